Background: an optimization exercise with open tools, aiming at small area, a short achievable clock period and few clock cycles. Do not read the settings as production practice.
In this exercise RTL edits were held to simulation tests only and were not proved equivalent to the original.
Runs are listed by start time; runs that overlapped did not see each other's results, and the first one shown may already differ from the original design.
Not every run is shown, and edits may drop behaviour that the tests do not exercise.

===== design.v =====
module fbseq (
  input  wire        clk,
  input  wire        rst,           
  input  wire        cmd_valid,
  input  wire [31:0] cmd_data,
  output wire        cmd_ready,
  output reg         rsp_valid,
  output reg  [31:0] rsp_data,
  input  wire        rsp_ready,
  output wire        bus_valid,
  output reg  [7:0]  bus_data,
  input  wire        bus_ready,
  output reg         cs_n,
  output reg         dc,
  output reg         panel_rst_n,
  input  wire        busy,
  output wire        dly_req,
  output reg  [9:0]  dly_ms,
  input  wire        dly_done
);
  localparam integer W0 = 64, H0 = 16, C0 = 64, R0 = 16;
  localparam integer W1 = 24, H1 = 32, C1 = 32, R1 = 32;
  localparam integer BPR0 = C0 / 8, BPR1 = C1 / 8;
  localparam integer L0 = BPR0 * R0, L1 = BPR1 * R1;
  localparam integer LMAX = (L0 > L1) ? L0 : L1;    
  localparam BUSY_ACTIVE = 1'b1;
  localparam [7:0] CMD_SW_RESET        = 8'h12;
  localparam [7:0] CMD_ANALOG_BLOCK    = 8'h74;
  localparam [7:0] CMD_DIGITAL_BLOCK   = 8'h7E;
  localparam [7:0] CMD_DRIVER_OUTPUT   = 8'h01;
  localparam [7:0] CMD_DUMMY_LINE      = 8'h3A;
  localparam [7:0] CMD_GATE_LINE       = 8'h3B;
  localparam [7:0] CMD_DATA_ENTRY      = 8'h11;
  localparam [7:0] CMD_RAM_X_WINDOW    = 8'h44;
  localparam [7:0] CMD_RAM_Y_WINDOW    = 8'h45;
  localparam [7:0] CMD_VCOM            = 8'h2C;
  localparam [7:0] CMD_SOURCE_VOLTAGE  = 8'h04;
  localparam [7:0] CMD_WRITE_LUT       = 8'h32;
  localparam [7:0] CMD_BORDER          = 8'h3C;
  localparam [7:0] CMD_RAM_X_COUNTER   = 8'h4E;
  localparam [7:0] CMD_RAM_Y_COUNTER   = 8'h4F;
  localparam [7:0] CMD_WRITE_RAM       = 8'h24;
  localparam [7:0] CMD_WRITE_RAM_ALT   = 8'h26;
  localparam [7:0] CMD_ACTIVATE        = 8'h20;
  localparam [7:0] ANALOG_VAL     = 8'h54;
  localparam [7:0] DIGITAL_VAL    = 8'h3B;
  localparam [7:0] DUMMY_VAL      = 8'h1A;
  localparam [7:0] GATE_VAL       = 8'h08;
  localparam [7:0] DATA_ENTRY_VAL = 8'h03;
  localparam [7:0] VCOM_VAL       = 8'h70;
  localparam [7:0] ACTIVATION_VAL = 8'hC7;
  localparam [23:0] SV_RED    = 24'h41_A8_32;     
  localparam [23:0] SV_YELLOW = 24'h41_B0_32;
  localparam [7:0] BORDER_WHITE         = 8'h05;
  localparam [7:0] BORDER_BLACK         = 8'h00;
  localparam [7:0] BORDER_ACCENT_RED    = 8'h33;
  localparam [7:0] BORDER_ACCENT_YELLOW = 8'h31;
  localparam [1:0] PV_WHITE = 2'd0, PV_BLACK = 2'd1, PV_ACCENT = 2'd2;
  localparam [1:0] MODE_BWR = 2'd0, MODE_BWY = 2'd1, MODE_BW = 2'd2;
  localparam integer F_ILL = 0, F_BAD = 1, F_ADDR = 2, F_CFG = 3, F_NC = 4;
  reg        cfg;
  reg        var_r;
  reg [1:0]  mode_r;
  reg [1:0]  border_r;
  reg [4:0]  fault;
  reg [8*LMAX-1:0] plane_p;
  reg [8*LMAX-1:0] plane_a;
  localparam [3:0] S_IDLE = 4'd0,   
                   S_W1   = 4'd1,   
                   S_W2   = 4'd2,   
                   S_FSET = 4'd3,   
                   S_FILL = 4'd4,   
                   S_BMW  = 4'd5,   
                   S_BMP  = 4'd6,   
                   S_RUN  = 4'd7;   
  reg [3:0] state;
  reg [3:0]  opc_r;
  reg [1:0]  pv_r;
  reg        abort_r;            
  reg [15:0] x_r, y_r, w_r, h_r;
  reg [16:0] cx, cy, xe, ye;
  reg [31:0] bm_word;
  reg [16:0] bm_col;             
  reg [15:0] bm_left;            
  reg [1:0]  bj;                 
  reg [2:0]  bk;                 
  wire        cmd_fire = cmd_valid & cmd_ready;
  wire [3:0]  c_opc  = cmd_data[31:28];
  wire [1:0]  c_pv   = cmd_data[27:26];
  wire [1:0]  c_var  = cmd_data[25:24];
  wire [1:0]  c_mode = cmd_data[23:22];
  reg [31:0] c_mask, c_match;
  reg        c_reserved;
  always @* begin
    c_reserved = 1'b0;
    c_match    = {c_opc, 28'h0};
    case (c_opc)
      4'h1:                   c_mask = 32'hFC3FFFFF;
      4'h3, 4'h4, 4'h5, 4'h6: c_mask = 32'hF3FFFFFF;
      4'h2, 4'h7, 4'h8, 4'h9, 4'hA: c_mask = 32'hFFFFFFFF;
      default: begin
        c_mask     = 32'hFFFFFFFF;
        c_reserved = 1'b1;
      end
    endcase
  end
  wire c_illegal = c_reserved | ((cmd_data & c_mask) != c_match);
  wire [15:0] width_q  = var_r ? W1[15:0] : W0[15:0];
  wire [15:0] height_q = var_r ? H1[15:0] : H0[15:0];
  wire [31:0] status_word = {19'd0, fault, 1'b0,
                             cfg ? {border_r, mode_r, 1'b0, var_r} : 6'd0, cfg};
  reg         wp_en;
  reg  [16:0] wp_x, wp_y;
  wire        wp_in = (wp_x <= {1'b0, width_q}) && (wp_y <= {1'b0, height_q});
  reg  [16:0] t_col;
  reg  [16:0] t_idx;
  reg         t_err;
  always @* begin
    if (!var_r) begin
      t_col = wp_x;
      t_idx = (wp_x >> 3) + 17'd1 + wp_y * BPR0;
      t_err = (t_idx >= L0);
    end else begin
      t_col = (W1 - 1) - wp_y;
      t_idx = (t_col >> 3) + 17'd1 + wp_x * BPR1;
      t_err = (wp_y > W1 - 1) || (t_idx >= L1);
    end
  end
  wire [2:0] t_bit = 3'd7 - t_col[2:0];
  wire [9:0] t_pos = {t_idx[6:0], t_bit};
  wire enc_p = (pv_r == PV_WHITE) || (pv_r == PV_ACCENT);
  wire enc_a = (pv_r == PV_ACCENT);
  always @* begin
    wp_en = 1'b0;
    wp_x  = cx;
    wp_y  = cy;
    if (state == S_FILL) begin
      wp_en = 1'b1;
    end else if (state == S_BMP) begin
      wp_x  = {1'b0, x_r} + bm_col + {15'd0, bj};
      wp_y  = {1'b0, y_r} + {14'd0, bk};
      wp_en = !abort_r && ({1'b0, bk} < h_r[3:0]) && bm_word[{bj, bk}];
    end
  end
  localparam [2:0] K_PIN0 = 3'd0, K_PIN1 = 3'd1, K_DELAY = 3'd2, K_TX = 3'd3,
                   K_SYNC = 3'd4, K_SKIP = 3'd5, K_END = 3'd6;
  localparam [2:0] R_DISP  = 3'd0,   
                   R_DLY   = 3'd1,   
                   R_DWAIT = 3'd2,   
                   R_SYNC  = 3'd3,   
                   R_CS    = 3'd4,   
                   R_CMD   = 3'd5,   
                   R_DATA  = 3'd6,   
                   R_END   = 3'd7;   
  reg [4:0] spc;
  reg [2:0] rs;
  reg [6:0] bidx;           
  reg       in_sync;        
  wire [15:0] rows_m1  = var_r ? (R1 - 1) : (R0 - 1);
  wire [7:0]  xwin_end = var_r ? (BPR1 - 1) : (BPR0 - 1);
  wire [6:0]  plane_last = var_r ? (L1 - 2) : (L0 - 2);    
  reg [2:0]  st_kind;
  reg [9:0]  st_ms;
  reg [7:0]  st_cmd;
  reg [6:0]  st_len;        
  always @* begin
    st_kind = K_TX;
    st_ms   = 10'd0;
    st_cmd  = 8'h00;
    st_len  = 7'd0;
    case (spc)
      5'd0:  st_kind = K_PIN0;
      5'd1:  begin st_kind = K_DELAY; st_ms = 10'd500;  end
      5'd2:  st_kind = K_PIN1;
      5'd3:  begin st_kind = K_DELAY; st_ms = 10'd500;  end
      5'd4:  st_cmd = CMD_SW_RESET;
      5'd5:  begin st_kind = K_DELAY; st_ms = 10'd1000; end
      5'd6:  st_kind = K_SYNC;
      5'd7:  begin st_cmd = CMD_ANALOG_BLOCK;   st_len = 7'd1; end
      5'd8:  begin st_cmd = CMD_DIGITAL_BLOCK;  st_len = 7'd1; end
      5'd9:  begin st_cmd = CMD_DRIVER_OUTPUT;  st_len = 7'd3; end
      5'd10: begin st_cmd = CMD_DUMMY_LINE;     st_len = 7'd1; end
      5'd11: begin st_cmd = CMD_GATE_LINE;      st_len = 7'd1; end
      5'd12: begin st_cmd = CMD_DATA_ENTRY;     st_len = 7'd1; end
      5'd13: begin st_cmd = CMD_RAM_X_WINDOW;   st_len = 7'd2; end
      5'd14: begin st_cmd = CMD_RAM_Y_WINDOW;   st_len = 7'd4; end
      5'd15: begin st_cmd = CMD_VCOM;           st_len = 7'd1; end
      5'd16: begin
        st_cmd = CMD_SOURCE_VOLTAGE; st_len = 7'd3;
        if (mode_r == MODE_BW) st_kind = K_SKIP;
      end
      5'd17: begin st_cmd = CMD_WRITE_LUT;      st_len = 7'd70; end
      5'd18: begin
        st_cmd = CMD_BORDER; st_len = 7'd1;
        if (border_r == PV_ACCENT && mode_r == MODE_BW) st_kind = K_SKIP;
      end
      5'd19, 5'd23: begin st_cmd = CMD_RAM_X_COUNTER; st_len = 7'd1; end
      5'd20, 5'd24: begin st_cmd = CMD_RAM_Y_COUNTER; st_len = 7'd2; end
      5'd21: begin st_cmd = CMD_WRITE_RAM;      st_len = plane_last + 7'd1; end
      5'd22: st_kind = K_SYNC;
      5'd25: begin st_cmd = CMD_WRITE_RAM_ALT;  st_len = plane_last + 7'd1; end
      5'd26: st_kind = K_SYNC;
      5'd27: begin st_cmd = CMD_ACTIVATE;       st_len = 7'd1; end
      5'd28: st_cmd = CMD_ACTIVATE;
      default: st_kind = K_END;
    endcase
  end
  reg [7:0] lut_q;
  always @* begin
    case ({mode_r, bidx})
      {2'd0, 7'd0}: lut_q = 8'hCB;
      {2'd0, 7'd1}: lut_q = 8'hBE;
      {2'd0, 7'd2}: lut_q = 8'hD3;
      {2'd0, 7'd3}: lut_q = 8'hA6;
      {2'd0, 7'd4}: lut_q = 8'h81;
      {2'd0, 7'd5}: lut_q = 8'h10;
      {2'd0, 7'd6}: lut_q = 8'h58;
      {2'd0, 7'd7}: lut_q = 8'hDF;
      {2'd0, 7'd8}: lut_q = 8'h34;
      {2'd0, 7'd9}: lut_q = 8'h43;
      {2'd0, 7'd10}: lut_q = 8'hA6;
      {2'd0, 7'd11}: lut_q = 8'h76;
      {2'd0, 7'd12}: lut_q = 8'hC6;
      {2'd0, 7'd13}: lut_q = 8'h21;
      {2'd0, 7'd14}: lut_q = 8'hD1;
      {2'd0, 7'd15}: lut_q = 8'hE6;
      {2'd0, 7'd16}: lut_q = 8'hB4;
      {2'd0, 7'd17}: lut_q = 8'h44;
      {2'd0, 7'd18}: lut_q = 8'h4F;
      {2'd0, 7'd19}: lut_q = 8'hCC;
      {2'd0, 7'd20}: lut_q = 8'h13;
      {2'd0, 7'd21}: lut_q = 8'h64;
      {2'd0, 7'd22}: lut_q = 8'h52;
      {2'd0, 7'd23}: lut_q = 8'h0D;
      {2'd0, 7'd24}: lut_q = 8'h4C;
      {2'd0, 7'd25}: lut_q = 8'h61;
      {2'd0, 7'd26}: lut_q = 8'hE7;
      {2'd0, 7'd27}: lut_q = 8'hC7;
      {2'd0, 7'd28}: lut_q = 8'h97;
      {2'd0, 7'd29}: lut_q = 8'h0F;
      {2'd0, 7'd30}: lut_q = 8'hD3;
      {2'd0, 7'd31}: lut_q = 8'hF8;
      {2'd0, 7'd32}: lut_q = 8'h38;
      {2'd0, 7'd33}: lut_q = 8'hC5;
      {2'd0, 7'd34}: lut_q = 8'h28;
      {2'd0, 7'd35}: lut_q = 8'hF0;
      {2'd0, 7'd36}: lut_q = 8'h7C;
      {2'd0, 7'd37}: lut_q = 8'hA4;
      {2'd0, 7'd38}: lut_q = 8'hAB;
      {2'd0, 7'd39}: lut_q = 8'h78;
      {2'd0, 7'd40}: lut_q = 8'h72;
      {2'd0, 7'd41}: lut_q = 8'hA8;
      {2'd0, 7'd42}: lut_q = 8'hE5;
      {2'd0, 7'd43}: lut_q = 8'hC0;
      {2'd0, 7'd44}: lut_q = 8'h6A;
      {2'd0, 7'd45}: lut_q = 8'h70;
      {2'd0, 7'd46}: lut_q = 8'h0B;
      {2'd0, 7'd47}: lut_q = 8'h09;
      {2'd0, 7'd48}: lut_q = 8'h2F;
      {2'd0, 7'd49}: lut_q = 8'hCD;
      {2'd0, 7'd50}: lut_q = 8'h8F;
      {2'd0, 7'd51}: lut_q = 8'h17;
      {2'd0, 7'd52}: lut_q = 8'h04;
      {2'd0, 7'd53}: lut_q = 8'h0C;
      {2'd0, 7'd54}: lut_q = 8'h82;
      {2'd0, 7'd55}: lut_q = 8'h54;
      {2'd0, 7'd56}: lut_q = 8'h5F;
      {2'd0, 7'd57}: lut_q = 8'h04;
      {2'd0, 7'd58}: lut_q = 8'hB0;
      {2'd0, 7'd59}: lut_q = 8'hC4;
      {2'd0, 7'd60}: lut_q = 8'h67;
      {2'd0, 7'd61}: lut_q = 8'hDE;
      {2'd0, 7'd62}: lut_q = 8'h7A;
      {2'd0, 7'd63}: lut_q = 8'hAD;
      {2'd0, 7'd64}: lut_q = 8'h2F;
      {2'd0, 7'd65}: lut_q = 8'hA7;
      {2'd0, 7'd66}: lut_q = 8'h71;
      {2'd0, 7'd67}: lut_q = 8'h02;
      {2'd0, 7'd68}: lut_q = 8'hB0;
      {2'd0, 7'd69}: lut_q = 8'h97;
      {2'd1, 7'd0}: lut_q = 8'hB7;
      {2'd1, 7'd1}: lut_q = 8'h93;
      {2'd1, 7'd2}: lut_q = 8'h88;
      {2'd1, 7'd3}: lut_q = 8'h1F;
      {2'd1, 7'd4}: lut_q = 8'h16;
      {2'd1, 7'd5}: lut_q = 8'hF7;
      {2'd1, 7'd6}: lut_q = 8'h75;
      {2'd1, 7'd7}: lut_q = 8'hB4;
      {2'd1, 7'd8}: lut_q = 8'hDD;
      {2'd1, 7'd9}: lut_q = 8'h35;
      {2'd1, 7'd10}: lut_q = 8'h90;
      {2'd1, 7'd11}: lut_q = 8'h5E;
      {2'd1, 7'd12}: lut_q = 8'h7F;
      {2'd1, 7'd13}: lut_q = 8'h35;
      {2'd1, 7'd14}: lut_q = 8'h49;
      {2'd1, 7'd15}: lut_q = 8'hFF;
      {2'd1, 7'd16}: lut_q = 8'hE9;
      {2'd1, 7'd17}: lut_q = 8'hE9;
      {2'd1, 7'd18}: lut_q = 8'h26;
      {2'd1, 7'd19}: lut_q = 8'h64;
      {2'd1, 7'd20}: lut_q = 8'hA6;
      {2'd1, 7'd21}: lut_q = 8'h3A;
      {2'd1, 7'd22}: lut_q = 8'h3B;
      {2'd1, 7'd23}: lut_q = 8'h0D;
      {2'd1, 7'd24}: lut_q = 8'hB5;
      {2'd1, 7'd25}: lut_q = 8'hB5;
      {2'd1, 7'd26}: lut_q = 8'h68;
      {2'd1, 7'd27}: lut_q = 8'hBC;
      {2'd1, 7'd28}: lut_q = 8'h26;
      {2'd1, 7'd29}: lut_q = 8'hF2;
      {2'd1, 7'd30}: lut_q = 8'h55;
      {2'd1, 7'd31}: lut_q = 8'hC0;
      {2'd1, 7'd32}: lut_q = 8'h77;
      {2'd1, 7'd33}: lut_q = 8'hC8;
      {2'd1, 7'd34}: lut_q = 8'h2E;
      {2'd1, 7'd35}: lut_q = 8'hFE;
      {2'd1, 7'd36}: lut_q = 8'hB0;
      {2'd1, 7'd37}: lut_q = 8'h32;
      {2'd1, 7'd38}: lut_q = 8'h1F;
      {2'd1, 7'd39}: lut_q = 8'hC4;
      {2'd1, 7'd40}: lut_q = 8'h40;
      {2'd1, 7'd41}: lut_q = 8'h00;
      {2'd1, 7'd42}: lut_q = 8'h8F;
      {2'd1, 7'd43}: lut_q = 8'h4E;
      {2'd1, 7'd44}: lut_q = 8'h96;
      {2'd1, 7'd45}: lut_q = 8'h3D;
      {2'd1, 7'd46}: lut_q = 8'h1C;
      {2'd1, 7'd47}: lut_q = 8'h14;
      {2'd1, 7'd48}: lut_q = 8'h7F;
      {2'd1, 7'd49}: lut_q = 8'h63;
      {2'd1, 7'd50}: lut_q = 8'h59;
      {2'd1, 7'd51}: lut_q = 8'hD9;
      {2'd1, 7'd52}: lut_q = 8'h42;
      {2'd1, 7'd53}: lut_q = 8'h41;
      {2'd1, 7'd54}: lut_q = 8'h49;
      {2'd1, 7'd55}: lut_q = 8'h74;
      {2'd1, 7'd56}: lut_q = 8'h7D;
      {2'd1, 7'd57}: lut_q = 8'hA8;
      {2'd1, 7'd58}: lut_q = 8'h9B;
      {2'd1, 7'd59}: lut_q = 8'h5D;
      {2'd1, 7'd60}: lut_q = 8'hBE;
      {2'd1, 7'd61}: lut_q = 8'hD9;
      {2'd1, 7'd62}: lut_q = 8'hA3;
      {2'd1, 7'd63}: lut_q = 8'hF7;
      {2'd1, 7'd64}: lut_q = 8'hE0;
      {2'd1, 7'd65}: lut_q = 8'hAE;
      {2'd1, 7'd66}: lut_q = 8'h1C;
      {2'd1, 7'd67}: lut_q = 8'h9F;
      {2'd1, 7'd68}: lut_q = 8'h2C;
      {2'd1, 7'd69}: lut_q = 8'h8B;
      {2'd2, 7'd0}: lut_q = 8'hA0;
      {2'd2, 7'd1}: lut_q = 8'h78;
      {2'd2, 7'd2}: lut_q = 8'h2B;
      {2'd2, 7'd3}: lut_q = 8'h02;
      {2'd2, 7'd4}: lut_q = 8'hE3;
      {2'd2, 7'd5}: lut_q = 8'hF5;
      {2'd2, 7'd6}: lut_q = 8'h4C;
      {2'd2, 7'd7}: lut_q = 8'h48;
      {2'd2, 7'd8}: lut_q = 8'hB3;
      {2'd2, 7'd9}: lut_q = 8'h23;
      {2'd2, 7'd10}: lut_q = 8'h3B;
      {2'd2, 7'd11}: lut_q = 8'h5C;
      {2'd2, 7'd12}: lut_q = 8'hB0;
      {2'd2, 7'd13}: lut_q = 8'hBC;
      {2'd2, 7'd14}: lut_q = 8'hFB;
      {2'd2, 7'd15}: lut_q = 8'hF1;
      {2'd2, 7'd16}: lut_q = 8'hCB;
      {2'd2, 7'd17}: lut_q = 8'hEC;
      {2'd2, 7'd18}: lut_q = 8'hC9;
      {2'd2, 7'd19}: lut_q = 8'h20;
      {2'd2, 7'd20}: lut_q = 8'h7F;
      {2'd2, 7'd21}: lut_q = 8'hE0;
      {2'd2, 7'd22}: lut_q = 8'hB1;
      {2'd2, 7'd23}: lut_q = 8'hCF;
      {2'd2, 7'd24}: lut_q = 8'hD2;
      {2'd2, 7'd25}: lut_q = 8'h14;
      {2'd2, 7'd26}: lut_q = 8'hED;
      {2'd2, 7'd27}: lut_q = 8'hDE;
      {2'd2, 7'd28}: lut_q = 8'h0A;
      {2'd2, 7'd29}: lut_q = 8'h59;
      {2'd2, 7'd30}: lut_q = 8'h00;
      {2'd2, 7'd31}: lut_q = 8'h18;
      {2'd2, 7'd32}: lut_q = 8'h30;
      {2'd2, 7'd33}: lut_q = 8'hA9;
      {2'd2, 7'd34}: lut_q = 8'h97;
      {2'd2, 7'd35}: lut_q = 8'hD4;
      {2'd2, 7'd36}: lut_q = 8'h46;
      {2'd2, 7'd37}: lut_q = 8'hAB;
      {2'd2, 7'd38}: lut_q = 8'h1A;
      {2'd2, 7'd39}: lut_q = 8'h6E;
      {2'd2, 7'd40}: lut_q = 8'h47;
      {2'd2, 7'd41}: lut_q = 8'h04;
      {2'd2, 7'd42}: lut_q = 8'h15;
      {2'd2, 7'd43}: lut_q = 8'h6A;
      {2'd2, 7'd44}: lut_q = 8'hE3;
      {2'd2, 7'd45}: lut_q = 8'h63;
      {2'd2, 7'd46}: lut_q = 8'h4A;
      {2'd2, 7'd47}: lut_q = 8'h61;
      {2'd2, 7'd48}: lut_q = 8'hF7;
      {2'd2, 7'd49}: lut_q = 8'h4B;
      {2'd2, 7'd50}: lut_q = 8'h92;
      {2'd2, 7'd51}: lut_q = 8'hB3;
      {2'd2, 7'd52}: lut_q = 8'hCE;
      {2'd2, 7'd53}: lut_q = 8'h9F;
      {2'd2, 7'd54}: lut_q = 8'h78;
      {2'd2, 7'd55}: lut_q = 8'hEB;
      {2'd2, 7'd56}: lut_q = 8'h1A;
      {2'd2, 7'd57}: lut_q = 8'hEF;
      {2'd2, 7'd58}: lut_q = 8'h93;
      {2'd2, 7'd59}: lut_q = 8'hF0;
      {2'd2, 7'd60}: lut_q = 8'hB0;
      {2'd2, 7'd61}: lut_q = 8'h85;
      {2'd2, 7'd62}: lut_q = 8'hA7;
      {2'd2, 7'd63}: lut_q = 8'hF1;
      {2'd2, 7'd64}: lut_q = 8'h07;
      {2'd2, 7'd65}: lut_q = 8'h2E;
      {2'd2, 7'd66}: lut_q = 8'h7A;
      {2'd2, 7'd67}: lut_q = 8'h0E;
      {2'd2, 7'd68}: lut_q = 8'h6F;
      {2'd2, 7'd69}: lut_q = 8'hC8;
      default: lut_q = 8'h00;
    endcase
  end
  reg [7:0] data_q;
  always @* begin
    data_q = 8'h00;
    case (spc)
      5'd7:  data_q = ANALOG_VAL;
      5'd8:  data_q = DIGITAL_VAL;
      5'd9:  case (bidx[1:0])
               2'd0: data_q = rows_m1[7:0];
               2'd1: data_q = rows_m1[15:8];
               default: data_q = 8'h00;
             endcase
      5'd10: data_q = DUMMY_VAL;
      5'd11: data_q = GATE_VAL;
      5'd12: data_q = DATA_ENTRY_VAL;
      5'd13: data_q = (bidx[0] == 1'b0) ? 8'h00 : xwin_end;
      5'd14: case (bidx[1:0])
               2'd2: data_q = rows_m1[7:0];
               2'd3: data_q = rows_m1[15:8];
               default: data_q = 8'h00;
             endcase
      5'd15: data_q = VCOM_VAL;
      5'd16: begin
        case (bidx[1:0])
          2'd0: data_q = (mode_r == MODE_BWR) ? SV_RED[23:16] : SV_YELLOW[23:16];
          2'd1: data_q = (mode_r == MODE_BWR) ? SV_RED[15:8]  : SV_YELLOW[15:8];
          default: data_q = (mode_r == MODE_BWR) ? SV_RED[7:0] : SV_YELLOW[7:0];
        endcase
      end
      5'd17: data_q = lut_q;
      5'd18: case (border_r)
               PV_WHITE: data_q = BORDER_WHITE;
               PV_BLACK: data_q = BORDER_BLACK;
               default:  data_q = (mode_r == MODE_BWR) ? BORDER_ACCENT_RED
                                                       : BORDER_ACCENT_YELLOW;
             endcase
      5'd21: data_q = plane_p[bidx*8 +: 8];
      5'd25: data_q = plane_a[bidx*8 +: 8];
      5'd27: data_q = ACTIVATION_VAL;
      default: data_q = 8'h00;
    endcase
  end
  wire rendering = (state == S_RUN);
  assign bus_valid = rendering && (rs == R_CMD || rs == R_DATA);
  assign dly_req   = rendering && (rs == R_DLY);
  always @* bus_data = (rs == R_CMD) ? st_cmd : data_q;
  assign cmd_ready = !rsp_valid &&
                     (state == S_IDLE || state == S_W1 ||
                      state == S_W2   || state == S_BMW);
  wire [16:0] x_end_req = {1'b0, x_r} + {1'b0, w_r} - 17'd1;
  wire [16:0] y_end_req = {1'b0, y_r} + {1'b0, h_r} - 17'd1;
  wire        row_done  = abort_r || (h_r[3:0] == 4'd0) || ({1'b0, bk} == h_r[3:0] - 4'd1);
  always @(posedge clk) begin
    if (rst) begin
      state       <= S_IDLE;
      cfg         <= 1'b0;
      fault       <= 5'd0;
      rsp_valid   <= 1'b0;
      rsp_data    <= 32'd0;
      cs_n        <= 1'b1;
      dc          <= 1'b0;
      panel_rst_n <= 1'b1;
      rs          <= R_DISP;
      spc         <= 5'd0;
      bidx        <= 7'd0;
      in_sync     <= 1'b0;
      dly_ms      <= 10'd0;
      abort_r     <= 1'b0;
    end else begin
      if (rsp_valid && rsp_ready)
        rsp_valid <= 1'b0;
      if (wp_en && wp_in) begin
        if (t_err) begin
          fault[F_ADDR] <= 1'b1;
        end else begin
          plane_p[t_pos] <= enc_p;
          plane_a[t_pos] <= enc_a;
        end
      end
      case (state)
        S_IDLE: if (cmd_fire) begin
          opc_r   <= c_opc;
          pv_r    <= c_pv;
          abort_r <= 1'b0;
          case (c_opc)
            4'h1: begin  
              if (c_illegal)                            fault[F_ILL] <= 1'b1;
              else if (c_var[1] || c_mode == 2'b11)     fault[F_CFG] <= 1'b1;
              else begin
                cfg      <= 1'b1;
                var_r    <= c_var[0];
                mode_r   <= c_mode;
                border_r <= PV_WHITE;
                plane_p  <= {8*LMAX{1'b0}};
                plane_a  <= {8*LMAX{1'b0}};
              end
            end
            4'h2: begin  
              if (c_illegal)  fault[F_ILL] <= 1'b1;
              else if (!cfg)  fault[F_NC]  <= 1'b1;
              else            cfg <= 1'b0;
            end
            4'h3, 4'h4, 4'h5: begin  
              state <= S_W1;
              if (c_illegal) begin
                fault[F_ILL] <= 1'b1; abort_r <= 1'b1;
              end else if (!cfg) begin
                fault[F_NC] <= 1'b1;  abort_r <= 1'b1;
              end else if (c_pv == 2'b11) begin
                fault[F_BAD] <= 1'b1; abort_r <= 1'b1;
              end
            end
            4'h6: begin  
              if (c_illegal)             fault[F_ILL] <= 1'b1;
              else if (!cfg)             fault[F_NC]  <= 1'b1;
              else if (c_pv == 2'b11)    fault[F_BAD] <= 1'b1;
              else                       border_r <= c_pv;
            end
            4'h7, 4'h8: begin  
              rsp_valid <= 1'b1;
              rsp_data  <= 32'd0;
              if (c_illegal)   fault[F_ILL] <= 1'b1;
              else if (!cfg)   fault[F_NC]  <= 1'b1;
              else             rsp_data <= {16'd0, (c_opc == 4'h7) ? width_q : height_q};
            end
            4'h9: begin  
              if (c_illegal)   fault[F_ILL] <= 1'b1;
              else if (!cfg)   fault[F_NC]  <= 1'b1;
              else begin
                state <= S_RUN;
                rs    <= R_DISP;
                spc   <= 5'd0;
              end
            end
            4'hA: begin  
              rsp_valid <= 1'b1;
              if (c_illegal) begin
                fault[F_ILL] <= 1'b1;
                rsp_data     <= 32'd0;
              end else begin
                rsp_data     <= status_word;
              end
            end
            default: fault[F_ILL] <= 1'b1;
          endcase
        end
        S_W1: if (cmd_fire) begin
          x_r <= cmd_data[15:0];
          y_r <= cmd_data[31:16];
          if (opc_r == 4'h3) begin
            w_r   <= 16'd1;
            h_r   <= 16'd1;
            state <= abort_r ? S_IDLE : S_FSET;
          end else begin
            state <= S_W2;
          end
        end
        S_W2: if (cmd_fire) begin
          w_r <= cmd_data[15:0];
          h_r <= cmd_data[31:16];
          if (opc_r == 4'h4) begin
            state <= abort_r ? S_IDLE : S_FSET;
          end else begin
            if (!abort_r && cmd_data[31:16] > 16'd8) begin
              fault[F_BAD] <= 1'b1;
              abort_r      <= 1'b1;
            end
            bm_col  <= 17'd0;
            bm_left <= cmd_data[15:0];
            state   <= (cmd_data[15:0] == 16'd0) ? S_IDLE : S_BMW;
          end
        end
        S_FSET: begin
          if (w_r == 16'd0 || h_r == 16'd0 ||
              x_r > width_q || y_r > height_q) begin
            state <= S_IDLE;
          end else begin
            cx    <= {1'b0, x_r};
            cy    <= {1'b0, y_r};
            xe    <= (x_end_req > {1'b0, width_q})  ? {1'b0, width_q}  : x_end_req;
            ye    <= (y_end_req > {1'b0, height_q}) ? {1'b0, height_q} : y_end_req;
            state <= S_FILL;
          end
        end
        S_FILL: begin
          if (cx == xe) begin
            cx <= {1'b0, x_r};
            if (cy == ye) state <= S_IDLE;
            else          cy <= cy + 17'd1;
          end else begin
            cx <= cx + 17'd1;
          end
        end
        S_BMW: if (cmd_fire) begin
          bm_word <= cmd_data;
          bj      <= 2'd0;
          bk      <= 3'd0;
          state   <= S_BMP;
        end
        S_BMP: begin
          if (row_done) begin
            bk      <= 3'd0;
            bm_left <= bm_left - 16'd1;
            if (bm_left == 16'd1) begin
              state <= S_IDLE;
            end else if (bj == 2'd3) begin
              bj     <= 2'd0;
              bm_col <= bm_col + 17'd4;
              state  <= S_BMW;
            end else begin
              bj <= bj + 2'd1;
            end
          end else begin
            bk <= bk + 3'd1;
          end
        end
        S_RUN: begin
          case (rs)
            R_DISP: begin
              case (st_kind)
                K_PIN0:  begin panel_rst_n <= 1'b0; spc <= spc + 5'd1; end
                K_PIN1:  begin panel_rst_n <= 1'b1; spc <= spc + 5'd1; end
                K_DELAY: begin dly_ms <= st_ms; in_sync <= 1'b0; rs <= R_DLY; end
                K_SYNC:  rs <= R_SYNC;
                K_TX:    rs <= R_CS;
                K_SKIP:  spc <= spc + 5'd1;
                default: state <= S_IDLE;    
              endcase
            end
            R_DLY:   rs <= R_DWAIT;
            R_DWAIT: if (dly_done) begin
              if (in_sync) begin
                rs <= R_SYNC;
              end else begin
                spc <= spc + 5'd1;
                rs  <= R_DISP;
              end
            end
            R_SYNC: begin
              if (busy == BUSY_ACTIVE) begin
                dly_ms  <= 10'd10;
                in_sync <= 1'b1;
                rs      <= R_DLY;
              end else begin
                spc <= spc + 5'd1;
                rs  <= R_DISP;
              end
            end
            R_CS: begin
              cs_n <= 1'b0;
              dc   <= 1'b0;
              rs   <= R_CMD;
            end
            R_CMD: if (bus_ready) begin
              bidx <= 7'd0;
              if (st_len != 7'd0) begin
                dc <= 1'b1;
                rs <= R_DATA;
              end else begin
                rs <= R_END;
              end
            end
            R_DATA: if (bus_ready) begin
              if (bidx == st_len - 7'd1) rs <= R_END;
              else                       bidx <= bidx + 7'd1;
            end
            R_END: begin
              cs_n <= 1'b1;
              spc  <= spc + 5'd1;
              rs   <= R_DISP;
            end
            default: rs <= R_DISP;
          endcase
        end
        default: state <= S_IDLE;
      endcase
    end
  end
endmodule

===== run.sh =====
#!/bin/bash
# synth_recipe.tcl (not shown) runs the flow's synth.tcl, then flattens the netlist and writes it again
# the make line also repeats each setting of config.mk as NAME=value (left out here)
make -C /OpenROAD-flow-scripts/flow DESIGN_CONFIG=/design/flow/config.mk WORK_HOME=/design/flow/orfs CLKGATE_MAP_FILE= SYNTH_SCRIPT=/design/flow/synth_recipe.tcl finish

===== config.mk =====
export PLATFORM = sky130hd
export DESIGN_NAME = fbseq
export DESIGN_NICKNAME = fbseq
export VERILOG_FILES = /design/flow/design.v
export SDC_FILE = /design/flow/constraint.sdc
export NUM_CORES = 4
export LEC_CHECK = 0
export CAP_MARGIN = 20
export CORE_MARGIN = 2
export CORE_UTILIZATION = 30
export PLACE_DENSITY = 0.5
export SLEW_MARGIN = 20

===== constraint.sdc =====
create_clock -name core_clock -period 10.0 [get_ports {clk}]
set_input_delay 2.0000 -clock core_clock [delete_from_list [all_inputs] [get_ports {clk}]]
set_output_delay 2.0000 -clock core_clock [all_outputs]
set_load 0.01 [all_outputs]

==> results.yml, run 1 <==
logic_synthesis:
  ys_ff_latch: 2304
  yosysUniqueCellTypes: 121
  syn_inst: 11800
  synth_edf_count: 2259
  yosysSeqAreaShare: 0.504
  syn_area_per_cell_um2: 11.5
  async_flop_share: 0
  synthesis.area_mm2: 0.136
  synthFlopType: "edfxtp_1"
  yosysWarnings: 1
setup_path:
  start_kind: "flop"
  path_max_fanout: 16
  crit_path_end_kind: "flop"
  worstPathRequired_ps: 10670
  worstSetupPathType: "flop to flop"
  cp.arrival_ps: 10130
cells_and_area:
  fillers: 44900
  finalNonFillerCells: 17600
  drive_gt1_frac: 0.146
  nNetsFinal: 11600
  area_delta_synth_final_pct: 12.1
route:
  ant_nets: 0
  routed_wl_um: 523000
  viasPerCell: 6.14
  first_pass_iters: 6
  drt_iter0_drc: 14700
  wl_per_cell_um: 29.8
  drc_errors: 0
  vias: 108000
sta:
  max_freq_mhz: 106
  fin_crit_sh: 0.946
  finClkSkew_ps: 57.2
  hold_violations: 0
  setup_violations: 0
  slew_viol_final: 0
  tightest_slew_ps: 1170
  min_period_ps: 9460
  relSlewSlack: 0.201
  tns_ps: 0
  rsz0062_at_grt: "false"
die:
  die-area_mm2: 0.460
  rows: 247
  coreArea_mm2: 0.453
  io_pins: 96
  die-width_um: 678
  start_util: 0.301
  die_y_um: 678
grt:
  grt_use_total: 0.219
  grt_max_degree: 186
  grt_pass1_wl_um: 758000
  antenna_found_initial: 30
  grt_pass1_vias: 103000
  grt_overflow: 0
clock_tree:
  root_buffer: "clkbuf_16"
  cts_buffers: 284
  hold_buffers: 0
  insertion_delay_ps: 960
  h-tree-depth: 5
  postCtsSetupBuffers: 0
  cts_resized: 0
  cts_sinks: 2304
  cts_buffer_depth: 4
  cts_tree: "done"
  clkTransAtPathRegs_ps: 60
worst_hold_path:
  min_path_type: "flop to flop"
flow_run:
  maxCapViolCount: 0
place:
  place.port_buffers: 73
  hpwl_um: 328000
  gp_congestion: 0.909
  dp_cells: 17000
outcome:
  status: "finished clean"
[per-stage QoR]
stage | setup slack (ps) | util | cell area (µm²) | hold slack (ps)
detailed placement | 881 | 0.318 | 144000 | 467
global placement | 1000 | 0.318 | 144000 | 456
global route | 214 | 0.337 | 153000 | 498
CTS | 823 | 0.337 | 153000 | 480
finish | 535 | 0.338 | 153000 | 475
floorplan | 1600 | - | 137000 | 438
[area by class of cell]
class | count | area (µm²) | area share
diodes | 21 | 52.6 | 0.000344
clock buffers | 361 | 7480 | 0.0490
clock inverters | 148 | 1090 | 0.00712
inverters | 240 | 927 | 0.00607
multi-input cells | 8027 | 62400 | 0.408
flip-flops and latches | 2304 | 68800 | 0.450
well taps | 5976 | 7480 | 0.0489
repair buffers | 492 | 4660 | 0.0305
[sequential cells by signal (all words and copies together), names as in the netlist, 3 cells and up]
name and cells:
bidx 7, bk 3, bm_col 15, bm_left 16, bm_word 32, cx 17, cy 17, dly_ms 5
fault 5, h_r 16, opc_r 4, plane_a 1024, plane_p 1024, rs 3, rsp_data 11, spc 5
state 3, w_r 16, x_r 16, xe 17, y_r 16, ye 17
[worst paths after layout]
kind,from,endpoint,slack (ps),cells past startpoint
max,bk[0],plane_p[133],540,20
max reg2reg,bk[0],plane_p[133],540,20
min reg2reg,dly_ms[3],dly_ms[3],480,2
min,dly_ms[3],dly_ms[3],480,2
[placed cells by master (no fill, tap or decap), types with 39 or more instances in the layout]
| cell | instances |
|---|---|
| a21oi_1 | 343 |
| mux4_2 | 668 |
| clkbuf_1 | 73 |
| o21ai_1 | 199 |
| or3_1 | 116 |
| clkinv_1 | 68 |
| nand2b_1 | 48 |
| clkdlybuf4s50_1 | 72 |
| ha_1 | 190 |
| nand2_1 | 1075 |
| buf_12 | 60 |
| o22ai_1 | 96 |
| nand4_1 | 57 |
| and3_1 | 64 |
| nor3_2 | 43 |
| xnor2_1 | 75 |
| o21ai_0 | 1180 |
| nor2_1 | 307 |
| buf_4 | 357 |
| xor2_1 | 87 |
| o31ai_1 | 451 |
| nand3_1 | 242 |
| o211ai_1 | 1480 |
| dfxtp_1 | 39 |
| edfxtp_1 | 2259 |
| inv_1 | 233 |
| a31oi_1 | 87 |
| nor4_1 | 53 |
| clkbuf_16 | 288 |
| mux2i_1 | 240 |
| nor3_1 | 122 |
| o2bb2ai_1 | 124 |
| conb_1 | 43 |
[Yosys cell counts (124+ instances only)]
cell	count	area, µm²
nand2_1	1080	4050
o31ai_1	451	3390
ha_1	190	2380
nor3_1	141	706
o21ai_0	1180	5910
nand3_1	247	1240
inv_1	236	886
o2bb2ai_1	124	1090
edfxtp_1	2259	67800
mux2i_1	241	2410
buf_2	198	991
nor2_1	322	1210
mux4_2	668	15000
clkbuf_1	961	3610
o211ai_1	1480	11100
a21oi_1	344	1720
o21ai_1	211	1060
[layer usage]
| metal | wire (µm) | track usage | share of wire | vias up |
|---|---|---|---|---|
| met5 | 92 | 0 | 0.00018 | - |
| met1 | 218000 | 0.302 | 0.42 | 54900 |
| met4 | 21900 | 0.0819 | 0.042 | 14 |
| met3 | 49400 | 0.0477 | 0.094 | 1017 |
| li1 | - | - | - | 46500 |
| met2 | 234000 | 0.335 | 0.45 | 5456 |
[cell families (layout without fill, tap and decap cells)]
logic type,after synthesis,after routing,synth area share
AOI/OAI and AO/OA,4353,4353,0.212
xor gates and xnor gates,166,166,0.0107
adders and majority gates,194,194,0.0180
buffers and inverters,1529,1241,0.0453
DFF,2304,2304,0.504
muxes,924,924,0.129
other,1,64,0.0000275
and+or+nand+nor,2347,2347,0.0811
[worst max-delay path, cell delays in order (launching register included)]
cell and delay [ps]:
edfxtp_1 830, ha_1 370, inv_1 80, fa_1 420, nand2b_1 230, a21oi_1 220, xnor2_1 110, o21ai_0 580
ha_1 360, xor2_1 100, ha_1 370, or3b_2 450, nor4_1 280, or3_1 290, mux2_2 390, o31a_1 310
nor4bb_1 650, o31a_1 950, and3_1 1050, a41oi_1 700, a2bb2o_1 450
Testbench counts, summed over its fixed seeds: cycles 92,516.
Power of run 1 is not shown: the default activity estimate is doubtful for this run.
==> run 2: changes to the inputs <==
==> design.v (replaced) <==
module fbseq (
  input  wire        clk,
  input  wire        rst,           
  input  wire        cmd_valid,
  input  wire [31:0] cmd_data,
  output reg         cmd_ready,
  output reg         rsp_valid,
  output reg  [31:0] rsp_data,
  input  wire        rsp_ready,
  output reg         bus_valid,
  output reg  [7:0]  bus_data,
  input  wire        bus_ready,
  output reg         cs_n,
  output reg         dc,
  output reg         panel_rst_n,
  input  wire        busy,
  output reg         dly_req,
  output reg  [9:0]  dly_ms,
  input  wire        dly_done
);
  localparam integer NQ = 1008;
  localparam [1:0] PV_WHITE = 2'd0, PV_BLACK = 2'd1, PV_ACCENT = 2'd2;
  localparam [1:0] MODE_BWR = 2'd0, MODE_BWY = 2'd1, MODE_BW = 2'd2;
  localparam integer F_ILL = 0, F_BAD = 1, F_ADDR = 2, F_CFG = 3, F_NC = 4;
  reg        cfg;
  reg        var_r;
  reg [1:0]  mode_r;
  reg [1:0]  border_r;
  reg [4:0]  fault;
  reg [NQ-1:0] pq;      
  reg [NQ-1:0] aq;      
  localparam [2:0] F_IDLE = 3'd0,   
                   F_W1   = 3'd1,   
                   F_W2   = 3'd2,   
                   F_BMW  = 3'd3,   
                   F_BMC  = 3'd4,   
                   F_WAIT = 3'd5;   
  reg [2:0]  fe;
  reg [3:0]  d_opc;        
  reg [1:0]  d_pv, d_var, d_mode;
  reg        d_illegal;
  reg        dv;           
  reg        abort_r;
  reg [15:0] x_r, y_r;
  reg        xin_r, yin_r;    
  reg [6:0]  rx1, ry1;     
  reg [15:0] bm_left;      
  reg [6:0]  bx;           
  reg        bx_in;
  reg [7:0]  pmask;        
  reg [23:0] pw;           
  reg [1:0]  bj;           
  reg        st_wait;      
  wire       cmd_fire = cmd_valid & cmd_ready;
  wire [3:0] c_opc    = cmd_data[31:28];
  reg        c_illegal;
  always @* begin
    case (c_opc)
      4'h1:                   c_illegal = (cmd_data[27:26] != 2'd0) || (cmd_data[21:0] != 22'd0);
      4'h3, 4'h4, 4'h5, 4'h6: c_illegal = (cmd_data[25:0] != 26'd0);
      4'h2, 4'h7, 4'h8, 4'h9, 4'hA: c_illegal = (cmd_data[27:0] != 28'd0);
      default:                c_illegal = 1'b1;
    endcase
  end
  wire d_abort   = d_illegal || !cfg || (d_pv == 2'b11);
  wire abort_now = dv ? d_abort : abort_r;
  wire enc_p = (d_pv == PV_WHITE) || (d_pv == PV_ACCENT);
  wire enc_a = (d_pv == PV_ACCENT);
  wire [15:0] width_q  = var_r ? 16'd24 : 16'd64;
  wire [15:0] height_q = var_r ? 16'd32 : 16'd16;
  wire [31:0] status_word = {19'd0, fault, 1'b0,
                             cfg ? {border_r, mode_r, 1'b0, var_r} : 6'd0, cfg};
  reg        s2_v, s2_clr, s2_bmp, s2_var, s2_vp, s2_va;
  reg [6:0]  s2_xa, s2_xb;
  reg [5:0]  s2_ya, s2_yb;
  reg [7:0]  s2_pat;
  wire [15:0] c_x = cmd_data[15:0];
  wire [15:0] c_y = cmd_data[31:16];
  wire        px_in = (c_x <= width_q) && (c_y <= height_q);
  wire        rx_big = (c_x[15:7] != 9'd0) || (c_x[6:0] > rx1);
  wire        ry_big = (c_y[15:7] != 9'd0) || (c_y[6:0] > ry1);
  wire [6:0]  rc_x1 = rx_big ? width_q[6:0]  : x_r[6:0] + c_x[6:0] - 7'd1;
  wire [5:0]  rc_y1 = ry_big ? height_q[5:0] : y_r[5:0] + c_y[5:0] - 6'd1;
  wire        rc_ok = (c_x != 16'd0) && (c_y != 16'd0) && xin_r && yin_r;
  reg [32:0] m_a;      
  reg [63:0] m_b;      
  integer i;
  always @* begin
    for (i = 0; i < 64; i = i + 1)
      m_b[i] = (i >= s2_xa) && (i <= s2_xb);
    if (s2_bmp)
      m_a = {25'd0, s2_pat} << s2_ya;
    else
      for (i = 0; i < 33; i = i + 1)
        m_a[i] = (i >= s2_ya) && (i <= s2_yb);
  end
  wire m_wrap = (s2_xb == 7'd64);
  reg [31:0] m_h, m_la, m_lb;
  reg [15:0] m_wr;
  reg        m_fault;
  always @* begin
    if (!s2_v) begin
      m_h = 32'd0; m_la = 32'd0; m_lb = 32'd0;
      m_wr = 16'd0; m_fault = 1'b0;
    end else if (s2_clr) begin
      m_h = 32'hFFFFFFFF; m_la = 32'hFFFFFFFF; m_lb = 32'hFFFFFFFF;
      m_wr = 16'd0; m_fault = 1'b0;
    end else if (!s2_var) begin
      for (i = 0; i < 32; i = i + 1) m_h[i] = m_a[i/2];
      m_la = m_b[31:0];
      m_lb = m_b[63:32];
      m_wr = m_wrap ? {m_a[14:0], 1'b0} : 16'd0;
      m_fault = m_a[16] || (m_a[15] && (s2_xb >= 7'd56));
    end else begin
      m_h = m_b[31:0];
      for (i = 0; i < 32; i = i + 1) begin
        m_la[i] = (i <= 23) ? m_a[23 - i] : 1'b0;
        m_lb[i] = (i <= 23) ? m_a[23 - i] : 1'b0;
      end
      m_wr = 16'd0;
      m_fault = |m_a[32:24];
    end
  end
  genvar gq;
  generate
    for (gq = 0; gq < NQ; gq = gq + 1) begin : g_bit
      localparam integer HI = gq / 32;
      localparam integer LO = gq % 32;
      wire m;
      if (LO == 0 && (HI % 2) == 0) begin : g_wr
        assign m = (m_h[HI] & m_la[LO]) | m_wr[HI / 2];
      end else if (HI % 2 == 0) begin : g_a
        assign m = m_h[HI] & m_la[LO];
      end else begin : g_b
        assign m = m_h[HI] & m_lb[LO];
      end
      always @(posedge clk) begin
        if (m) begin
          pq[gq] <= s2_vp;
          aq[gq] <= s2_va;
        end
      end
    end
  endgenerate
  localparam [1:0] R_IDLE = 2'd0, R_DLY = 2'd1, R_TX = 2'd2, R_GAP = 2'd3;
  reg [1:0] rs;
  reg [4:0] spc;         
  reg       poll;        
  reg [6:0] bi;          
  reg [15:0] hsel;       
  reg [7:0]  lsel;       
  reg [7:0]  nb;         
  reg        lastb;      
  wire [7:0] rows_m1  = var_r ? 8'd31 : 8'd15;
  wire [7:0] xwin_end = var_r ? 8'd3 : 8'd7;
  wire skip14 = (mode_r == MODE_BW);
  wire [7:0] lut0 = (mode_r == MODE_BWR) ? 8'hCB : (mode_r == MODE_BWY) ? 8'hB7 : 8'hA0;
  reg  [7:0] border_b;
  always @* begin
    case (border_r)
      PV_WHITE: border_b = 8'h05;
      PV_BLACK: border_b = 8'h00;
      default:  border_b = (mode_r == MODE_BWR) ? 8'h33 : 8'h31;
    endcase
  end
  wire skip16 = (mode_r == MODE_BW) && (border_r == PV_ACCENT);
  localparam [1:0] K_DLY = 2'd0, K_TX = 2'd1, K_SYNC = 2'd2, K_END = 2'd3;
  reg [1:0] n_kind;
  reg [4:0] n_s;
  reg [7:0] n_cmd;
  reg       n_ms1000;
  always @* begin
    n_kind   = K_TX;
    n_s      = spc + 5'd1;
    n_cmd    = 8'h00;
    n_ms1000 = 1'b0;
    case (spc)
      5'd0:  begin n_kind = K_DLY; n_s = 5'd1; end
      5'd1:  begin n_s = 5'd2;  n_cmd = 8'h12; end
      5'd2:  begin n_kind = K_DLY; n_s = 5'd3; n_ms1000 = 1'b1; end
      5'd3:  begin n_kind = K_SYNC; n_s = 5'd4; n_cmd = 8'h74; end
      5'd4:  begin n_s = 5'd5;  n_cmd = 8'h74; end
      5'd5:  begin n_s = 5'd6;  n_cmd = 8'h7E; end
      5'd6:  begin n_s = 5'd7;  n_cmd = 8'h01; end
      5'd7:  begin n_s = 5'd8;  n_cmd = 8'h3A; end
      5'd8:  begin n_s = 5'd9;  n_cmd = 8'h3B; end
      5'd9:  begin n_s = 5'd10; n_cmd = 8'h11; end
      5'd10: begin n_s = 5'd11; n_cmd = 8'h44; end
      5'd11: begin n_s = 5'd12; n_cmd = 8'h45; end
      5'd12: begin n_s = 5'd13; n_cmd = 8'h2C; end
      5'd13: begin
        n_s   = skip14 ? 5'd15 : 5'd14;
        n_cmd = skip14 ? 8'h32 : 8'h04;
      end
      5'd14: begin n_s = 5'd15; n_cmd = 8'h32; end
      5'd15: begin
        n_s   = skip16 ? 5'd17 : 5'd16;
        n_cmd = skip16 ? 8'h4E : 8'h3C;
      end
      5'd16: begin n_s = 5'd17; n_cmd = 8'h4E; end
      5'd17: begin n_s = 5'd18; n_cmd = 8'h4F; end
      5'd18: begin n_s = 5'd19; n_cmd = 8'h24; end
      5'd19: begin n_kind = K_SYNC; n_s = 5'd20; n_cmd = 8'h4E; end
      5'd20: begin n_s = 5'd21; n_cmd = 8'h4E; end
      5'd21: begin n_s = 5'd22; n_cmd = 8'h4F; end
      5'd22: begin n_s = 5'd23; n_cmd = 8'h26; end
      5'd23: begin n_kind = K_SYNC; n_s = 5'd24; n_cmd = 8'h20; end
      5'd24: begin n_s = 5'd25; n_cmd = 8'h20; end
      5'd25: begin n_s = 5'd26; n_cmd = 8'h20; end
      default: begin n_kind = K_END; n_s = 5'd27; end
    endcase
  end
  reg [6:0] t_last1;
  always @* begin
    case (spc)
      5'd7, 5'd14:   t_last1 = 7'd3;
      5'd11, 5'd18, 5'd22: t_last1 = 7'd2;
      5'd12:         t_last1 = 7'd4;
      5'd15:         t_last1 = 7'd70;
      5'd19, 5'd23:  t_last1 = 7'd127;
      default:       t_last1 = 7'd1;
    endcase
  end
  reg [7:0] n_d0;
  always @* begin
    case (spc)
      5'd3, 5'd4:    n_d0 = 8'h54;
      5'd5:          n_d0 = 8'h3B;
      5'd6:          n_d0 = rows_m1;
      5'd7:          n_d0 = 8'h1A;
      5'd8:          n_d0 = 8'h08;
      5'd9:          n_d0 = 8'h03;
      5'd12:         n_d0 = 8'h70;
      5'd13:         n_d0 = skip14 ? lut0 : 8'h41;
      5'd14:         n_d0 = lut0;
      5'd15:         n_d0 = skip16 ? 8'h00 : border_b;
      5'd23, 5'd24:  n_d0 = 8'hC7;
      default:       n_d0 = 8'h00;
    endcase
  end
  reg [7:0] lut_q;
  always @* begin
    case ({mode_r, bi})
      {2'd0, 7'd0}: lut_q = 8'hCB;
      {2'd0, 7'd1}: lut_q = 8'hBE;
      {2'd0, 7'd2}: lut_q = 8'hD3;
      {2'd0, 7'd3}: lut_q = 8'hA6;
      {2'd0, 7'd4}: lut_q = 8'h81;
      {2'd0, 7'd5}: lut_q = 8'h10;
      {2'd0, 7'd6}: lut_q = 8'h58;
      {2'd0, 7'd7}: lut_q = 8'hDF;
      {2'd0, 7'd8}: lut_q = 8'h34;
      {2'd0, 7'd9}: lut_q = 8'h43;
      {2'd0, 7'd10}: lut_q = 8'hA6;
      {2'd0, 7'd11}: lut_q = 8'h76;
      {2'd0, 7'd12}: lut_q = 8'hC6;
      {2'd0, 7'd13}: lut_q = 8'h21;
      {2'd0, 7'd14}: lut_q = 8'hD1;
      {2'd0, 7'd15}: lut_q = 8'hE6;
      {2'd0, 7'd16}: lut_q = 8'hB4;
      {2'd0, 7'd17}: lut_q = 8'h44;
      {2'd0, 7'd18}: lut_q = 8'h4F;
      {2'd0, 7'd19}: lut_q = 8'hCC;
      {2'd0, 7'd20}: lut_q = 8'h13;
      {2'd0, 7'd21}: lut_q = 8'h64;
      {2'd0, 7'd22}: lut_q = 8'h52;
      {2'd0, 7'd23}: lut_q = 8'h0D;
      {2'd0, 7'd24}: lut_q = 8'h4C;
      {2'd0, 7'd25}: lut_q = 8'h61;
      {2'd0, 7'd26}: lut_q = 8'hE7;
      {2'd0, 7'd27}: lut_q = 8'hC7;
      {2'd0, 7'd28}: lut_q = 8'h97;
      {2'd0, 7'd29}: lut_q = 8'h0F;
      {2'd0, 7'd30}: lut_q = 8'hD3;
      {2'd0, 7'd31}: lut_q = 8'hF8;
      {2'd0, 7'd32}: lut_q = 8'h38;
      {2'd0, 7'd33}: lut_q = 8'hC5;
      {2'd0, 7'd34}: lut_q = 8'h28;
      {2'd0, 7'd35}: lut_q = 8'hF0;
      {2'd0, 7'd36}: lut_q = 8'h7C;
      {2'd0, 7'd37}: lut_q = 8'hA4;
      {2'd0, 7'd38}: lut_q = 8'hAB;
      {2'd0, 7'd39}: lut_q = 8'h78;
      {2'd0, 7'd40}: lut_q = 8'h72;
      {2'd0, 7'd41}: lut_q = 8'hA8;
      {2'd0, 7'd42}: lut_q = 8'hE5;
      {2'd0, 7'd43}: lut_q = 8'hC0;
      {2'd0, 7'd44}: lut_q = 8'h6A;
      {2'd0, 7'd45}: lut_q = 8'h70;
      {2'd0, 7'd46}: lut_q = 8'h0B;
      {2'd0, 7'd47}: lut_q = 8'h09;
      {2'd0, 7'd48}: lut_q = 8'h2F;
      {2'd0, 7'd49}: lut_q = 8'hCD;
      {2'd0, 7'd50}: lut_q = 8'h8F;
      {2'd0, 7'd51}: lut_q = 8'h17;
      {2'd0, 7'd52}: lut_q = 8'h04;
      {2'd0, 7'd53}: lut_q = 8'h0C;
      {2'd0, 7'd54}: lut_q = 8'h82;
      {2'd0, 7'd55}: lut_q = 8'h54;
      {2'd0, 7'd56}: lut_q = 8'h5F;
      {2'd0, 7'd57}: lut_q = 8'h04;
      {2'd0, 7'd58}: lut_q = 8'hB0;
      {2'd0, 7'd59}: lut_q = 8'hC4;
      {2'd0, 7'd60}: lut_q = 8'h67;
      {2'd0, 7'd61}: lut_q = 8'hDE;
      {2'd0, 7'd62}: lut_q = 8'h7A;
      {2'd0, 7'd63}: lut_q = 8'hAD;
      {2'd0, 7'd64}: lut_q = 8'h2F;
      {2'd0, 7'd65}: lut_q = 8'hA7;
      {2'd0, 7'd66}: lut_q = 8'h71;
      {2'd0, 7'd67}: lut_q = 8'h02;
      {2'd0, 7'd68}: lut_q = 8'hB0;
      {2'd0, 7'd69}: lut_q = 8'h97;
      {2'd1, 7'd0}: lut_q = 8'hB7;
      {2'd1, 7'd1}: lut_q = 8'h93;
      {2'd1, 7'd2}: lut_q = 8'h88;
      {2'd1, 7'd3}: lut_q = 8'h1F;
      {2'd1, 7'd4}: lut_q = 8'h16;
      {2'd1, 7'd5}: lut_q = 8'hF7;
      {2'd1, 7'd6}: lut_q = 8'h75;
      {2'd1, 7'd7}: lut_q = 8'hB4;
      {2'd1, 7'd8}: lut_q = 8'hDD;
      {2'd1, 7'd9}: lut_q = 8'h35;
      {2'd1, 7'd10}: lut_q = 8'h90;
      {2'd1, 7'd11}: lut_q = 8'h5E;
      {2'd1, 7'd12}: lut_q = 8'h7F;
      {2'd1, 7'd13}: lut_q = 8'h35;
      {2'd1, 7'd14}: lut_q = 8'h49;
      {2'd1, 7'd15}: lut_q = 8'hFF;
      {2'd1, 7'd16}: lut_q = 8'hE9;
      {2'd1, 7'd17}: lut_q = 8'hE9;
      {2'd1, 7'd18}: lut_q = 8'h26;
      {2'd1, 7'd19}: lut_q = 8'h64;
      {2'd1, 7'd20}: lut_q = 8'hA6;
      {2'd1, 7'd21}: lut_q = 8'h3A;
      {2'd1, 7'd22}: lut_q = 8'h3B;
      {2'd1, 7'd23}: lut_q = 8'h0D;
      {2'd1, 7'd24}: lut_q = 8'hB5;
      {2'd1, 7'd25}: lut_q = 8'hB5;
      {2'd1, 7'd26}: lut_q = 8'h68;
      {2'd1, 7'd27}: lut_q = 8'hBC;
      {2'd1, 7'd28}: lut_q = 8'h26;
      {2'd1, 7'd29}: lut_q = 8'hF2;
      {2'd1, 7'd30}: lut_q = 8'h55;
      {2'd1, 7'd31}: lut_q = 8'hC0;
      {2'd1, 7'd32}: lut_q = 8'h77;
      {2'd1, 7'd33}: lut_q = 8'hC8;
      {2'd1, 7'd34}: lut_q = 8'h2E;
      {2'd1, 7'd35}: lut_q = 8'hFE;
      {2'd1, 7'd36}: lut_q = 8'hB0;
      {2'd1, 7'd37}: lut_q = 8'h32;
      {2'd1, 7'd38}: lut_q = 8'h1F;
      {2'd1, 7'd39}: lut_q = 8'hC4;
      {2'd1, 7'd40}: lut_q = 8'h40;
      {2'd1, 7'd41}: lut_q = 8'h00;
      {2'd1, 7'd42}: lut_q = 8'h8F;
      {2'd1, 7'd43}: lut_q = 8'h4E;
      {2'd1, 7'd44}: lut_q = 8'h96;
      {2'd1, 7'd45}: lut_q = 8'h3D;
      {2'd1, 7'd46}: lut_q = 8'h1C;
      {2'd1, 7'd47}: lut_q = 8'h14;
      {2'd1, 7'd48}: lut_q = 8'h7F;
      {2'd1, 7'd49}: lut_q = 8'h63;
      {2'd1, 7'd50}: lut_q = 8'h59;
      {2'd1, 7'd51}: lut_q = 8'hD9;
      {2'd1, 7'd52}: lut_q = 8'h42;
      {2'd1, 7'd53}: lut_q = 8'h41;
      {2'd1, 7'd54}: lut_q = 8'h49;
      {2'd1, 7'd55}: lut_q = 8'h74;
      {2'd1, 7'd56}: lut_q = 8'h7D;
      {2'd1, 7'd57}: lut_q = 8'hA8;
      {2'd1, 7'd58}: lut_q = 8'h9B;
      {2'd1, 7'd59}: lut_q = 8'h5D;
      {2'd1, 7'd60}: lut_q = 8'hBE;
      {2'd1, 7'd61}: lut_q = 8'hD9;
      {2'd1, 7'd62}: lut_q = 8'hA3;
      {2'd1, 7'd63}: lut_q = 8'hF7;
      {2'd1, 7'd64}: lut_q = 8'hE0;
      {2'd1, 7'd65}: lut_q = 8'hAE;
      {2'd1, 7'd66}: lut_q = 8'h1C;
      {2'd1, 7'd67}: lut_q = 8'h9F;
      {2'd1, 7'd68}: lut_q = 8'h2C;
      {2'd1, 7'd69}: lut_q = 8'h8B;
      {2'd2, 7'd0}: lut_q = 8'hA0;
      {2'd2, 7'd1}: lut_q = 8'h78;
      {2'd2, 7'd2}: lut_q = 8'h2B;
      {2'd2, 7'd3}: lut_q = 8'h02;
      {2'd2, 7'd4}: lut_q = 8'hE3;
      {2'd2, 7'd5}: lut_q = 8'hF5;
      {2'd2, 7'd6}: lut_q = 8'h4C;
      {2'd2, 7'd7}: lut_q = 8'h48;
      {2'd2, 7'd8}: lut_q = 8'hB3;
      {2'd2, 7'd9}: lut_q = 8'h23;
      {2'd2, 7'd10}: lut_q = 8'h3B;
      {2'd2, 7'd11}: lut_q = 8'h5C;
      {2'd2, 7'd12}: lut_q = 8'hB0;
      {2'd2, 7'd13}: lut_q = 8'hBC;
      {2'd2, 7'd14}: lut_q = 8'hFB;
      {2'd2, 7'd15}: lut_q = 8'hF1;
      {2'd2, 7'd16}: lut_q = 8'hCB;
      {2'd2, 7'd17}: lut_q = 8'hEC;
      {2'd2, 7'd18}: lut_q = 8'hC9;
      {2'd2, 7'd19}: lut_q = 8'h20;
      {2'd2, 7'd20}: lut_q = 8'h7F;
      {2'd2, 7'd21}: lut_q = 8'hE0;
      {2'd2, 7'd22}: lut_q = 8'hB1;
      {2'd2, 7'd23}: lut_q = 8'hCF;
      {2'd2, 7'd24}: lut_q = 8'hD2;
      {2'd2, 7'd25}: lut_q = 8'h14;
      {2'd2, 7'd26}: lut_q = 8'hED;
      {2'd2, 7'd27}: lut_q = 8'hDE;
      {2'd2, 7'd28}: lut_q = 8'h0A;
      {2'd2, 7'd29}: lut_q = 8'h59;
      {2'd2, 7'd30}: lut_q = 8'h00;
      {2'd2, 7'd31}: lut_q = 8'h18;
      {2'd2, 7'd32}: lut_q = 8'h30;
      {2'd2, 7'd33}: lut_q = 8'hA9;
      {2'd2, 7'd34}: lut_q = 8'h97;
      {2'd2, 7'd35}: lut_q = 8'hD4;
      {2'd2, 7'd36}: lut_q = 8'h46;
      {2'd2, 7'd37}: lut_q = 8'hAB;
      {2'd2, 7'd38}: lut_q = 8'h1A;
      {2'd2, 7'd39}: lut_q = 8'h6E;
      {2'd2, 7'd40}: lut_q = 8'h47;
      {2'd2, 7'd41}: lut_q = 8'h04;
      {2'd2, 7'd42}: lut_q = 8'h15;
      {2'd2, 7'd43}: lut_q = 8'h6A;
      {2'd2, 7'd44}: lut_q = 8'hE3;
      {2'd2, 7'd45}: lut_q = 8'h63;
      {2'd2, 7'd46}: lut_q = 8'h4A;
      {2'd2, 7'd47}: lut_q = 8'h61;
      {2'd2, 7'd48}: lut_q = 8'hF7;
      {2'd2, 7'd49}: lut_q = 8'h4B;
      {2'd2, 7'd50}: lut_q = 8'h92;
      {2'd2, 7'd51}: lut_q = 8'hB3;
      {2'd2, 7'd52}: lut_q = 8'hCE;
      {2'd2, 7'd53}: lut_q = 8'h9F;
      {2'd2, 7'd54}: lut_q = 8'h78;
      {2'd2, 7'd55}: lut_q = 8'hEB;
      {2'd2, 7'd56}: lut_q = 8'h1A;
      {2'd2, 7'd57}: lut_q = 8'hEF;
      {2'd2, 7'd58}: lut_q = 8'h93;
      {2'd2, 7'd59}: lut_q = 8'hF0;
      {2'd2, 7'd60}: lut_q = 8'hB0;
      {2'd2, 7'd61}: lut_q = 8'h85;
      {2'd2, 7'd62}: lut_q = 8'hA7;
      {2'd2, 7'd63}: lut_q = 8'hF1;
      {2'd2, 7'd64}: lut_q = 8'h07;
      {2'd2, 7'd65}: lut_q = 8'h2E;
      {2'd2, 7'd66}: lut_q = 8'h7A;
      {2'd2, 7'd67}: lut_q = 8'h0E;
      {2'd2, 7'd68}: lut_q = 8'h6F;
      {2'd2, 7'd69}: lut_q = 8'hC8;
      default: lut_q = 8'h00;
    endcase
  end
  wire [7:0] p_byte [0:127];
  wire [7:0] a_byte [0:127];
  assign p_byte[0]   = 8'h00;
  assign a_byte[0]   = 8'h00;
  assign p_byte[127] = 8'h00;
  assign a_byte[127] = 8'h00;
  genvar gb, gk;
  generate
    for (gb = 1; gb < 127; gb = gb + 1) begin : g_byte
      for (gk = 0; gk < 8; gk = gk + 1) begin : g_k
        assign p_byte[gb][7 - gk] = pq[8 * (gb - 1) + gk];
        assign a_byte[gb][7 - gk] = aq[8 * (gb - 1) + gk];
      end
    end
  endgenerate
  reg [7:0] p_grp [0:15];
  reg [7:0] a_grp [0:15];
  reg [7:0] p_rd, a_rd;
  integer gh, gl;
  always @* begin
    for (gh = 0; gh < 16; gh = gh + 1) begin
      p_grp[gh] = 8'h00;
      a_grp[gh] = 8'h00;
      for (gl = 0; gl < 8; gl = gl + 1) begin
        p_grp[gh] = p_grp[gh] | ({8{lsel[gl]}} & p_byte[gh * 8 + gl]);
        a_grp[gh] = a_grp[gh] | ({8{lsel[gl]}} & a_byte[gh * 8 + gl]);
      end
    end
    p_rd = 8'h00;
    a_rd = 8'h00;
    for (gh = 0; gh < 16; gh = gh + 1) begin
      p_rd = p_rd | ({8{hsel[gh]}} & p_grp[gh]);
      a_rd = a_rd | ({8{hsel[gh]}} & a_grp[gh]);
    end
  end
  reg [7:0] data_q;
  always @* begin
    data_q = 8'h00;
    case (spc)
      5'd5:  data_q = 8'h54;
      5'd6:  data_q = 8'h3B;
      5'd7:  data_q = (bi[1:0] == 2'd0) ? rows_m1 : 8'h00;
      5'd8:  data_q = 8'h1A;
      5'd9:  data_q = 8'h08;
      5'd10: data_q = 8'h03;
      5'd11: data_q = (bi[0] == 1'b0) ? 8'h00 : xwin_end;
      5'd12: data_q = (bi[1:0] == 2'd2) ? rows_m1 : 8'h00;
      5'd13: data_q = 8'h70;
      5'd14: case (bi[1:0])
               2'd0:    data_q = 8'h41;
               2'd1:    data_q = (mode_r == MODE_BWR) ? 8'hA8 : 8'hB0;
               default: data_q = 8'h32;
             endcase
      5'd15: data_q = lut_q;
      5'd16: data_q = border_b;
      5'd19: data_q = p_rd;
      5'd23: data_q = a_rd;
      5'd25: data_q = 8'hC7;
      default: data_q = 8'h00;
    endcase
  end
  reg [2:0]  fe_n;
  reg        d_next;       
  reg        l_v, l_clr, l_bmp, l_vp, l_va;
  reg [6:0]  l_xa, l_xb;
  reg [5:0]  l_ya, l_yb;
  reg [7:0]  l_pat;
  reg [7:0]  hm;
  integer    kk;
  always @(posedge clk) begin
    if (rst) begin
      fe          <= F_IDLE;
      cmd_ready   <= 1'b1;
      dv          <= 1'b0;
      st_wait     <= 1'b0;
      abort_r     <= 1'b0;
      cfg         <= 1'b0;
      fault       <= 5'd0;
      rsp_valid   <= 1'b0;
      rsp_data    <= 32'd0;
      bus_valid   <= 1'b0;
      bus_data    <= 8'h00;
      cs_n        <= 1'b1;
      dc          <= 1'b0;
      panel_rst_n <= 1'b1;
      dly_req     <= 1'b0;
      dly_ms      <= 10'd0;
      rs          <= R_IDLE;
      spc         <= 5'd0;
      poll        <= 1'b0;
      bi          <= 7'd0;
      lastb       <= 1'b0;
      s2_v        <= 1'b0;
    end else begin
      fe_n    = fe;
      dv      <= 1'b0;
      dly_req <= 1'b0;
      l_v     = 1'b0;
      l_clr   = 1'b0;
      l_bmp   = 1'b0;
      l_vp    = enc_p;
      l_va    = enc_a;
      l_xa    = c_x[6:0];
      l_xb    = c_x[6:0];
      l_ya    = c_y[5:0];
      l_yb    = c_y[5:0];
      l_pat   = 8'h00;
      if (rsp_valid && rsp_ready)
        rsp_valid <= 1'b0;
      if (dv && rs != R_IDLE && (d_opc == 4'h7 || d_opc == 4'h8 ||
                                 d_opc == 4'h9 || d_opc == 4'hA)) begin
        dv <= 1'b1;
      end else if (dv) begin
        abort_r <= d_abort;
        case (d_opc)
          4'h1: begin  
            if (d_illegal)                          fault[F_ILL] <= 1'b1;
            else if (d_var[1] || d_mode == 2'b11)   fault[F_CFG] <= 1'b1;
            else begin
              cfg      <= 1'b1;
              var_r    <= d_var[0];
              mode_r   <= d_mode;
              border_r <= PV_WHITE;
              l_v      = 1'b1;
              l_clr    = 1'b1;
              l_vp     = 1'b0;
              l_va     = 1'b0;
            end
          end
          4'h2: begin  
            if (d_illegal)  fault[F_ILL] <= 1'b1;
            else if (!cfg)  fault[F_NC]  <= 1'b1;
            else            cfg <= 1'b0;
          end
          4'h3, 4'h4, 4'h5: begin
            if (d_illegal)             fault[F_ILL] <= 1'b1;
            else if (!cfg)             fault[F_NC]  <= 1'b1;
            else if (d_pv == 2'b11)    fault[F_BAD] <= 1'b1;
          end
          4'h6: begin  
            if (d_illegal)             fault[F_ILL] <= 1'b1;
            else if (!cfg)             fault[F_NC]  <= 1'b1;
            else if (d_pv == 2'b11)    fault[F_BAD] <= 1'b1;
            else                       border_r <= d_pv;
          end
          4'h7, 4'h8: begin  
            rsp_valid <= 1'b1;
            rsp_data  <= 32'd0;
            if (d_illegal)   fault[F_ILL] <= 1'b1;
            else if (!cfg)   fault[F_NC]  <= 1'b1;
            else             rsp_data <= {16'd0, (d_opc == 4'h7) ? width_q : height_q};
          end
          4'h9: begin  
            if (d_illegal) begin
              fault[F_ILL] <= 1'b1; fe_n = F_IDLE;
            end else if (!cfg) begin
              fault[F_NC]  <= 1'b1; fe_n = F_IDLE;
            end else begin
              panel_rst_n <= 1'b0;
              dly_req     <= 1'b1;
              dly_ms      <= 10'd500;
              poll        <= 1'b0;
              spc         <= 5'd0;
              rs          <= R_DLY;
            end
          end
          4'hA: begin  
            if (d_illegal) begin
              fault[F_ILL] <= 1'b1;
              rsp_valid    <= 1'b1;
              rsp_data     <= 32'd0;
            end else if (!s2_v) begin
              rsp_valid    <= 1'b1;
              rsp_data     <= status_word;
            end else begin
              st_wait      <= 1'b1;
            end
          end
          default: fault[F_ILL] <= 1'b1;
        endcase
      end
      if (st_wait && !s2_v) begin
        st_wait   <= 1'b0;
        rsp_valid <= 1'b1;
        rsp_data  <= status_word;
      end
      case (fe)
        F_IDLE: if (cmd_fire) begin
          d_opc     <= c_opc;
          d_pv      <= cmd_data[27:26];
          d_var     <= cmd_data[25:24];
          d_mode    <= cmd_data[23:22];
          d_illegal <= c_illegal;
          dv        <= 1'b1;
          case (c_opc)
            4'h3, 4'h4, 4'h5:       fe_n = F_W1;
            4'h7, 4'h8, 4'h9, 4'hA: fe_n = F_WAIT;
            default:                fe_n = F_IDLE;
          endcase
        end
        F_W1: if (cmd_fire) begin
          x_r   <= c_x;
          y_r   <= c_y;
          xin_r <= (c_x <= width_q);
          yin_r <= (c_y <= height_q);
          rx1   <= width_q[6:0] - c_x[6:0] + 7'd1;
          ry1   <= height_q[6:0] - c_y[6:0] + 7'd1;
          if (d_opc == 4'h3) begin
            l_v  = !abort_now && px_in;
            fe_n = F_IDLE;
          end else begin
            fe_n = F_W2;
          end
        end
        F_W2: if (cmd_fire) begin
          if (d_opc == 4'h4) begin
            l_v  = !abort_r && rc_ok;
            l_xa = x_r[6:0];
            l_xb = rc_x1;
            l_ya = y_r[5:0];
            l_yb = rc_y1;
            fe_n = F_IDLE;
          end else begin
            if (!abort_r && c_y > 16'd8) begin
              fault[F_BAD] <= 1'b1;
              abort_r      <= 1'b1;
            end
            case (c_y[3:0])
              4'd0: hm = 8'h00;
              4'd1: hm = 8'h01;
              4'd2: hm = 8'h03;
              4'd3: hm = 8'h07;
              4'd4: hm = 8'h0F;
              4'd5: hm = 8'h1F;
              4'd6: hm = 8'h3F;
              4'd7: hm = 8'h7F;
              default: hm = 8'hFF;
            endcase
            for (kk = 0; kk < 8; kk = kk + 1)
              pmask[kk] <= hm[kk] && yin_r && (kk < ry1);
            bm_left <= c_x;
            bx      <= x_r[6:0];
            bx_in   <= xin_r;
            fe_n    = (c_x == 16'd0) ? F_IDLE : F_BMW;
          end
        end
        F_BMW: if (cmd_fire) begin
          pw <= cmd_data[31:8];
          if (abort_r) begin
            bm_left <= (bm_left <= 16'd4) ? 16'd0 : bm_left - 16'd4;
            fe_n    = (bm_left <= 16'd4) ? F_IDLE : F_BMW;
          end else begin
            l_v     = bx_in;
            l_bmp   = 1'b1;
            l_xa    = bx;
            l_xb    = bx;
            l_ya    = y_r[5:0];
            l_pat   = cmd_data[7:0] & pmask;
            bm_left <= bm_left - 16'd1;
            bj      <= 2'd1;
            fe_n    = (bm_left == 16'd1) ? F_IDLE : F_BMC;
          end
        end
        F_BMC: begin
          l_v     = bx_in;
          l_bmp   = 1'b1;
          l_xa    = bx;
          l_xb    = bx;
          l_ya    = y_r[5:0];
          case (bj)
            2'd1:    l_pat = pw[7:0] & pmask;
            2'd2:    l_pat = pw[15:8] & pmask;
            default: l_pat = pw[23:16] & pmask;
          endcase
          bm_left <= bm_left - 16'd1;
          bj      <= bj + 2'd1;
          if (bm_left == 16'd1)  fe_n = F_IDLE;
          else if (bj == 2'd3)   fe_n = F_BMW;
        end
        F_WAIT: begin
          if (rsp_valid && rsp_ready) fe_n = F_IDLE;
        end
        default: fe_n = F_IDLE;
      endcase
      if (l_bmp) begin
        if (bx == width_q[6:0]) bx_in <= 1'b0;
        bx <= bx + 7'd1;
      end
      s2_v   <= l_v;
      s2_clr <= l_clr;
      s2_bmp <= l_bmp;
      s2_var <= var_r;
      s2_vp  <= l_vp;
      s2_va  <= l_va;
      s2_xa  <= l_xa;
      s2_xb  <= l_xb;
      s2_ya  <= l_ya;
      s2_yb  <= l_yb;
      s2_pat <= l_pat;
      if (m_fault) fault[F_ADDR] <= 1'b1;
      d_next = 1'b0;
      case (rs)
        R_DLY: if (dly_done) begin
          if (poll && busy) begin
            dly_req <= 1'b1;           
            dly_ms  <= 10'd10;
          end else begin
            d_next = 1'b1;
          end
        end
        R_TX: if (bus_ready) begin
          if (lastb) begin
            cs_n      <= 1'b1;
            bus_valid <= 1'b0;
            if (spc == 5'd23) fe_n = F_IDLE;
            if (n_kind == K_DLY)      d_next = 1'b1;
            else if (n_kind == K_END) rs <= R_IDLE;
            else                      rs <= R_GAP;
          end else begin
            bus_data <= nb;
            nb       <= data_q;
            dc       <= 1'b1;
            bi       <= bi + 7'd1;
            lsel     <= {lsel[6:0], lsel[7]};
            if (lsel[7]) hsel <= {hsel[14:0], 1'b0};
            lastb    <= (bi == t_last1);
          end
        end
        R_GAP: d_next = 1'b1;
        default: ;
      endcase
      if (d_next) begin
        if (n_kind == K_DLY) begin
          dly_req <= 1'b1;
          dly_ms  <= n_ms1000 ? 10'd1000 : 10'd500;
          poll    <= 1'b0;
          spc     <= n_s;
          rs      <= R_DLY;
          if (n_s == 5'd1) panel_rst_n <= 1'b1;
        end else if (n_kind == K_SYNC && busy) begin
          dly_req <= 1'b1;
          dly_ms  <= 10'd10;
          poll    <= 1'b1;
          spc     <= n_s;
          rs      <= R_DLY;
        end else begin
          cs_n      <= 1'b0;
          bus_valid <= 1'b1;
          dc        <= 1'b0;
          bus_data  <= n_cmd;
          nb        <= n_d0;
          bi        <= 7'd1;
          hsel      <= 16'd1;
          lsel      <= 8'd2;
          lastb     <= (n_s == 5'd2) || (n_s == 5'd26);
          spc       <= (n_kind == K_SYNC) ? n_s + 5'd1 : n_s;
          rs        <= R_TX;
        end
      end
      fe        <= fe_n;
      cmd_ready <= (fe_n == F_IDLE || fe_n == F_W1 || fe_n == F_W2 || fe_n == F_BMW);
    end
  end
endmodule
==> flow/run.sh (new file) <==
#!/bin/bash
set -euo pipefail
export SETUP_SLACK_MARGIN=6.6
bash standard.sh 2>&1 | tee standard.log
==> standard.sh (new file) <==
#!/bin/bash
# synth_recipe.tcl (not shown) runs the flow's synth.tcl, then flattens the netlist and writes it again
# the make line also repeats each setting of config.mk as NAME=value (left out here)
make -C /OpenROAD-flow-scripts/flow DESIGN_CONFIG=/design/flow/config.mk WORK_HOME=/design/flow/orfs CLKGATE_MAP_FILE= SYNTH_SCRIPT=/design/flow/synth_recipe.tcl "${@:-finish}"
--- a/config.mk
+++ b/config.mk
@@ -5,8 +5,11 @@
 export SDC_FILE = /design/flow/constraint.sdc
 export NUM_CORES = 4
 export LEC_CHECK = 0
+export ABC_CLOCK_PERIOD_IN_PS = 3500
 export CAP_MARGIN = 20
 export CORE_MARGIN = 2
-export CORE_UTILIZATION = 30
-export PLACE_DENSITY = 0.5
+export CORE_UTILIZATION = 55
+export CTS_CLUSTER_DIAMETER = 100
+export CTS_CLUSTER_SIZE = 30
+export PLACE_DENSITY = 0.65
 export SLEW_MARGIN = 20
removed: run.sh
==> run 2 against run 1 <==
  * The layout now fails its checks (max-slew violations)
  * Die area is 61% lower
  * Fmax grew to 2.6 times the previous value
  * Cell count is 45% lower
  * First-iteration DRC count is 14% lower
  * Flip-flop and latch count is 46 lower
  * Clock-buffer cell count is 266 lower
  * Hold slack worse by 46 ps
  * Clock skew is 3.2 ps higher
  * Critical endpoint is now pq[852]
==> results.yml, run 2 <==
route:
  first_pass_iters: 6
  ant_nets: 0
  routed_wl_um: 359000
  viasPerCell: 7.29
  drc_errors: 0
  vias: 70500
  drt_iter0_drc: 12600
  wl_per_cell_um: 37.2
grt:
  antenna_found_initial: 15
  grt_pass1_wl_um: 492000
  grt_max_degree: 252
  grt_pass1_vias: 66800
  grt_overflow: 0
  grt_use_total: 0.383
setup_path:
  worstPathRequired_ps: 10330
  critPathMaxStageDelay_ps: 760
  cp.arrival_ps: 3990
  start_kind: "flop"
  path_buf_inv: 3
  path_delay_family: "buffers and inverters"
  path_max_fanout: 247
  cp_slowest_cell: "buf_4"
  worstSetupPathType: "flop to flop"
  cp_cell_sequence: "buf_4 > buf_6 > buf_12"
  crit_path_end_kind: "flop"
clock_tree:
  h-tree-depth: 3
  cts_tree: "done"
  hold_buffers: 0
  root_buffer: "clkbuf_16"
  clkTransAtPathRegs_ps: 120
  cts_sinks: 2258
  cts_buffer_depth: 3
  cts_buffers: 87
  insertion_delay_ps: 800
die:
  die_y_um: 424
  io_pins: 96
  die-width_um: 424
  start_util: 0.553
  die-area_mm2: 0.180
  rows: 154
  coreArea_mm2: 0.176
place:
  dp_cells: 9372
  postPlaceCellArea_mm2: 0.100
  place.port_buffers: 74
  gp_congestion: 0.992
  hpwl_um: 196000
  place_ws_ps: 4980
logic_synthesis:
  syn_area_per_cell_um2: 13.2
  synthesis.area_mm2: 0.0971
  synth_area_leader_cell: "edfxtp_1"
  synth_commonest_cells: "edfxtp_1 (2188), nor2_1 (1194), a22oi_1 (1007)"
  yosysSeqAreaShare: 0.691
  ys_ff_latch: 2258
  yosysUniqueCellTypes: 95
  synthFlopType: "edfxtp_1"
  synth_edf_count: 2188
  async_flop_share: 0
  syn_inst: 7370
  synthTopCellsByArea: "edfxtp_1 (68%), a22oi_1 (7.8%), nor2_1 (4.6%)"
  yosysMostFrequentCell: "edfxtp_1"
  synth_top_area_frac: 0.677
  yosysWarnings: 3
sta:
  fin_crit_sh: 0.366
  tightest_slew_ps: 1700
  slew_viol_final: 124
  setup_violations: 0
  finClkSkew_ps: 60.4
  rsz0062_at_grt: "true"
  relSlewSlack: -0.132
  max_freq_mhz: 273
  hold_violations: 0
  min_period_ps: 3660
  setup_ws_ps: 6340
cells_and_area:
  drive_gt1_frac: 0.127
  area_delta_synth_final_pct: 10.5
  reg_top3: "aq x1008, pq x1008, pw x24"
  final_area_mm2: 0.107
  nNetsFinal: 7431
  fillers: 13700
  final_common_cell: "edfxtp_1"
  final_cell_mix: "edfxtp_1 (2188), nor2_1 (1172), a22oi_1 (968)"
  finalNonFillerCells: 9660
flow_run:
  maxCapViolCount: 0
outcome:
  status: "finished with violations"
  violations: "max-slew violations"
worst_hold_path:
  min_path_type: "flop to flop"
==> run 2: cell types whose count changed after synthesis, moves of 436 or more <==
cell and delta:
o31ai_1 -436, o211ai_1 -1453, mux4_2 -658, clkbuf_1 -528, o21ai_0 -1023, a22oi_1 +989
nor2_1 +872, nand2_1 -789
==> run 2: stage by stage <==
| stage | hold slack, ps | TNS (ps) | utilization |
|---|---|---|---|
| 6_report | 429 | 0 | 0.611 |
| 5_1_grt | 455 | 0 | 0.611 |
| 4_1_cts | 430 | 0 | 0.603 |
| 3_5_place_dp | 405 | 0 | 0.571 |
| 3_3_place_gp | 416 | 0 | 0.571 |
| 2_1_floorplan | 400 | -9004000 | - |
==> run 2: per-layer routing <==
layer / GRT usage / part of all wire / vias to the layer above
met5: 0 / 0.00030 / -
met2: 0.579 / 0.44 / 5356
met3: 0.0974 / 0.14 / 928
met4: 0.190 / 0.064 / 16
met1: 0.517 / 0.36 / 35600
li1: - / - / 28600
==> run 2: final cells by class <==
class / count / area [µm²] / share of cell area
multi-input cells: 4379 / 29000 / 0.271
well taps: 2340 / 2930 / 0.0273
repair buffers: 439 / 5210 / 0.0485
inverters: 132 / 531 / 0.00494
clock buffers: 95 / 2280 / 0.0212
flip-flops and latches: 2258 / 67200 / 0.626
diodes: 5 / 12.5 / 0.000117
clock inverters: 12 / 170 / 0.00159
==> run 2: what timing repair did <==
action                      CTS  global route
gates cloned                 32            14
setup endpoints to repair  2100          1265
pin swaps                    43            77
resized for setup           478           220
setup buffers               109            21
==> run 2: path summary, 6_finish.rpt <==
| check | from | to | slack (ps) | cells past startpoint |
|---|---|---|---|---|
| max | s2_vp | pq[852] | 6340 | 3 |
| min | d_var[0] | var_r | 430 | 0 |
| max reg2reg | s2_vp | pq[852] | 6340 | 3 |
| min reg2reg | d_var[0] | var_r | 430 | 0 |
==> run 2: logic make-up after synthesis <==
group / count (synthesis) / share of synthesized area
AOI/OAI and AO/OA: 2116 / 0.160
xor gates and xnor gates: 45 / 0.00406
adders and majority gates: 95 / 0.0124
buffers and inverters: 756 / 0.0322
DFF: 2258 / 0.691
muxes: 40 / 0.00559
other: 1 / 0.0000386
and+or+nand+nor: 2059 / 0.0943
Testbench counts for the RTL of run 2, summed over its fixed seeds: cycles 23,160.
Power of run 2 is not shown: the default activity estimate is doubtful for this run.
==> run 3: changes to the inputs <==
--- a/design.v
+++ b/design.v
@@ -33,7 +33,6 @@
                    F_W1   = 3'd1,   
                    F_W2   = 3'd2,   
                    F_BMW  = 3'd3,   
-                   F_BMC  = 3'd4,   
                    F_WAIT = 3'd5;   
   reg [2:0]  fe;
   reg [3:0]  d_opc;        
@@ -49,7 +48,9 @@
   reg        bx_in;
   reg [7:0]  pmask;        
   reg [23:0] pw;           
-  reg [1:0]  bj;           
+  reg [1:0]  e_cnt;        
+  reg [5:0]  e_y;          
+  reg        e_vp, e_va;
   reg        st_wait;      
   wire       cmd_fire = cmd_valid & cmd_ready;
   wire [3:0] c_opc    = cmd_data[31:28];
@@ -517,6 +518,8 @@
   end
   reg [2:0]  fe_n;
   reg        d_next;       
+  reg        e_busy_n;
+  reg [3:0]  opc_n;
   reg        l_v, l_clr, l_bmp, l_vp, l_va;
   reg [6:0]  l_xa, l_xb;
   reg [5:0]  l_ya, l_yb;
@@ -546,6 +549,7 @@
       poll        <= 1'b0;
       bi          <= 7'd0;
       lastb       <= 1'b0;
+      e_cnt       <= 2'd0;
       s2_v        <= 1'b0;
     end else begin
       fe_n    = fe;
@@ -563,13 +567,15 @@
       l_pat   = 8'h00;
       if (rsp_valid && rsp_ready)
         rsp_valid <= 1'b0;
-      if (dv && rs != R_IDLE && (d_opc == 4'h7 || d_opc == 4'h8 ||
-                                 d_opc == 4'h9 || d_opc == 4'hA)) begin
+      if (dv && ((rs != R_IDLE && (d_opc == 4'h7 || d_opc == 4'h8 ||
+                                   d_opc == 4'h9 || d_opc == 4'hA)) ||
+                 (e_cnt != 2'd0 && (d_opc == 4'h1 || d_opc == 4'hA)))) begin
         dv <= 1'b1;
       end else if (dv) begin
         abort_r <= d_abort;
         case (d_opc)
           4'h1: begin  
+            fe_n = F_IDLE;
             if (d_illegal)                          fault[F_ILL] <= 1'b1;
             else if (d_var[1] || d_mode == 2'b11)   fault[F_CFG] <= 1'b1;
             else begin
@@ -625,7 +631,7 @@
               fault[F_ILL] <= 1'b1;
               rsp_valid    <= 1'b1;
               rsp_data     <= 32'd0;
-            end else if (!s2_v) begin
+            end else if (!s2_v && e_cnt == 2'd0) begin
               rsp_valid    <= 1'b1;
               rsp_data     <= status_word;
             end else begin
@@ -635,11 +641,25 @@
           default: fault[F_ILL] <= 1'b1;
         endcase
       end
-      if (st_wait && !s2_v) begin
+      if (st_wait && !s2_v && e_cnt == 2'd0) begin
         st_wait   <= 1'b0;
         rsp_valid <= 1'b1;
         rsp_data  <= status_word;
       end
+      if (e_cnt != 2'd0) begin
+        l_v   = bx_in;
+        l_bmp = 1'b1;
+        l_xa  = bx;
+        l_xb  = bx;
+        l_ya  = e_y;
+        l_vp  = e_vp;
+        l_va  = e_va;
+        l_pat = pw[7:0] & pmask;
+        pw    <= {8'h00, pw[23:8]};
+        e_cnt <= e_cnt - 2'd1;
+        if (bx == width_q[6:0]) bx_in <= 1'b0;
+        bx    <= bx + 7'd1;
+      end
       case (fe)
         F_IDLE: if (cmd_fire) begin
           d_opc     <= c_opc;
@@ -650,7 +670,7 @@
           dv        <= 1'b1;
           case (c_opc)
             4'h3, 4'h4, 4'h5:       fe_n = F_W1;
-            4'h7, 4'h8, 4'h9, 4'hA: fe_n = F_WAIT;
+            4'h1, 4'h7, 4'h8, 4'h9, 4'hA: fe_n = F_WAIT;
             default:                fe_n = F_IDLE;
           endcase
         end
@@ -701,10 +721,8 @@
           end
         end
         F_BMW: if (cmd_fire) begin
-          pw <= cmd_data[31:8];
           if (abort_r) begin
             bm_left <= (bm_left <= 16'd4) ? 16'd0 : bm_left - 16'd4;
-            fe_n    = (bm_left <= 16'd4) ? F_IDLE : F_BMW;
           end else begin
             l_v     = bx_in;
             l_bmp   = 1'b1;
@@ -712,36 +730,27 @@
             l_xb    = bx;
             l_ya    = y_r[5:0];
             l_pat   = cmd_data[7:0] & pmask;
-            bm_left <= bm_left - 16'd1;
-            bj      <= 2'd1;
-            fe_n    = (bm_left == 16'd1) ? F_IDLE : F_BMC;
+            if (bx == width_q[6:0]) bx_in <= 1'b0;
+            bx      <= bx + 7'd1;
+            pw      <= cmd_data[31:8];
+            e_y     <= y_r[5:0];
+            e_vp    <= enc_p;
+            e_va    <= enc_a;
+            if (bm_left >= 16'd4) begin
+              e_cnt   <= 2'd3;
+              bm_left <= bm_left - 16'd4;
+            end else begin
+              e_cnt   <= bm_left[1:0] - 2'd1;
+              bm_left <= 16'd0;
+            end
           end
-        end
-        F_BMC: begin
-          l_v     = bx_in;
-          l_bmp   = 1'b1;
-          l_xa    = bx;
-          l_xb    = bx;
-          l_ya    = y_r[5:0];
-          case (bj)
-            2'd1:    l_pat = pw[7:0] & pmask;
-            2'd2:    l_pat = pw[15:8] & pmask;
-            default: l_pat = pw[23:16] & pmask;
-          endcase
-          bm_left <= bm_left - 16'd1;
-          bj      <= bj + 2'd1;
-          if (bm_left == 16'd1)  fe_n = F_IDLE;
-          else if (bj == 2'd3)   fe_n = F_BMW;
+          fe_n = (bm_left <= 16'd4) ? F_IDLE : F_BMW;
         end
         F_WAIT: begin
           if (rsp_valid && rsp_ready) fe_n = F_IDLE;
         end
         default: fe_n = F_IDLE;
       endcase
-      if (l_bmp) begin
-        if (bx == width_q[6:0]) bx_in <= 1'b0;
-        bx <= bx + 7'd1;
-      end
       s2_v   <= l_v;
       s2_clr <= l_clr;
       s2_bmp <= l_bmp;
@@ -813,8 +822,14 @@
           rs        <= R_TX;
         end
       end
+      e_busy_n = (fe == F_BMW && cmd_fire && !abort_r) ? (bm_left > 16'd1)
+                                                        : (e_cnt > 2'd1);
+      opc_n    = (fe == F_IDLE) ? c_opc : d_opc;
       fe        <= fe_n;
-      cmd_ready <= (fe_n == F_IDLE || fe_n == F_W1 || fe_n == F_W2 || fe_n == F_BMW);
+      cmd_ready <= (fe_n == F_IDLE) ||
+                   (fe_n == F_W1  && !(e_busy_n && opc_n == 4'h3)) ||
+                   (fe_n == F_W2  && !(e_busy_n && opc_n == 4'h4)) ||
+                   (fe_n == F_BMW && !e_busy_n);
     end
   end
 endmodule
==> flow/run.sh (replaced) <==
#!/bin/bash
set -euo pipefail
export SETUP_SLACK_MARGIN=6.8
bash standard.sh 2>&1 | tee standard.log
--- a/config.mk
+++ b/config.mk
@@ -6,10 +6,10 @@
 export NUM_CORES = 4
 export LEC_CHECK = 0
 export ABC_CLOCK_PERIOD_IN_PS = 3500
-export CAP_MARGIN = 20
+export CAP_MARGIN = 30
 export CORE_MARGIN = 2
 export CORE_UTILIZATION = 55
 export CTS_CLUSTER_DIAMETER = 100
-export CTS_CLUSTER_SIZE = 30
+export CTS_CLUSTER_SIZE = 25
 export PLACE_DENSITY = 0.65
-export SLEW_MARGIN = 20
+export SLEW_MARGIN = 50
==> run 3 against run 2 <==
  * The run now finishes clean
  * First-iteration DRC count rose by 2.9%
  * Die area rose by 1.1%
  * Register-to-register slack improved by 390 ps
  * Clock skew fell by 1.3 ps
  * Hold slack improved by 55 ps
  * Flip-flop and latch count rose by 8
  * Global-route usage rose by 0.96 points
  * Synthesized cell count rose by 3.5%
  * Cell area rose by 3.7%
  * Via count rose by 4.0%
  * Sequential share of layout area fell by 2.0 points
  * Fmax rose by 11%
==> results.yml, run 3 <==
sta:
  tightest_slew_ps: 841
  fin_crit_sh: 0.331
  setup_violations: 0
  hold_violations: 0
  min_period_ps: 3310
  max_freq_mhz: 302
  finClkSkew_ps: 59.2
  tns_ps: 0
  slew_viol_final: 0
  relSlewSlack: 0.433
  rsz0062_at_grt: "true"
die:
  io_pins: 96
  die-area_mm2: 0.182
  rows: 155
  coreArea_mm2: 0.178
  start_util: 0.552
  die-width_um: 426
  die_y_um: 426
setup_path:
  crit_path_end_kind: "output pin"
  path_delay_family: "flip-flops"
  cp_slowest_cell: "dfxtp_4"
  path_buf_inv: 1
  critPathMaxStageDelay_ps: 400
  worstSetupPathType: "flop to output pin"
  cp.arrival_ps: 1310
  start_kind: "flop"
  worstPathRequired_ps: 8000
  cp_cell_sequence: "buf_6"
  path_max_fanout: 2
grt:
  grt_use_total: 0.392
  grt_overflow: 0
  grt_max_degree: 121
  antenna_found_initial: 16
  grt_pass1_vias: 69100
  grt_pass1_wl_um: 509000
route:
  wl_met2_um: 162000
  highest_layer: "met5"
  m1WireLength_um: 130000
  met3_length_um: 56300
  ant_nets: 0
  viasPerCell: 7.28
  vias: 73300
  routed_wl_um: 375000
  drc_errors: 0
  wl_per_cell_um: 37.2
  drt_iter0_drc: 13000
  first_pass_iters: 9
place:
  hpwl_um: 209000
  place.port_buffers: 74
  postPlaceCellArea_mm2: 0.103
  gp_congestion: 0.946
clock_tree:
  cts_buffer_depth: 3
  clkTransAtPathRegs_ps: 100
  h-tree-depth: 3
  cts_tree: "done"
  hold_buffers: 0
  insertion_delay_ps: 820
  cts_sinks: 2266
  root_buffer: "clkbuf_16"
  cts_buffers: 103
logic_synthesis:
  yosysSeqAreaShare: 0.686
  synth_commonest_cells: "edfxtp_1 (2194), nor2_1 (1182), a22oi_1 (1109)"
  async_flop_share: 0
  syn_area_per_cell_um2: 12.9
  yosysMostFrequentCell: "edfxtp_1"
  yosysUniqueCellTypes: 102
  syn_inst: 7630
  synth_edf_count: 2194
  synthFlopType: "edfxtp_1"
  synthesis.area_mm2: 0.0982
  synth_top_area_frac: 0.671
  synth_area_leader_cell: "edfxtp_1"
  yosysWarnings: 3
  ys_ff_latch: 2266
  synthTopCellsByArea: "edfxtp_1 (67%), a22oi_1 (8.5%), nor2_1 (4.5%)"
cells_and_area:
  final_area_mm2: 0.111
  final_common_cell: "edfxtp_1"
  nNetsFinal: 7804
  area_delta_synth_final_pct: 13.4
  reg_top3: "aq x1008, pq x1008, pw x24"
  final_cell_mix: "edfxtp_1 (2194), a22oi_1 (1071), nor2_1 (1031)"
  fillers: 13500
  drive_gt1_frac: 0.166
worst_hold_path:
  min_path_type: "flop to flop"
outcome:
  status: "finished clean"
flow_run:
  maxCapViolCount: 0
-- run 3: cell count changes after synthesis, moves of 32 or more --
cell / previous run / this run
clkbuf_1: 433 / 527
nor4_1: 86 / 20
a41oi_1: 234 / 3
nand2_1: 291 / 343
nand3_1: 71 / 111
nand4_1: 32 / 270
a22oi_1: 1007 / 1109
buf_1: 75 / 43
nor2_2: 0 / 41
-- run 3: logic make-up after synthesis --
group                    count (synthesis)  share of synthesized area
multiplexers                            42                    0.00535
flip-flops                            2266                      0.686
adder cells (fa/ha/maj)                 92                     0.0119
XOR/XNOR                                45                    0.00401
AO/OA/AOI/OAI                         2057                      0.151
buffers and inverters                  780                     0.0321
other                                    1                  0.0000382
AND/OR/NAND/NOR                       2347                      0.110
-- run 3: what timing repair did --
action,CTS,global route
hold endpoints to repair,0,0
pin swaps,47,58
gates cloned,24,26
setup endpoints to repair,2091,1384
resized for setup,648,373
setup buffers,118,70
-- run 3: layer usage --
layer	global-route usage	vias to the layer above
li1	-	29600
met1	0.528	36500
met2	0.585	6038
met3	0.0996	1165
met4	0.217	14
met5	0	-
-- run 3: layout make-up --
| cell class | instances | area (µm²) | share of cell area |
|---|---|---|---|
| diodes | 5 | 12.5 | 0.000112 |
| flip-flops and latches | 2266 | 67400 | 0.606 |
| repair buffers | 582 | 7170 | 0.0644 |
| well taps | 2355 | 2950 | 0.0265 |
| clock inverters | 13 | 198 | 0.00178 |
| clock buffers | 127 | 2690 | 0.0242 |
| inverters | 114 | 462 | 0.00415 |
| multi-input cells | 4606 | 30400 | 0.273 |
-- run 3: final timing paths --
kind / startpoint / to / slack, ps / cells after the start
worst min-delay path: rsp_data[1] / rsp_data[1] / 480 / 2
worst min register to register: rsp_data[1] / rsp_data[1] / 480 / 2
worst max register to register: s2_ya[1] / aq[489] / 6730 / 12
worst max-delay path: bus_data[7] / bus_data[7] / 6690 / 1
-- run 3: metrics by stage --
stage | hold WS, ps | util | setup WS (ps) | cells
2_1_floorplan | 400 | - | -4470 | 7650
3_3_place_gp | 459 | 0.571 | 5020 | 9631
3_5_place_dp | 463 | 0.577 | 4990 | 9681
4_1_cts | 484 | 0.612 | 6650 | 9963
5_1_grt | 495 | 0.626 | 6680 | 10100
6_report | 483 | 0.626 | 6690 | 10100
Testbench counts for the RTL of run 3, summed over its fixed seeds: cycles 22,756.
Power of run 3 is not shown: the default activity estimate is doubtful for this run.
==> run 4: changes to the inputs <==
--- a/design.v
+++ b/design.v
@@ -150,6 +150,8 @@
   reg [6:0] bi;          
   reg [15:0] hsel;       
   reg [7:0]  lsel;       
+  reg        rplane;     
+  reg [31:0] rq;         
   reg [7:0]  nb;         
   reg        lastb;      
   wire [7:0] rows_m1  = var_r ? 8'd31 : 8'd15;
@@ -472,7 +474,7 @@
   endgenerate
   reg [7:0] p_grp [0:15];
   reg [7:0] a_grp [0:15];
-  reg [7:0] p_rd, a_rd;
+  reg [31:0] rq_d;
   integer gh, gl;
   always @* begin
     for (gh = 0; gh < 16; gh = gh + 1) begin
@@ -483,13 +485,15 @@
         a_grp[gh] = a_grp[gh] | ({8{lsel[gl]}} & a_byte[gh * 8 + gl]);
       end
     end
-    p_rd = 8'h00;
-    a_rd = 8'h00;
-    for (gh = 0; gh < 16; gh = gh + 1) begin
-      p_rd = p_rd | ({8{hsel[gh]}} & p_grp[gh]);
-      a_rd = a_rd | ({8{hsel[gh]}} & a_grp[gh]);
+    for (gh = 0; gh < 4; gh = gh + 1) begin
+      rq_d[gh * 8 +: 8] = 8'h00;
+      for (gl = 0; gl < 4; gl = gl + 1)
+        rq_d[gh * 8 +: 8] = rq_d[gh * 8 +: 8] |
+          ({8{hsel[gh * 4 + gl]}} & (rplane ? a_grp[gh * 4 + gl] : p_grp[gh * 4 + gl]));
     end
   end
+  wire [7:0] rq_byte = rq[7:0] | rq[15:8] | rq[23:16] | rq[31:24];
+  wire ptx = (rs == R_TX) && (spc == 5'd19 || spc == 5'd23);
   reg [7:0] data_q;
   always @* begin
     data_q = 8'h00;
@@ -510,8 +514,6 @@
              endcase
       5'd15: data_q = lut_q;
       5'd16: data_q = border_b;
-      5'd19: data_q = p_rd;
-      5'd23: data_q = a_rd;
       5'd25: data_q = 8'hC7;
       default: data_q = 8'h00;
     endcase
@@ -549,6 +551,9 @@
       poll        <= 1'b0;
       bi          <= 7'd0;
       lastb       <= 1'b0;
+      hsel        <= 16'd1;
+      lsel        <= 8'd2;
+      rplane      <= 1'b0;
       e_cnt       <= 2'd0;
       s2_v        <= 1'b0;
     end else begin
@@ -619,6 +624,7 @@
               fault[F_NC]  <= 1'b1; fe_n = F_IDLE;
             end else begin
               panel_rst_n <= 1'b0;
+              rplane      <= 1'b0;
               dly_req     <= 1'b1;
               dly_ms      <= 10'd500;
               poll        <= 1'b0;
@@ -763,6 +769,7 @@
       s2_yb  <= l_yb;
       s2_pat <= l_pat;
       if (m_fault) fault[F_ADDR] <= 1'b1;
+      if (!ptx) rq <= rq_d;
       d_next = 1'b0;
       case (rs)
         R_DLY: if (dly_done) begin
@@ -777,17 +784,23 @@
           if (lastb) begin
             cs_n      <= 1'b1;
             bus_valid <= 1'b0;
+            hsel      <= 16'd1;
+            lsel      <= 8'd2;
+            if (spc == 5'd19) rplane <= 1'b1;
             if (spc == 5'd23) fe_n = F_IDLE;
             if (n_kind == K_DLY)      d_next = 1'b1;
             else if (n_kind == K_END) rs <= R_IDLE;
             else                      rs <= R_GAP;
           end else begin
             bus_data <= nb;
-            nb       <= data_q;
+            nb       <= ptx ? rq_byte : data_q;
             dc       <= 1'b1;
             bi       <= bi + 7'd1;
-            lsel     <= {lsel[6:0], lsel[7]};
-            if (lsel[7]) hsel <= {hsel[14:0], 1'b0};
+            if (ptx) begin
+              rq   <= rq_d;
+              lsel <= {lsel[6:0], lsel[7]};
+              if (lsel[7]) hsel <= {hsel[14:0], 1'b0};
+            end
             lastb    <= (bi == t_last1);
           end
         end
@@ -815,8 +828,10 @@
           bus_data  <= n_cmd;
           nb        <= n_d0;
           bi        <= 7'd1;
-          hsel      <= 16'd1;
-          lsel      <= 8'd2;
+          if (n_s == 5'd19 || n_s == 5'd23) begin
+            hsel    <= 16'd1;
+            lsel    <= 8'd4;
+          end
           lastb     <= (n_s == 5'd2) || (n_s == 5'd26);
           spc       <= (n_kind == K_SYNC) ? n_s + 5'd1 : n_s;
           rs        <= R_TX;
==> run 4 against run 3 <==
  * Still clean on timing, DRC and antenna
  * Synthesized area up 0.71%
  * Via count down 2.1%
  * Synthesized cell count up 1.1%
  * Critical path depth unchanged
  * Largest cell class unchanged
==> results.yml, run 4 <==
setup_path:
  cp_slowest_cell: "dfxtp_2"
  critPathMaxStageDelay_ps: 370
  path_delay_family: "flip-flops"
  path_buf_inv: 1
  crit_path_end_kind: "output pin"
  worstPathRequired_ps: 8000
  worstSetupPathType: "flop to output pin"
  cp_cell_sequence: "buf_6"
  cp.arrival_ps: 1260
  start_kind: "flop"
  path_max_fanout: 2
logic_synthesis:
  yosysSeqAreaShare: 0.688
  yosysUniqueCellTypes: 102
  yosysMostFrequentCell: "edfxtp_1"
  yosysWarnings: 3
  synthAdderAreaFrac: 0.0114
  syn_inst: 7716
  synth-simple-area-share: 0.113
  synth_commonest_cells: "edfxtp_1 (2202), nor2_1 (1258), clkbuf_1 (483), nand2_1 (483), a21oi_1 (363)"
  synth_top_area_frac: 0.669
  synth_xor_area_frac: 0.00469
  synthFlopType: "edfxtp_1"
  synthesis.area_mm2: 0.0989
  synth_edf_count: 2202
  synth-compound-area-share: 0.146
  synthMuxAreaShare: 0.00449
  synth_comb_area_leader: "compound AO/OA/AOI/OAI gates"
  async_flop_share: 0
  syn_area_per_cell_um2: 12.8
  ys_ff_latch: 2299
  synth_area_leader_cell: "edfxtp_1"
  synthTopCellsByArea: "edfxtp_1 (67%), nor2_1 (4.8%), a221oi_1 (2.3%)"
grt:
  grt_pass1_vias: 68400
  grt_overflow: 0
  grt_pass1_wl_um: 484000
  antenna_found_initial: 11
  grt_use_total: 0.361
  grt_max_degree: 124
clock_tree:
  hold_buffers: 0
  h-tree-depth: 3
  root_buffer: "clkbuf_16"
  cts_sinks: 2299
  insertion_delay_ps: 830
  cts_tree: "done"
  cts_buffers: 105
  clkTransAtPathRegs_ps: 100
  cts_buffer_depth: 3
cells_and_area:
  multi_input_area_mm2: 0.0300
  final_common_cell: "edfxtp_1"
  finalNonFillerCells: 10100
  fillers: 13600
  final_cell_mix: "edfxtp_1 (2202), nor2_1 (1164), nand2_1 (471)"
  register_area_mm2: 0.0682
  reg_top3: "aq x1008, pq x1008, rq x32"
  area_delta_synth_final_pct: 11.9
  drive_gt1_frac: 0.146
  nNetsFinal: 7837
sta:
  relSlewSlack: 0.462
  setup_ws_ps: 6740
  tightest_slew_ps: 807
  hold_violations: 0
  fin_crit_sh: 0.326
  hold-worst-slack_ps: 443
  max_freq_mhz: 307
  rsz0062_at_grt: "true"
  min_period_ps: 3260
  tns_ps: 0
  finClkSkew_ps: 65.8
  setup_violations: 0
  slew_viol_final: 0
route:
  drt_iter0_drc: 12000
  viasPerCell: 7.09
  routed_wl_um: 343000
  drc_errors: 0
  wl_per_cell_um: 33.9
  ant_nets: 0
  vias: 71800
  first_pass_iters: 10
die:
  io_pins: 96
  start_util: 0.554
  die_y_um: 428
  rows: 155
  die-width_um: 428
  coreArea_mm2: 0.179
  die-area_mm2: 0.183
worst_hold_path:
  min_path_type: "flop to flop"
flow_run:
  maxCapViolCount: 0
outcome:
  status: "finished clean"
place:
  place_ws_ps: 5090
  gp_congestion: 0.967
  hpwl_um: 203000
  dp_cells: 9758
  place.port_buffers: 74
==> run 4: cell families after synthesis <==
logic type / after synthesis
xor gates and xnor gates: 53
other: 1
and+or+nand+nor: 2535
buffers and inverters: 781
muxes: 29
DFF: 2299
adders and majority gates: 89
AOI/OAI and AO/OA: 1929
==> run 4: area by class of cell <==
cell class                      count  area share
Inverter                          114     0.00425
Tap cell                         2355      0.0266
Multi-Input combinational cell   4660       0.271
Sequential cell                  2299       0.616
Clock buffer                      144      0.0256
Antenna cell                        6    0.000136
Timing Repair Buffer              529      0.0545
Clock inverter                     13     0.00207
==> run 4: path summary, 6_finish.rpt <==
path         startpoint   endpoint  slack (ps)  depth (start not counted)
max                cs_n       cs_n        6740                          1
min           dly_ms[0]  dly_ms[0]         440                          2
max reg2reg    s2_ya[0]    aq[352]        6800                          9
min reg2reg   dly_ms[0]  dly_ms[0]         440                          2
==> run 4: metrics by stage <==
| step | area (µm²) | util |
|---|---|---|
| floorplan | 98900 | - |
| global route | 111000 | 0.619 |
| CTS | 109000 | 0.611 |
| detailed placement | 103000 | 0.578 |
| global placement | 102000 | 0.572 |
| finish | 111000 | 0.620 |
==> run 4: layer usage <==
metal  GRT usage  share of wire
met1       0.501           0.37
met2       0.547           0.45
met3      0.0859           0.13
met4       0.157          0.048
met5           0       0.000070
==> run 4: what timing repair did <==
action	CTS	global route
pin swaps	31	42
setup endpoints to repair	2165	1229
gates cloned	12	10
gates resized for setup	623	216
setup buffers	107	65
Testbench counts for the RTL of run 4, summed over its fixed seeds: cycles 22,756.
Power of run 4 is not shown: the default activity estimate is doubtful for this run.
==> run 5: changes to the inputs <==
==> design.v: back to that of run 3 <==
==> run.sh (new file) <==
#!/bin/bash
# synth_recipe.tcl (not shown) runs the flow's synth.tcl, then flattens the netlist and writes it again
# the make line also repeats each setting of config.mk as NAME=value (left out here)
make -C /OpenROAD-flow-scripts/flow DESIGN_CONFIG=/design/flow/config.mk WORK_HOME=/design/flow/orfs CLKGATE_MAP_FILE= SYNTH_SCRIPT=/design/flow/synth_recipe.tcl finish
--- a/config.mk
+++ b/config.mk
@@ -12,4 +12,5 @@
 export CTS_CLUSTER_DIAMETER = 100
 export CTS_CLUSTER_SIZE = 25
 export PLACE_DENSITY = 0.65
+export SETUP_SLACK_MARGIN = 5
 export SLEW_MARGIN = 50
removed: flow/run.sh
removed: standard.sh
==> run 5 against run 4 <==
  * Cell count is 2.7% lower
  * Via count fell by 1.8%
  * Die area down 0.70%
  * Synthesized area fell by 0.71%
  * Setup slack got worse by 1300 ps
  * Synthesized cell count shrank 1.1%
  * Routed wire length is essentially flat
  * Cell area decreased by 4.4%
  * Still clean
==> results.yml, run 5 <==
outcome:
  status: "finished clean"
logic_synthesis:
  synthMuxAreaShare: 0.00535
  synthTopCellsByArea: "edfxtp_1 (67%), a22oi_1 (8.5%), nor2_1 (4.5%)"
  syn_area_per_cell_um2: 12.9
  yosysUniqueCellTypes: 102
  yosysMostFrequentCell: "edfxtp_1"
  synth-simple-area-share: 0.110
  async_flop_share: 0
  synthFlopType: "edfxtp_1"
  synthesis.area_mm2: 0.0982
  synth_comb_area_leader: "compound AO/OA/AOI/OAI gates"
  synth_top_area_frac: 0.671
  syn_inst: 7630
  synthAdderAreaFrac: 0.0119
  yosysSeqAreaShare: 0.686
  synth_edf_count: 2194
  synth_commonest_cells: "edfxtp_1 (2194), nor2_1 (1182), a22oi_1 (1109)"
  synth_area_leader_cell: "edfxtp_1"
  ys_ff_latch: 2266
  synth-compound-area-share: 0.151
  synth_xor_area_frac: 0.00401
  yosysWarnings: 3
cells_and_area:
  drive_gt1_frac: 0.0855
  reg_top3: "aq x1008, pq x1008, pw x24"
  nNetsFinal: 7572
  final_common_cell: "edfxtp_1"
  area_delta_synth_final_pct: 7.74
  final_cell_mix: "edfxtp_1 (2194), nor2_1 (1168), a22oi_1 (1109)"
sta:
  fin_crit_sh: 0.451
  tightest_slew_ps: 778
  setup_ws_ps: 5490
  relSlewSlack: 0.476
  min_period_ps: 4510
  tns_ps: 0
  slew_viol_final: 0
  finClkSkew_ps: 57.8
  max_freq_mhz: 222
  setup_violations: 0
  hold_violations: 0
  rsz0062_at_grt: "false"
worst_hold_path:
  min-delay-start: "rsp_data[1]"
  min_delay_path_depth: 2
  min_path_type: "flop to flop"
  min_to: "rsp_data[1]"
clock_tree:
  hold_buffers: 0
  cts_buffer_depth: 3
  root_buffer: "clkbuf_16"
  cts_buffers: 103
  cts_resized: 0
  clkTransAtPathRegs_ps: 100
  cts_tree: "done"
  cts_sinks: 2266
  postCtsSetupBuffers: 0
  insertion_delay_ps: 820
  h-tree-depth: 3
setup_path:
  r2r_cells: 9
  worstPathRequired_ps: 10480
  cp.arrival_ps: 4990
  crit_path_end_kind: "flop"
  rr_endpoint: "aq[412]"
  start_kind: "flop"
  reg2reg_from: "s2_ya[2]"
  worstSetupPathType: "flop to flop"
  path_max_fanout: 28
  rrSetupSlack_ps: 5490
die:
  die-width_um: 426
  die_y_um: 426
  coreArea_mm2: 0.178
  io_pins: 96
  start_util: 0.552
  die-area_mm2: 0.182
  rows: 155
grt:
  antenna_found_initial: 11
  grt_pass1_vias: 67500
  grt_use_total: 0.372
  grt_pass1_wl_um: 487000
  grt_max_degree: 125
  grt_overflow: 0
route:
  first_pass_iters: 9
  viasPerCell: 7.16
  drc_errors: 0
  vias: 70500
  routed_wl_um: 343000
  wl_per_cell_um: 34.8
  drt_iter0_drc: 12300
  ant_nets: 0
place:
  place.port_buffers: 74
  hpwl_um: 209000
  gp_congestion: 0.946
  place_ws_ps: 4990
flow_run:
  maxCapViolCount: 0
[run 5: cell types whose count changed in the layout (fill, tap and decap cells not counted), sizes merged, moves of 184 or more]
cell | previous run | this run
a222oi | 224 | 32
a221oi | 260 | 32
a22o | 208 | 5
buf | 486 | 270
a22oi | 139 | 1109
nand3 | 295 | 111
[run 5: cells by family after synthesis]
| kind of cell | after synthesis |
|---|---|
| AND/OR/NAND/NOR | 2347 |
| flip-flops | 2266 |
| AO/OA/AOI/OAI | 2057 |
| other | 1 |
| XOR/XNOR | 45 |
| adder cells (fa/ha/maj) | 92 |
| multiplexers | 42 |
| buffers and inverters | 780 |
[run 5: routing by layer]
| layer | global-route usage | share of wire | routed length [µm] | vias up |
|---|---|---|---|---|
| li1 | - | - | - | 29000 |
| met1 | 0.510 | 0.37 | 126000 | 35500 |
| met2 | 0.569 | 0.45 | 154000 | 5018 |
| met3 | 0.0810 | 0.13 | 42900 | 844 |
| met4 | 0.176 | 0.057 | 19400 | 8 |
| met5 | 0 | 0.00018 | 61 | - |
[run 5: worst max-delay path by stage]
| stage | startpoint | cells past startpoint | end | slack, ps |
|---|---|---|---|---|
| 2_1_floorplan | s2_va | 0 | aq[0] | -4470 |
| 3_3_place_gp | busy | 10 | t_last1[1] | 5020 |
| 3_5_place_dp | cmd_valid | 8 | s2_xb[1] | 4990 |
| 4_1_cts | s2_ya[2] | 9 | aq[412] | 5570 |
| 5_1_grt | s2_ya[2] | 9 | pq[408] | 5460 |
| 6_report | s2_ya[2] | 9 | aq[412] | 5490 |
[run 5: worst max-delay path, cell delays in order (launching register included)]
cell and delay (ps):
edfxtp_1 380, buf_4 240, inv_1 430, mux4_2 670
a2111oi_4 770, a21oi_2 170, a21boi_4 230, nand2b_2 600
buf_4 450, nor2_1 200
[run 5: layout make-up]
cell class	count	area (µm²)
clock buffer	127	2690
fill	14000	72100
clock inverter	13	198
inverter	114	430
sequential	2266	67300
tap	2355	2950
timing repair buffer	352	3600
multi-input combinational	4604	28500
antenna	12	30.0
[run 5: stage by stage]
stage	instance area, µm²	hold WS (ps)	util	std cells
CTS	105000	484	0.593	9821
finish	106000	483	0.595	9843
detailed placement	103000	463	0.577	9681
global route	106000	495	0.595	9832
global placement	102000	459	0.571	9631
floorplan	98200	400	-	7650
Testbench counts for the RTL of run 5, summed over its fixed seeds: cycles 22,756.
Power of run 5 is not shown: the default activity estimate is doubtful for this run.
==> run 6: changes to the inputs <==
--- a/design.v
+++ b/design.v
@@ -44,13 +44,23 @@
   reg        xin_r, yin_r;    
   reg [6:0]  rx1, ry1;     
   reg [15:0] bm_left;      
+  reg [6:0]  fx;           
+  reg        fx_in;
+  reg        ffirst;       
+  reg [7:0]  pmask;        
+  reg [31:0] ap;           
+  reg [2:0]  acnt;         
+  reg [5:0]  a_y;
+  reg        a_vp, a_va;
   reg [6:0]  bx;           
   reg        bx_in;
-  reg [7:0]  pmask;        
-  reg [23:0] pw;           
-  reg [1:0]  e_cnt;        
-  reg [5:0]  e_y;          
-  reg        e_vp, e_va;
+  reg [31:0] bp;           
+  reg [2:0]  bcnt;         
+  reg [5:0]  b_y;
+  reg        b_vp, b_va;
+  reg        b_first;      
+  reg [6:0]  b_x;
+  reg        b_xin;
   reg        st_wait;      
   wire       cmd_fire = cmd_valid & cmd_ready;
   wire [3:0] c_opc    = cmd_data[31:28];
@@ -150,6 +160,8 @@
   reg [6:0] bi;          
   reg [15:0] hsel;       
   reg [7:0]  lsel;       
+  reg        rplane;     
+  reg [31:0] rq;         
   reg [7:0]  nb;         
   reg        lastb;      
   wire [7:0] rows_m1  = var_r ? 8'd31 : 8'd15;
@@ -472,7 +484,7 @@
   endgenerate
   reg [7:0] p_grp [0:15];
   reg [7:0] a_grp [0:15];
-  reg [7:0] p_rd, a_rd;
+  reg [31:0] rq_d;
   integer gh, gl;
   always @* begin
     for (gh = 0; gh < 16; gh = gh + 1) begin
@@ -483,13 +495,15 @@
         a_grp[gh] = a_grp[gh] | ({8{lsel[gl]}} & a_byte[gh * 8 + gl]);
       end
     end
-    p_rd = 8'h00;
-    a_rd = 8'h00;
-    for (gh = 0; gh < 16; gh = gh + 1) begin
-      p_rd = p_rd | ({8{hsel[gh]}} & p_grp[gh]);
-      a_rd = a_rd | ({8{hsel[gh]}} & a_grp[gh]);
+    for (gh = 0; gh < 4; gh = gh + 1) begin
+      rq_d[gh * 8 +: 8] = 8'h00;
+      for (gl = 0; gl < 4; gl = gl + 1)
+        rq_d[gh * 8 +: 8] = rq_d[gh * 8 +: 8] |
+          ({8{hsel[gh * 4 + gl]}} & (rplane ? a_grp[gh * 4 + gl] : p_grp[gh * 4 + gl]));
     end
   end
+  wire [7:0] rq_byte = rq[7:0] | rq[15:8] | rq[23:16] | rq[31:24];
+  wire ptx = (rs == R_TX) && (spc == 5'd19 || spc == 5'd23);
   reg [7:0] data_q;
   always @* begin
     data_q = 8'h00;
@@ -510,15 +524,16 @@
              endcase
       5'd15: data_q = lut_q;
       5'd16: data_q = border_b;
-      5'd19: data_q = p_rd;
-      5'd23: data_q = a_rd;
       5'd25: data_q = 8'hC7;
       default: data_q = 8'h00;
     endcase
   end
   reg [2:0]  fe_n;
   reg        d_next;       
-  reg        e_busy_n;
+  reg        e_busy_n, b_free_n;
+  reg [2:0]  acnt_n, bcnt_n, nc;
+  wire       eng_idle = (acnt == 3'd0) && (bcnt == 3'd0);
+  wire       a_last   = (acnt <= 3'd1);      
   reg [3:0]  opc_n;
   reg        l_v, l_clr, l_bmp, l_vp, l_va;
   reg [6:0]  l_xa, l_xb;
@@ -549,7 +564,11 @@
       poll        <= 1'b0;
       bi          <= 7'd0;
       lastb       <= 1'b0;
-      e_cnt       <= 2'd0;
+      hsel        <= 16'd1;
+      lsel        <= 8'd2;
+      rplane      <= 1'b0;
+      acnt        <= 3'd0;
+      bcnt        <= 3'd0;
       s2_v        <= 1'b0;
     end else begin
       fe_n    = fe;
@@ -569,7 +588,7 @@
         rsp_valid <= 1'b0;
       if (dv && ((rs != R_IDLE && (d_opc == 4'h7 || d_opc == 4'h8 ||
                                    d_opc == 4'h9 || d_opc == 4'hA)) ||
-                 (e_cnt != 2'd0 && (d_opc == 4'h1 || d_opc == 4'hA)))) begin
+                 (!eng_idle && (d_opc == 4'h1 || d_opc == 4'hA)))) begin
         dv <= 1'b1;
       end else if (dv) begin
         abort_r <= d_abort;
@@ -619,6 +638,7 @@
               fault[F_NC]  <= 1'b1; fe_n = F_IDLE;
             end else begin
               panel_rst_n <= 1'b0;
+              rplane      <= 1'b0;
               dly_req     <= 1'b1;
               dly_ms      <= 10'd500;
               poll        <= 1'b0;
@@ -631,7 +651,7 @@
               fault[F_ILL] <= 1'b1;
               rsp_valid    <= 1'b1;
               rsp_data     <= 32'd0;
-            end else if (!s2_v && e_cnt == 2'd0) begin
+            end else if (!s2_v && eng_idle) begin
               rsp_valid    <= 1'b1;
               rsp_data     <= status_word;
             end else begin
@@ -641,24 +661,41 @@
           default: fault[F_ILL] <= 1'b1;
         endcase
       end
-      if (st_wait && !s2_v && e_cnt == 2'd0) begin
+      if (st_wait && !s2_v && eng_idle) begin
         st_wait   <= 1'b0;
         rsp_valid <= 1'b1;
         rsp_data  <= status_word;
       end
-      if (e_cnt != 2'd0) begin
-        l_v   = bx_in;
-        l_bmp = 1'b1;
-        l_xa  = bx;
-        l_xb  = bx;
-        l_ya  = e_y;
-        l_vp  = e_vp;
-        l_va  = e_va;
-        l_pat = pw[7:0] & pmask;
-        pw    <= {8'h00, pw[23:8]};
-        e_cnt <= e_cnt - 2'd1;
+      acnt_n = acnt;
+      bcnt_n = bcnt;
+      if (acnt != 3'd0) begin
+        l_v    = bx_in;
+        l_bmp  = 1'b1;
+        l_xa   = bx;
+        l_xb   = bx;
+        l_ya   = a_y;
+        l_vp   = a_vp;
+        l_va   = a_va;
+        l_pat  = ap[7:0];
+        ap     <= {8'h00, ap[31:8]};
+        acnt   <= acnt - 3'd1;
+        acnt_n = acnt - 3'd1;
         if (bx == width_q[6:0]) bx_in <= 1'b0;
-        bx    <= bx + 7'd1;
+        bx     <= bx + 7'd1;
+      end
+      if (a_last && bcnt != 3'd0) begin
+        ap     <= bp;
+        acnt   <= bcnt;
+        acnt_n = bcnt;
+        a_y    <= b_y;
+        a_vp   <= b_vp;
+        a_va   <= b_va;
+        if (b_first) begin
+          bx    <= b_x;
+          bx_in <= b_xin;
+        end
+        bcnt   <= 3'd0;
+        bcnt_n = 3'd0;
       end
       case (fe)
         F_IDLE: if (cmd_fire) begin
@@ -715,8 +752,9 @@
             for (kk = 0; kk < 8; kk = kk + 1)
               pmask[kk] <= hm[kk] && yin_r && (kk < ry1);
             bm_left <= c_x;
-            bx      <= x_r[6:0];
-            bx_in   <= xin_r;
+            fx      <= x_r[6:0];
+            fx_in   <= xin_r;
+            ffirst  <= 1'b1;
             fe_n    = (c_x == 16'd0) ? F_IDLE : F_BMW;
           end
         end
@@ -724,25 +762,31 @@
           if (abort_r) begin
             bm_left <= (bm_left <= 16'd4) ? 16'd0 : bm_left - 16'd4;
           end else begin
-            l_v     = bx_in;
-            l_bmp   = 1'b1;
-            l_xa    = bx;
-            l_xb    = bx;
-            l_ya    = y_r[5:0];
-            l_pat   = cmd_data[7:0] & pmask;
-            if (bx == width_q[6:0]) bx_in <= 1'b0;
-            bx      <= bx + 7'd1;
-            pw      <= cmd_data[31:8];
-            e_y     <= y_r[5:0];
-            e_vp    <= enc_p;
-            e_va    <= enc_a;
-            if (bm_left >= 16'd4) begin
-              e_cnt   <= 2'd3;
-              bm_left <= bm_left - 16'd4;
+            nc = (bm_left >= 16'd4) ? 3'd4 : bm_left[2:0];
+            if (a_last && bcnt == 3'd0) begin
+              ap     <= cmd_data & {4{pmask}};
+              acnt   <= nc;
+              acnt_n = nc;
+              a_y    <= y_r[5:0];
+              a_vp   <= enc_p;
+              a_va   <= enc_a;
+              if (ffirst) begin
+                bx    <= fx;
+                bx_in <= fx_in;
+              end
             end else begin
-              e_cnt   <= bm_left[1:0] - 2'd1;
-              bm_left <= 16'd0;
+              bp      <= cmd_data & {4{pmask}};
+              bcnt    <= nc;
+              bcnt_n  = nc;
+              b_y     <= y_r[5:0];
+              b_vp    <= enc_p;
+              b_va    <= enc_a;
+              b_first <= ffirst;
+              b_x     <= fx;
+              b_xin   <= fx_in;
             end
+            ffirst  <= 1'b0;
+            bm_left <= (bm_left <= 16'd4) ? 16'd0 : bm_left - 16'd4;
           end
           fe_n = (bm_left <= 16'd4) ? F_IDLE : F_BMW;
         end
@@ -763,6 +807,7 @@
       s2_yb  <= l_yb;
       s2_pat <= l_pat;
       if (m_fault) fault[F_ADDR] <= 1'b1;
+      if (!ptx) rq <= rq_d;
       d_next = 1'b0;
       case (rs)
         R_DLY: if (dly_done) begin
@@ -777,17 +822,23 @@
           if (lastb) begin
             cs_n      <= 1'b1;
             bus_valid <= 1'b0;
+            hsel      <= 16'd1;
+            lsel      <= 8'd2;
+            if (spc == 5'd19) rplane <= 1'b1;
             if (spc == 5'd23) fe_n = F_IDLE;
             if (n_kind == K_DLY)      d_next = 1'b1;
             else if (n_kind == K_END) rs <= R_IDLE;
             else                      rs <= R_GAP;
           end else begin
             bus_data <= nb;
-            nb       <= data_q;
+            nb       <= ptx ? rq_byte : data_q;
             dc       <= 1'b1;
             bi       <= bi + 7'd1;
-            lsel     <= {lsel[6:0], lsel[7]};
-            if (lsel[7]) hsel <= {hsel[14:0], 1'b0};
+            if (ptx) begin
+              rq   <= rq_d;
+              lsel <= {lsel[6:0], lsel[7]};
+              if (lsel[7]) hsel <= {hsel[14:0], 1'b0};
+            end
             lastb    <= (bi == t_last1);
           end
         end
@@ -815,21 +866,23 @@
           bus_data  <= n_cmd;
           nb        <= n_d0;
           bi        <= 7'd1;
-          hsel      <= 16'd1;
-          lsel      <= 8'd2;
+          if (n_s == 5'd19 || n_s == 5'd23) begin
+            hsel    <= 16'd1;
+            lsel    <= 8'd4;
+          end
           lastb     <= (n_s == 5'd2) || (n_s == 5'd26);
           spc       <= (n_kind == K_SYNC) ? n_s + 5'd1 : n_s;
           rs        <= R_TX;
         end
       end
-      e_busy_n = (fe == F_BMW && cmd_fire && !abort_r) ? (bm_left > 16'd1)
-                                                        : (e_cnt > 2'd1);
+      e_busy_n = (acnt_n != 3'd0) || (bcnt_n != 3'd0);
+      b_free_n = (bcnt_n == 3'd0) || (acnt_n <= 3'd1);
       opc_n    = (fe == F_IDLE) ? c_opc : d_opc;
       fe        <= fe_n;
       cmd_ready <= (fe_n == F_IDLE) ||
                    (fe_n == F_W1  && !(e_busy_n && opc_n == 4'h3)) ||
                    (fe_n == F_W2  && !(e_busy_n && opc_n == 4'h4)) ||
-                   (fe_n == F_BMW && !e_busy_n);
+                   (fe_n == F_BMW && b_free_n);
     end
   end
 endmodule
==> flow/run.sh (new file) <==
#!/bin/bash
set -euo pipefail
export SETUP_SLACK_MARGIN=6.8
bash standard.sh 2>&1 | tee standard.log
==> standard.sh (new file) <==
#!/bin/bash
# synth_recipe.tcl (not shown) runs the flow's synth.tcl, then flattens the netlist and writes it again
# the make line also repeats each setting of config.mk as NAME=value (left out here)
make -C /OpenROAD-flow-scripts/flow DESIGN_CONFIG=/design/flow/config.mk WORK_HOME=/design/flow/orfs CLKGATE_MAP_FILE= SYNTH_SCRIPT=/design/flow/synth_recipe.tcl "${@:-finish}"
--- a/config.mk
+++ b/config.mk
@@ -12,5 +12,4 @@
 export CTS_CLUSTER_DIAMETER = 100
 export CTS_CLUSTER_SIZE = 25
 export PLACE_DENSITY = 0.65
-export SETUP_SLACK_MARGIN = 5
 export SLEW_MARGIN = 50
removed: run.sh
==> run 6 against run 5 <==
  * Clock-buffer cell count grew 20
  * Cell count increased by 6.4%
  * Cell area up 7.2%
  * Still clean
  * Core utilization up 1.8 points
  * Setup slack gained 1200 ps
  * Critical path type is now flop to output pin
  * Die area is 3.9% higher
  * Register-to-register slack improved by 1300 ps
  * Synthesized cell count increased by 4.8%
  * Critical path depth down 8
  * Routed wire length shrank 0.70%
==> results.yml, run 6 <==
setup_path:
  worstSetupPathType: "flop to output pin"
  start_kind: "flop"
  cp_cell_sequence: "buf_6"
  cp.arrival_ps: 1280
  crit_path_end_kind: "output pin"
  path_max_fanout: 2
  cp_slowest_cell: "dfxtp_2"
  path_buf_inv: 1
  r2r_cells: 14
  path_delay_family: "flip-flops"
  cp.depth: 1
  critPathMaxStageDelay_ps: 360
  worstPathRequired_ps: 8000
logic_synthesis:
  synth_commonest_cells: "edfxtp_1 (2268), nor2_1 (1241), nand2_1 (554)"
  yosysWarnings: 3
  synth_top_area_frac: 0.667
  synthTopCellsByArea: "edfxtp_1 (67%), nor2_1 (4.6%), a222oi_1 (2.2%)"
  yosysMostFrequentCell: "edfxtp_1"
  synth_area_leader_cell: "edfxtp_1"
  synthesis.area_mm2: 0.102
  synthFlopType: "edfxtp_1"
  ys_ff_latch: 2369
  syn_inst: 7997
  async_flop_share: 0
  yosysSeqAreaShare: 0.687
  synth_edf_count: 2268
  syn_area_per_cell_um2: 12.8
  yosysUniqueCellTypes: 99
clock_tree:
  root_buffer: "clkbuf_16"
  cts_buffer_depth: 3
  cts_tree: "done"
  insertion_delay_ps: 830
  cts_sinks: 2369
  clkTransAtPathRegs_ps: 100
  cts_buffers: 107
  h-tree-depth: 3
grt:
  grt_pass1_vias: 70100
  grt_use_total: 0.348
  grt_max_degree: 113
  grt_pass1_wl_um: 485000
  grt_overflow: 0
  antenna_found_initial: 11
sta:
  relSlewSlack: 0.454
  setup_ws_ps: 6720
  finClkSkew_ps: 62.1
  hold_violations: 0
  max_freq_mhz: 305
  rsz0062_at_grt: "true"
  slew_viol_final: 0
  min_period_ps: 3280
  tightest_slew_ps: 819
  fin_crit_sh: 0.328
  setup_violations: 0
outcome:
  status: "finished clean"
cells_and_area:
  final_cell_mix: "edfxtp_1 (2268), nor2_1 (1097), nand2_1 (545)"
  multi_input_area_mm2: 0.0311
  drive_gt1_frac: 0.142
  register_area_mm2: 0.0702
  area_delta_synth_final_pct: 11.1
  nNetsFinal: 8062
  final_common_cell: "edfxtp_1"
  reg_top3: "aq x1008, pq x1008"
  fillers: 14400
route:
  routed_wl_um: 341000
  wl_per_cell_um: 32.5
  viasPerCell: 6.96
  drc_errors: 0
  ant_nets: 0
  drt_iter0_drc: 12000
  first_pass_iters: 9
  vias: 72900
die:
  rows: 158
  die-width_um: 435
  coreArea_mm2: 0.185
  die-area_mm2: 0.189
  die_y_um: 435
  io_pins: 96
  start_util: 0.552
place:
  place_ws_ps: 5040
  gp_congestion: 0.955
  hpwl_um: 202000
  place.port_buffers: 74
worst_hold_path:
  min_delay_path_depth: 0
  min_path_type: "flop to flop"
flow_run:
  maxCapViolCount: 0
-- run 6: cell count changes after synthesis, sizes merged, moves of 39 or more --
cell    change
a22oi     -973
a221oi    +226
nand2     +211
a222oi    +196
a22o      +195
a21oi     +182
nand4     -155
nand3     +153
o21ai      +77
edfxtp     +74
buf        +39
-- run 6: worst paths after layout --
kind | endpoint | slack, ps | start
min reg2reg | b_x[0] | 430 | fx[0]
min | b_x[0] | 430 | fx[0]
max reg2reg | pq[557] | 6740 | s2_ya[1]
max | bus_data[1] | 6720 | bus_data[1]
-- run 6: metal layers --
| layer | track usage | up-vias | part of all wire |
|---|---|---|---|
| li1 | - | 30700 | - |
| met2 | 0.533 | 4766 | 0.45 |
| met3 | 0.0642 | 685 | 0.12 |
| met4 | 0.141 | 2 | 0.043 |
| met5 | 0 | - | 0.000059 |
| met1 | 0.494 | 36800 | 0.38 |
-- run 6: what timing repair did --
action | CTS | global route
endpoints found under the hold margin | 0 | 0
pin swaps | 21 | 37
setup buffers | 96 | 61
endpoints found under the setup margin | 2225 | 1105
cloned | 6 | 10
hold buffers | 0 | 0
gates resized for setup | 525 | 319
-- run 6: layout make-up --
class	count	share of cell area
Antenna cell	6	0.000132
Timing Repair Buffer	500	0.0471
Inverter	111	0.00390
Multi-Input combinational cell	4843	0.274
Sequential cell	2369	0.620
Clock buffer	147	0.0252
Clock inverter	17	0.00226
Tap cell	2480	0.0274
-- run 6: cells by family after synthesis --
family | count (synthesis) | synth area share
DFF | 2369 | 0.687
and+or+nand+nor | 2653 | 0.116
buffers and inverters | 810 | 0.0320
adders and majority gates | 92 | 0.0114
other | 1 | 0.0000368
AOI/OAI and AO/OA | 1975 | 0.142
xor gates and xnor gates | 49 | 0.00421
muxes | 48 | 0.00677
-- run 6: stage by stage --
stage               instance area (µm²)  setup TNS [ps]  hold WS (ps)   util  instances
global route                     113000               0           447  0.613      10500
floorplan                        102000        -9004000           400      -       8017
detailed placement               106000               0           432  0.576      10100
CTS                              111000               0           439  0.603      10400
finish                           113000               0           434  0.613      10500
global placement                 105000               0           431  0.570      10100
Testbench counts for the RTL of run 6, summed over its fixed seeds: cycles 22,448.
Power of run 6 is not shown: the default activity estimate is doubtful for this run.
==> run 7: changes to the inputs <==
==> design.v: back to that of run 4 <==
--- a/config.mk
+++ b/config.mk
@@ -8,8 +8,8 @@
 export ABC_CLOCK_PERIOD_IN_PS = 3500
 export CAP_MARGIN = 30
 export CORE_MARGIN = 2
-export CORE_UTILIZATION = 55
+export CORE_UTILIZATION = 65
 export CTS_CLUSTER_DIAMETER = 100
 export CTS_CLUSTER_SIZE = 25
-export PLACE_DENSITY = 0.65
+export PLACE_DENSITY = 0.75
 export SLEW_MARGIN = 50
==> run 7 against run 6 <==
  * Setup slack got worse by 63 ps
  * Clock-buffer cell count fell by 18
  * Largest cell class unchanged
  * Via count rose by 0.55%
  * Cell count fell by 6.3%
  * Critical path type is now flop to flop
  * Synthesized cell count fell by 3.5%
  * Die area fell by 18%
  * Non-clock buffer count rose by 55
  * Routed wire length fell by 1.4%
  * Fmax fell by 1.9%
  * Cell area fell by 2.1%
  * Critical endpoint is now pq[355]
==> results.yml, run 7 <==
logic_synthesis:
  synth_top_area_frac: 0.669
  synthesis.area_mm2: 0.0989
  syn_inst: 7716
  synthFlopType: "edfxtp_1"
  synth_commonest_cells: "edfxtp_1 (2202), nor2_1 (1258), clkbuf_1 (483), nand2_1 (483), a21oi_1 (363)"
  synth_area_leader_cell: "edfxtp_1"
  ys_ff_latch: 2299
  synth_edf_count: 2202
  yosysUniqueCellTypes: 102
  syn_area_per_cell_um2: 12.8
  synthTopCellsByArea: "edfxtp_1 (67%), nor2_1 (4.8%), a221oi_1 (2.3%)"
  yosysMostFrequentCell: "edfxtp_1"
  yosysWarnings: 3
  yosysSeqAreaShare: 0.688
  async_flop_share: 0
clock_tree:
  cts_buffers: 104
  cts_sinks: 2299
  clkTransAtPathRegs_ps: 110
  cts_buffer_depth: 3
  h-tree-depth: 3
  insertion_delay_ps: 810
  cts_tree: "done"
  root_buffer: "clkbuf_16"
route:
  viasPerCell: 7.47
  drt_iter0_drc: 14000
  routed_wl_um: 336000
  drc_errors: 0
  first_pass_iters: 15
  vias: 73300
  wl_per_cell_um: 34.2
  ant_nets: 0
die:
  rows: 143
  die-area_mm2: 0.155
  io_pins: 96
  die_y_um: 394
  coreArea_mm2: 0.152
  start_util: 0.652
  die-width_um: 394
cells_and_area:
  final_cell_mix: "edfxtp_1 (2202), nor2_1 (1092), nand2_1 (471)"
  reg_top3: "aq x1008, pq x1008, rq x32"
  fillers: 9971
  drive_gt1_frac: 0.158
  final_common_cell: "edfxtp_1"
  final_util: 0.732
  area_delta_synth_final_pct: 12.2
  nNetsFinal: 7861
setup_path:
  worstPathRequired_ps: 10500
  path_max_fanout: 5
  worstSetupPathType: "flop to flop"
  start_kind: "flop"
  crit_path_end_kind: "flop"
  cp.arrival_ps: 3840
outcome:
  status: "finished clean"
sta:
  min_period_ps: 3340
  rsz0062_at_grt: "true"
  tightest_slew_ps: 839
  setup_violations: 0
  max_freq_mhz: 299
  fin_crit_sh: 0.334
  relSlewSlack: 0.441
  hold_violations: 0
  finClkSkew_ps: 60.7
  slew_viol_final: 0
grt:
  grt_pass1_vias: 69200
  grt_pass1_wl_um: 472000
  grt_overflow: 0
  grt_use_total: 0.415
  antenna_found_initial: 13
  grt_max_degree: 121
flow_run:
  maxCapViolCount: 0
place:
  place.port_buffers: 74
  gp_congestion: 0.974
  hpwl_um: 198000
worst_hold_path:
  min_path_type: "flop to flop"
[run 7: cell types whose count changed after synthesis, moves of 16 or more]
cell	delta
a21oi_1	-46
and2_1	-54
and3_1	-16
clkbuf_1	-37
edfxtp_1	-66
nand2_1	-71
nand3_1	+31
nor2_1	+17
nor3b_1	-18
o21ai_0	-27
[run 7: what timing repair did]
action                     4_1_cts  5_1_grt
gates cloned                     7       21
hold buffers                     0        0
gates resized for setup        631      366
setup endpoints to repair     2187     1427
setup buffers                  110       91
pin swaps                       28       45
[run 7: kinds of logic after synthesis]
group	synth area share
buffers and inverters	0.0322
adder cells (fa/ha/maj)	0.0114
multiplexers	0.00449
other	0.0000379
flip-flops	0.688
AO/OA/AOI/OAI	0.146
XOR/XNOR	0.00469
AND/OR/NAND/NOR	0.113
[run 7: area by class of cell]
type | instances | area (µm²) | share of cell area
clock inverters | 10 | 205 | 0.00185
flip-flops and latches | 2299 | 68200 | 0.615
clock buffers | 129 | 2740 | 0.0247
diodes | 13 | 32.5 | 0.000293
inverters | 114 | 485 | 0.00438
repair buffers | 555 | 6310 | 0.0569
multi-input cells | 4659 | 30400 | 0.274
well taps | 2030 | 2540 | 0.0229
[run 7: per-layer routing]
metal / global-route usage / vias up / wire [µm]
met4: 0.192 / 14 / 18800
met3: 0.112 / 1089 / 54100
met1: 0.573 / 35900 / 115000
met2: 0.622 / 6421 / 148000
li1: - / 29900 / -
met5: 0 / - / 154
[run 7: worst paths after layout]
kind	startpoint	slack (ps)	end	cells past startpoint
worst max-delay path	s2_ya[0]	6660	pq[355]	12
worst min-delay path	d_var[0]	440	var_r	0
worst min register to register	d_var[0]	440	var_r	0
worst max register to register	s2_ya[0]	6660	pq[355]	12
[run 7: metrics by stage]
stage	worst slack [ps]	instances	hold slack, ps	setup TNS (ps)	area, µm²
2_1_floorplan	-4470	7736	400	-9004000	98900
3_3_place_gp	5020	9378	421	0	102000
3_5_place_dp	5100	9425	422	0	103000
4_1_cts	6650	9681	443	0	108000
5_1_grt	6650	9796	449	0	111000
6_report	6660	9809	443	0	111000
[run 7: worst max-delay path, stage by stage (launching register included)]
cell and delay, ps:
edfxtp_1 440, buf_6 160, buf_12 120, mux4_2 380
a22oi_2 110, and2_4 190, o41a_1 490, o31a_1 170
buf_12 150, nand2b_4 240, buf_12 230, buf_16 180
nor2_4 150
Testbench counts for the RTL of run 7, summed over its fixed seeds: cycles 22,756.
Power of run 7 is not shown: the default activity estimate is doubtful for this run.

-- re-timing with driven ports --
No port has a modelled driver above. Below, the same layouts with a new extraction and two added sets of constraints.
Step 1 sets driving cells, clkbuf_16 on the clock port and buf_2 on the other inputs (assumed; they add their load-dependent delay and slew).
Step 2 moves the port delays by t, midway between the first and last clock arrival at a register: inputs arrive t later, outputs are due t later. That takes back most of the time a late clock gives input paths.
Three values: ideal ports, drivers, drivers and shift; two values: the first two.
run	t, ns	setup slack, ns	worst hold slack (ns)	clock arrival spread, ns
run 1	1.051	0.535 / 0.510 / 0.535	0.475 / 0.475 / 0.475	0.063 / 0.063
run 2	0.852	6.342 / 6.342 / 5.851	0.429 / 0.429 / 0.429	0.062 / 0.062
run 3	0.887	6.690 / 6.598 / 5.989	0.483 / 0.483 / 0.483	0.060 / 0.061
run 4	0.881	6.739 / 6.655 / 5.953	0.443 / 0.443 / 0.443	0.066 / 0.066
run 5	0.885	5.489 / 5.489 / 4.993	0.483 / 0.483 / 0.483	0.059 / 0.059
run 6	0.891	6.723 / 6.635 / 5.969	0.434 / 0.434 / 0.434	0.062 / 0.062
run 7	0.861	6.660 / 6.633 / 5.909	0.443 / 0.443 / 0.443	0.075 / 0.075
For run 4, which loses most, drivers alone change the setup slack by -0.084 ns; drivers and shift together by -0.786 ns.
